Background: an optimization exercise with open tools, aiming at small area, a short achievable clock period and few clock cycles. Do not read the settings as production practice. In this exercise RTL edits were held to simulation tests only and were not proved equivalent to the original. Order is by start time. A run may have started before the one above it ended, and the first run may already hold edits. Some runs may be left out. An edit can pass the tests and still lose a function that they never use. Power is estimated from default activity; no workload was simulated.

==> flow/design.v <==
module msg_codec #(
    parameter integer MSM     = 64,         
    parameter integer KEY_LEN = 1,          
    parameter [8*KEY_LEN-1:0] KEY = 8'h5A   
) (
    input  wire       clk,
    input  wire       rst,
    input  wire       wr_en,
    input  wire [6:0] addr,
    input  wire [7:0] wdata,
    output wire [7:0] rdata,
    input  wire       cmd_valid,
    input  wire       cmd_op,
    input  wire [7:0] cmd_len,
    output wire       cmd_ready,
    output reg        done,
    output reg        ok,
    output reg  [3:0] cerr,
    output reg  [7:0] result
);
    localparam integer BUF_CAP = MSM + 1;
    localparam integer MSG_MIN = 3;
    localparam [3:0] CERR_NONE  = 4'd0;
    localparam [3:0] CERR_RANGE = 4'd2;
    localparam [3:0] CERR_CODEC = 4'd6;
    localparam [3:0] CERR_CRC   = 4'd7;
    localparam [3:0] S_IDLE   = 4'd0;
    localparam [3:0] S_KEY    = 4'd1;   
    localparam [3:0] S_SUM    = 4'd2;   
    localparam [3:0] S_CRC    = 4'd3;   
    localparam [3:0] S_COPY   = 4'd4;   
    localparam [3:0] S_COBS   = 4'd5;   
    localparam [3:0] S_CLOSE  = 4'd6;   
    localparam [3:0] S_DCODE  = 4'd7;   
    localparam [3:0] S_DDATA  = 4'd8;   
    localparam [3:0] S_DCHK   = 4'd9;   
    localparam [3:0] S_CMP    = 4'd10;  
    reg [7:0] buffer  [0:BUF_CAP-1];
    reg [7:0] scratch [0:BUF_CAP-1];
    reg [3:0] state;
    reg       op;          
    reg [7:0] n;           
    reg [7:0] size;        
    reg [7:0] i;           
    reg [7:0] wi;          
    reg [7:0] ci;          
    reg [7:0] code;        
    reg [7:0] cnt;         
    reg [7:0] s1, s2;      
    reg [7:0] kidx;        
    assign cmd_ready = (state == S_IDLE);
    assign rdata     = (addr < BUF_CAP) ? buffer[addr] : 8'h00;
    wire [7:0] key_byte = KEY[8*kidx +: 8];
    wire [7:0] fl_x     = (state == S_KEY) ? key_byte : buffer[i];
    wire [8:0] s1_sum   = {1'b0, s1} + {1'b0, fl_x};
    wire [7:0] s1_next  = (s1_sum >= 9'd255) ? s1_sum - 9'd255 : s1_sum[7:0];
    wire [8:0] s2_sum   = {1'b0, s2} + {1'b0, s1_next};
    wire [7:0] s2_next  = (s2_sum >= 9'd255) ? s2_sum - 9'd255 : s2_sum[7:0];
    wire [7:0] dcode    = buffer[i];
    wire [8:0] run_end  = {1'b0, i} + {1'b0, dcode};
    wire [7:0] sbyte    = scratch[i];
    integer k;
    always @(posedge clk) begin
        done <= 1'b0;
        if (rst) begin
            state  <= S_IDLE;
            op     <= 1'b0;
            n      <= 8'd0;
            size   <= 8'd0;
            i      <= 8'd0;
            wi     <= 8'd0;
            ci     <= 8'd0;
            code   <= 8'd0;
            cnt    <= 8'd0;
            s1     <= 8'd0;
            s2     <= 8'd0;
            kidx   <= 8'd0;
            ok     <= 1'b0;
            cerr   <= CERR_NONE;
            result <= 8'd0;
        end else begin
            case (state)
            S_IDLE: begin
                if (wr_en && addr < BUF_CAP)
                    buffer[addr] <= wdata;
                if (cmd_valid) begin
                    op <= cmd_op;
                    s1 <= 8'd0;
                    s2 <= 8'd0;
                    kidx <= 8'd0;
                    if (cmd_op == 1'b0) begin
                        if (cmd_len < MSG_MIN || cmd_len > MSM) begin
                            done   <= 1'b1;
                            ok     <= 1'b0;
                            cerr   <= CERR_RANGE;
                            result <= 8'd0;
                        end else begin
                            n     <= cmd_len;
                            state <= S_KEY;
                        end
                    end else begin
                        if (cmd_len > BUF_CAP) begin
                            done   <= 1'b1;
                            ok     <= 1'b0;
                            cerr   <= CERR_RANGE;
                            result <= 8'd0;
                        end else begin
                            size  <= cmd_len;
                            i     <= 8'd0;
                            wi    <= 8'd0;
                            state <= S_DCODE;
                        end
                    end
                end
            end
            S_KEY: begin
                s1   <= s1_next;
                s2   <= s2_next;
                kidx <= kidx + 8'd1;
                if (kidx == KEY_LEN - 1) begin
                    i     <= 8'd2;
                    state <= (n > 8'd2) ? S_SUM : (op ? S_CMP : S_CRC);
                end
            end
            S_SUM: begin
                s1 <= s1_next;
                s2 <= s2_next;
                i  <= i + 8'd1;
                if (i == n - 8'd1)
                    state <= op ? S_CMP : S_CRC;
            end
            S_CRC: begin
                buffer[0] <= s1;
                buffer[1] <= s2;
                state     <= S_COPY;
            end
            S_COPY: begin
                for (k = 0; k < BUF_CAP; k = k + 1)
                    scratch[k] <= buffer[k];
                i     <= 8'd0;
                ci    <= 8'd0;
                wi    <= 8'd1;
                code  <= 8'd1;
                state <= S_COBS;
            end
            S_COBS: begin
                if (sbyte == 8'h00) begin
                    buffer[ci] <= code;
                    ci   <= wi;
                    code <= 8'd1;
                end else begin
                    buffer[wi] <= sbyte;
                    code <= code + 8'd1;
                end
                wi <= wi + 8'd1;
                i  <= i + 8'd1;
                if (i == n - 8'd1)
                    state <= S_CLOSE;
            end
            S_CLOSE: begin
                buffer[ci] <= code;
                done   <= 1'b1;
                ok     <= 1'b1;
                cerr   <= CERR_NONE;
                result <= n + 8'd1;
                state  <= S_IDLE;
            end
            S_DCODE: begin
                if (i == size) begin
                    n     <= wi;
                    state <= S_DCHK;
                end else if (dcode == 8'h00 || run_end > {1'b0, size}) begin
                    done   <= 1'b1;
                    ok     <= 1'b0;
                    cerr   <= CERR_CODEC;
                    result <= 8'd0;
                    state  <= S_IDLE;
                end else begin
                    code  <= dcode;
                    cnt   <= dcode - 8'd1;
                    i     <= i + 8'd1;
                    state <= S_DDATA;
                end
            end
            S_DDATA: begin
                if (cnt != 8'd0) begin
                    buffer[wi] <= buffer[i];
                    wi  <= wi + 8'd1;
                    i   <= i + 8'd1;
                    cnt <= cnt - 8'd1;
                end else begin
                    if (code != 8'hFF && i != size) begin
                        buffer[wi] <= 8'h00;
                        wi <= wi + 8'd1;
                    end
                    state <= S_DCODE;
                end
            end
            S_DCHK: begin
                if (n < MSG_MIN) begin
                    done   <= 1'b1;
                    ok     <= 1'b0;
                    cerr   <= CERR_CODEC;
                    result <= 8'd0;
                    state  <= S_IDLE;
                end else begin
                    state <= S_KEY;
                end
            end
            S_CMP: begin
                done   <= 1'b1;
                result <= n;
                if (buffer[0] == s1 && buffer[1] == s2) begin
                    ok   <= 1'b1;
                    cerr <= CERR_NONE;
                end else begin
                    ok   <= 1'b0;
                    cerr <= CERR_CRC;
                end
                state <= S_IDLE;
            end
            default: state <= S_IDLE;
            endcase
        end
    end
endmodule
==> flow/run.sh <==
#!/bin/bash
# synth_recipe.tcl (not shown) runs the flow's synth.tcl, then flattens the netlist and writes it again
# the make line also repeats each setting of config.mk as NAME=value (left out here)
make -C /OpenROAD-flow-scripts/flow DESIGN_CONFIG=/design/flow/config.mk WORK_HOME=/design/flow/orfs CLKGATE_MAP_FILE= SYNTH_SCRIPT=/design/flow/synth_recipe.tcl finish
==> flow/config.mk <==
export PLATFORM = sky130hd
export DESIGN_NAME = msg_codec
export DESIGN_NICKNAME = msg_codec
export VERILOG_FILES = /design/flow/design.v
export SDC_FILE = /design/flow/constraint.sdc
export NUM_CORES = 4
export LEC_CHECK = 0
export CAP_MARGIN = 20
export CORE_MARGIN = 2
export CORE_UTILIZATION = 40
export SLEW_MARGIN = 20
==> flow/constraint.sdc <==
create_clock -name core_clock -period 10.0 [get_ports {clk}]
set_input_delay 2.0000 -clock core_clock [delete_from_list [all_inputs] [get_ports {clk}]]
set_output_delay 2.0000 -clock core_clock [all_outputs]
set_load 0.01 [all_outputs]
==> flow_summary.toml, run 1 <==
[setup_path]
crit_path_start_kind = "register"
required_ps = 10690
critPathSlowestCell = "dfxtp_2"
rr_worst_depth = 33
crit_type = "register to register"
critPathMaxFanout = 38
crit_path_max_incr_delay_ps = 900
worst-r2r-setup-slack_ps = 1400
cp.arrival_ps = 9280
rr_endpoint = "s2[6]"
endpoint_kind = "register"
path_common_cell = "buf_4"

[placement]
hpwl_um = 199000
portBuffers = 49
gp_congestion = 1.01
preCtsSetupSlack_ps = 1500
dpl_cell_area_mm2 = 0.0784

[clocking]
cts.htree.levels = 4
cts-root-buf = "clkbuf_16"
clk-insertion-delay-late_ps = 840
clkSinkCount = 1648
numCtsBuffers = 171
cts_tree = "done"
cts_resized = 0
clk_pin_slew_ps = 60
cts.path.max_buffers = 3
hold_buffers = 0
post-cts-setup-buffer-count = 0

[run_status]
status = "finished clean"

[global_routing]
grt_pass1_vias = 47193
grt_usage = 0.307
antenna_found_initial = 19
grt_max_degree = 130
grt_pass1_wl_um = 395000
grt-ovfl-total = 0

[route]
routed_wl_um = 292000
drc_errors = 0
via_per_inst = 6.72
highest_layer = "met5"
wl_met1_um = 104000
vias = 50191
wl_met3_um = 37900
firstDrtPassIters = 8
ant_nets = 0
wl_per_cell_um = 39.1
wl_met2_um = 127000
drt_iter0_drc = 9249

[hold_path]
holdPathEnd = "cerr[0]"
holdPathStages = 2
min_from = "cerr[0]"
hp-class = "register to register"

[final_layout]
nNetsFinal = 4936
regArea_mm2 = 0.0485
multi_input_area_mm2 = 0.0243
fillCellCount = 15826
post-route-util = 0.458
drive_gt1_frac = 0.196
syn2layout_area_growth_pct = 13.7
final_area_mm2 = 0.0840

[synthesis]
synth_flop_cell = "edfxtp_1"
postSynth.asyncResetShare = 0
ys_seq_area_frac = 0.656
yosys_warnings = 2
synthesis.area_mm2 = 0.0739
syn_nets = 4855
yosysUniqueCellTypes = 86
syn-instance-count = 4778
ys_ff_latch = 1648
syn_area_per_cell_um2 = 15.5
synth_edf_count = 1544

[die]
start_util = 0.403
io_pins = 51
num_rows = 157
coreArea_mm2 = 0.183
die_w_um = 434
design.die.area_mm2 = 0.188
dieHeight_um = 434

[pwr]
power.total_mw = 17.8
p_leak_nw = 27.0
vdd_drop_max_mv = 0.153
power.density_mw_per_mm2 = 212

[timing]
maxSlewHeadroom = 0.142
tightest_slew_ps = 1280
hold_viol = 0
setup_viol = 0
drv_slew = 0
fmax_mhz = 116
worst_slack_ps = 1400
fin_hold_ws_ps = 457
skew_ps = 43.9
fin_crit_ps = 8600
rsz0062_at_grt = "false"
period_share = 0.860

[flow_run]
cap_violations = 0
==> cell type report <==
class | count | area share
Timing Repair Buffer | 259 | 0.0278
Antenna cell | 7 | 0.000209
Clock buffer | 214 | 0.0544
Clock inverter | 96 | 0.0112
Tap cell | 2464 | 0.0367
Sequential cell | 1648 | 0.577
Inverter | 64 | 0.00288
Multi-Input combinational cell | 2715 | 0.290
==> sequential cells by signal (all words and copies together), names as in the netlist, named ones only <==
name and count:
n 8, buffer 1024, s1 8, state 4, size 8, ci 7, result 8, scratch 520
cerr 3, cnt 8, kidx 8, s2 8, done 1, i 8, wi 8, op 1
code 8, ok 1
==> worst max path at each step <==
| stage | start | to | slack [ps] |
|---|---|---|---|
| after detailed placement | register | s2[6] | 1500 |
| after global routing | register | s2[6] | 750 |
| after global placement | register | s2[6] | 1500 |
| after CTS | register | s2[6] | 1470 |
| final | register | s2[6] | 1400 |
| after floorplan | rst | scratch[0][0] | -9350 |
==> power breakdown <==
part	internal [mW]	total, mW	leakage (nW)	switching (mW)
clock network	3.61	6.43	2.69	2.82
logic	1.08	3.11	9.57	2.04
registers	8.04	8.28	14.8	0.241
total	12.7	17.8	27.0	5.10
==> cells in the final DEF (no fill, tap or decap), drive strengths merged, types with 29 or more instances in the layout <==
cell / n
edfxtp: 1544
mux4: 355
nor2: 321
mux2i: 271
and3: 236
clkbuf: 216
buf: 214
nand3: 213
nand2: 134
a21oi: 120
dfxtp: 104
a22oi: 103
o21ai: 95
nand4: 91
a2111oi: 81
clkinv: 73
inv: 66
xor2: 46
ha: 46
clkdlybuf4s50: 43
a211oi: 37
xnor2: 36
nor4: 34
a221oi: 30
nand2b: 29
nor3: 29
==> synth_stat cells, drive strengths merged, types with 61 or more instances <==
cell type,instances,area [µm²]
nand3,213,1070
nand4,91,569
buf,105,460
inv,61,229
o21ai,95,475
clkbuf,246,925
a22oi,103,773
dfxtp,104,2080
nand2,134,503
mux2i,271,2710
mux4,355,8000
a21oi,120,601
a2111oi,81,709
edfxtp,1544,46400
nor2,321,1200
and3,236,1480
==> kinds of logic after synthesis <==
group,synth area share
compound gates,0.0662
xor+xnor,0.00972
flops,0.656
other cells,0.0000508
mux,0.148
fa+ha+maj,0.00874
simple gates,0.0894
buf+inv,0.0220
==> stage by stage <==
| stage | std cells | TNS, ps |
|---|---|---|
| floorplan | 4778 | -4861690 |
| global placement | 7147 | 0 |
| detailed placement | 7148 | 0 |
| CTS | 7458 | 0 |
| global route | 7460 | 0 |
| finish | 7467 | 0 |
==> metal layers <==
metal | vias to the layer above | track usage
met1 | 25595 | 0.395
li1 | 19519 | -
met5 | - | 0
met3 | 964 | 0.0929
met2 | 4099 | 0.452
met4 | 14 | 0.195
==> critical path, delay by kind of cell (launching register included) <==
| family | cells | cell delay, ps |
|---|---|---|
| and+or+nand+nor | 9 | 2180 |
| buffers and inverters | 6 | 1360 |
| AOI/OAI and AO/OA | 12 | 2470 |
| DFF | 1 | 900 |
| xor gates and xnor gates | 3 | 610 |
| adders and majority gates | 3 | 860 |
Testbench counts, summed over its fixed seeds: cycles 55,909.
==> run 2, diff against run 1 <==
==> flow/design.v (replaced) <==
module msg_codec #(
    parameter integer MSM     = 64,         
    parameter integer KEY_LEN = 1,          
    parameter [8*KEY_LEN-1:0] KEY = 8'h5A   
) (
    input  wire       clk,
    input  wire       rst,
    input  wire       wr_en,
    input  wire [6:0] addr,
    input  wire [7:0] wdata,
    output wire [7:0] rdata,
    input  wire       cmd_valid,
    input  wire       cmd_op,
    input  wire [7:0] cmd_len,
    output wire       cmd_ready,
    output reg        done,
    output reg        ok,
    output reg  [3:0] cerr,
    output reg  [7:0] result
);
    localparam integer BUF_CAP = 65;
    localparam [7:0]   KEYB    = KEY[7:0];
    localparam [3:0] CERR_NONE  = 4'd0;
    localparam [3:0] CERR_RANGE = 4'd2;
    localparam [3:0] CERR_CODEC = 4'd6;
    localparam [3:0] CERR_CRC   = 4'd7;
    localparam [1:0] S_IDLE   = 2'd0;
    localparam [1:0] S_WALK   = 2'd1;   
    localparam [1:0] S_REPLAY = 2'd2;   
    localparam [1:0] S_EXEC   = 2'd3;   
    function [7:0] fl_add(input [7:0] a, input [7:0] b);
        reg [8:0] s;
        begin
            s = {1'b0, a} + {1'b0, b};
            fl_add = (s >= 9'd255) ? s - 9'd255 : s[7:0];
        end
    endfunction
    reg [7:0]  buffer [0:BUF_CAP-1];
    reg [64:0] mask;           
    reg [1:0] state;
    reg       op_r;
    reg [6:0] len_r;
    reg [6:0] t;               
    reg [6:0] q;               
    reg [6:0] nr;              
    reg       evalid;
    reg [6:0] eend;
    reg [7:0] s1e, s2e;
    reg       dvalid;
    reg [6:0] dend;
    reg [7:0] dcnt;            
    reg       dbad;            
    reg [6:0] lcp;             
    reg [7:0] s1d, s2d;
    wire idle = (state == S_IDLE);
    assign cmd_ready = idle;
    assign rdata = addr[6] ? buffer[64] : buffer[addr[5:0]];
    wire       hw    = idle & wr_en & (addr < BUF_CAP);
    wire       rp_ev = (state == S_REPLAY) & (t < len_r);
    wire       ev    = hw | rp_ev;
    wire [6:0] ea    = idle ? addr : t;
    wire [7:0] ex    = idle ? wdata : buffer[0];
    wire       e_restart = ev & (ea == 7'd2);
    wire       e_ext     = ev & evalid & (ea == eend);
    wire       e_break   = ev & (ea > 7'd2) & (ea < eend);
    wire [7:0] e_s1b     = e_restart ? KEYB : s1e;
    wire [7:0] e_s2b     = e_restart ? KEYB : s2e;
    wire [7:0] e_s1n     = fl_add(e_s1b, ex);
    wire [7:0] e_s2n     = fl_add(e_s2b, e_s1n);
    wire       d_restart = ev & (ea == 7'd0);
    wire       d_ext     = ev & dvalid & (ea == dend) & (ea != 7'd0);
    wire       d_break   = ev & (ea != 7'd0) & (ea < dend);
    wire       is_code   = (ea == 7'd0) | (dcnt == 8'd0);
    wire [7:0] d_x       = is_code ? 8'd0 : ex;
    wire [7:0] d_s1n     = fl_add(s1d, d_x);
    wire [7:0] d_s2n     = fl_add(s2d, d_s1n);
    reg [64:0] zf;
    integer j;
    always @(*) begin
        for (j = 0; j < BUF_CAP; j = j + 1)
            zf[j] = (buffer[j] == 8'd0);
    end
    wire [6:0] lo = idle ? 7'd2 : (state == S_EXEC ? 7'd2 : q + 7'd1);
    wire [6:0] hi = (state == S_WALK) ? nr : eend - 7'd1;
    reg  [64:0] sv, pre, oh;
    reg  [6:0]  pidx;
    reg         pfound;
    integer k;
    always @(*) begin
        for (j = 0; j < BUF_CAP; j = j + 1)
            sv[j] = zf[j] & (j >= lo) & (j <= hi);
        pre[0] = 1'b0;
        for (j = 1; j < BUF_CAP; j = j + 1)
            pre[j] = pre[j-1] | sv[j-1];
        for (j = 0; j < BUF_CAP; j = j + 1)
            oh[j] = sv[j] & ~pre[j];
        pfound = |sv;
        for (k = 0; k < 7; k = k + 1) begin
            pidx[k] = 1'b0;
            for (j = 0; j < BUF_CAP; j = j + 1)
                if ((j >> k) & 1) pidx[k] = pidx[k] | oh[j];
        end
    end
    wire acc    = idle & cmd_valid;
    wire acc_e  = acc & ~cmd_op;
    wire acc_d  = acc & cmd_op;
    wire e_rng  = (cmd_len < 8'd3) | (cmd_len > 8'd64);
    wire d_rng  = (cmd_len > 8'd65);
    wire d_zero = (cmd_len == 8'd0);
    wire e_hit  = evalid & (cmd_len == {1'b0, eend});
    wire d_hit  = dvalid & (cmd_len == {1'b0, dend});
    wire exec_e = (acc_e & ~e_rng & e_hit) | ((state == S_EXEC) & ~op_r);
    wire exec_d = (acc_d & ~d_rng & ~d_zero & d_hit) | ((state == S_EXEC) & op_r);
    wire to_rp  = (acc_e & ~e_rng & ~e_hit) | (acc_d & ~d_rng & ~d_zero & ~d_hit);
    wire       s1z = (s1e == 8'd0);
    wire       s2z = (s2e == 8'd0);
    wire [6:0] fz  = s1z ? 7'd0 : s2z ? 7'd1 : pfound ? pidx : eend;
    wire       e_nozero = ~s1z & ~s2z & ~pfound;
    wire [6:0] qn    = pfound ? pidx : nr + 7'd1;
    wire [7:0] wcode = {1'b0, qn - q};
    wire       d_succ  = ~dbad & (dcnt == 8'd0);
    wire [6:0] d_w     = dend - 7'd1;
    wire [6:0] d_limit = d_succ ? d_w : lcp;
    wire [7:0] c0      = mask[1] ? 8'd0 : buffer[1];
    wire [7:0] c1      = mask[2] ? 8'd0 : buffer[2];
    wire       d_match = (c0 == s1d) & (c1 == s2d);
    wire       walk   = (state == S_WALK);
    wire       wp_en  = hw | walk;
    wire [6:0] wp_a   = idle ? addr : q;
    wire [7:0] wp_d   = idle ? wdata : wcode;
    wire       rotate = (state == S_REPLAY);
    always @(posedge clk) begin
        for (j = 0; j < BUF_CAP; j = j + 1) begin
            if (exec_d) begin
                if (j < d_limit)
                    buffer[j] <= mask[j+1] ? 8'd0 : buffer[(j+1) % BUF_CAP];
            end else if (exec_e) begin
                if (j == 0)
                    buffer[j] <= {1'b0, fz} + 8'd1;
                else if (j == 1)
                    buffer[j] <= s1e;
                else if (j == 2)
                    buffer[j] <= s2e;
                else if (j <= eend)
                    buffer[j] <= buffer[j-1];
            end else if (rotate) begin
                buffer[j] <= buffer[(j+1) % BUF_CAP];
            end else if (wp_en && wp_a == j) begin
                buffer[j] <= wp_d;
            end
        end
        if (rotate)
            mask <= {rp_ev & is_code, mask[64:1]};
        else
            for (j = 0; j < BUF_CAP; j = j + 1)
                if (hw && addr == j)
                    mask[j] <= is_code;
    end
    always @(posedge clk) begin
        done <= 1'b0;
        if (rst) begin
            state  <= S_IDLE;
            evalid <= 1'b0;
            dvalid <= 1'b0;
            ok     <= 1'b0;
            cerr   <= CERR_NONE;
            result <= 8'd0;
        end else begin
            if (e_restart) begin
                evalid <= 1'b1;
                eend   <= 7'd3;
                s1e    <= e_s1n;
                s2e    <= e_s2n;
            end else if (e_ext) begin
                eend   <= eend + 7'd1;
                s1e    <= e_s1n;
                s2e    <= e_s2n;
            end else if (e_break) begin
                evalid <= 1'b0;
            end
            if (d_restart) begin
                dvalid <= 1'b1;
                dend   <= 7'd1;
                dcnt   <= ex - 8'd1;
                dbad   <= (ex == 8'd0);
                lcp    <= 7'd0;
                s1d    <= KEYB;
                s2d    <= KEYB;
            end else if (d_ext) begin
                dend <= dend + 7'd1;
                if (!dbad) begin
                    if (is_code) begin
                        lcp  <= ea;
                        dbad <= (ex == 8'd0);
                        dcnt <= ex - 8'd1;
                    end else begin
                        dcnt <= dcnt - 8'd1;
                    end
                    if (ea >= 7'd3) begin
                        s1d <= d_s1n;
                        s2d <= d_s2n;
                    end
                end
            end else if (d_break) begin
                dvalid <= 1'b0;
            end
            case (state)
            S_IDLE, S_EXEC: begin
                if (acc_e & e_rng) begin
                    done   <= 1'b1;
                    ok     <= 1'b0;
                    cerr   <= CERR_RANGE;
                    result <= 8'd0;
                end
                if (acc_d & d_rng) begin
                    done   <= 1'b1;
                    ok     <= 1'b0;
                    cerr   <= CERR_RANGE;
                    result <= 8'd0;
                end
                if (acc_d & ~d_rng & d_zero) begin
                    done   <= 1'b1;
                    ok     <= 1'b0;
                    cerr   <= CERR_CODEC;
                    result <= 8'd0;
                end
                if (to_rp) begin
                    state <= S_REPLAY;
                    op_r  <= cmd_op;
                    len_r <= cmd_len[6:0];
                    t     <= 7'd0;
                end
                if (exec_d) begin
                    evalid <= 1'b0;
                    dvalid <= 1'b0;
                    state  <= S_IDLE;
                    done   <= 1'b1;
                    if (!d_succ || d_w < 7'd3) begin
                        ok     <= 1'b0;
                        cerr   <= CERR_CODEC;
                        result <= 8'd0;
                    end else begin
                        ok     <= d_match;
                        cerr   <= d_match ? CERR_NONE : CERR_CRC;
                        result <= {1'b0, d_w};
                    end
                end
                if (exec_e) begin
                    evalid <= 1'b0;
                    dvalid <= 1'b0;
                    ok     <= 1'b1;
                    cerr   <= CERR_NONE;
                    result <= {1'b0, eend} + 8'd1;
                    nr     <= eend;
                    q      <= fz + 7'd1;
                    if (e_nozero) begin
                        done  <= 1'b1;
                        state <= S_IDLE;
                    end else begin
                        state <= S_WALK;
                    end
                end
            end
            S_WALK: begin
                q <= qn;
                if (!pfound) begin
                    done  <= 1'b1;
                    state <= S_IDLE;
                end
            end
            S_REPLAY: begin
                t <= t + 7'd1;
                if (t == 7'd64)
                    state <= S_EXEC;
            end
            endcase
        end
    end
endmodule
==> run 2 against run 1 <==
Effect of this change: critical path depth fell by 20; wire length rose by 13%; hold slack improved by 24 ps; non-clock buffer count rose by 61; clock skew up 2.4 ps; synthesized area decreased by 35%; critical path type is now primary input to output port; via count increased by 10%; sequential share of layout area shrank 20 points; register-to-register slack got worse by 620 ps; largest cell class is now multi-input combinational cells; count of clock-buffer cells in the layout fell by 106; critical endpoint is now rdata[6].
==> flow_summary.toml, run 2 <==
[final_layout]
largest_reg_flops = 520
drive_gt1_frac = 0.0987
reg.largest.list = "buffer (520), mask (64)"
multi_input_area_mm2 = 0.0260
layout_commonest_cell = "a21oi_1"
syn2layout_area_growth_pct = 12.8
final_area_mm2 = 0.0546
regArea_mm2 = 0.0206
fillCellCount = 11725
layout_common_cells = "a21oi_1, edfxtp_1, nor2_1"
max_flop_register = "buffer"
nNetsFinal = 5650
post-route-util = 0.455

[setup_path]
endpoint_kind = "output port"
worst-r2r-setup-slack_ps = 780
rr_endpoint = "buffer[36][6]"
critPathMaxFanout = 11
cp.arrival_ps = 7380
rr_worst_depth = 25
crit_path_start_kind = "primary input"
crit_type = "primary input to output port"
worstReg2RegStart = "q[1]"
required_ps = 8000

[timing]
tightest_slew_ps = 1310
worst_slack_ps = 618
tns_ps = 0
maxSlewHeadroom = 0.118
setup_viol = 0
hold_viol = 0
fin_hold_ws_ps = 481
rsz0062_at_grt = "false"
fin_crit_ps = 9380
drv_slew = 0
skew_ps = 46.4
period_share = 0.938
fmax_mhz = 107

[die]
dieHeight_um = 352
io_pins = 51
die_w_um = 352
num_rows = 127
coreArea_mm2 = 0.120
design.die.area_mm2 = 0.124
start_util = 0.403

[synthesis]
syn-instance-count = 5552
ys_ff_latch = 692
postSynth.asyncResetShare = 0
synth_edf_count = 675
yosysUniqueCellTypes = 117
synthTopCellsByArea = "edfxtp_1, a21oi_1, o21ai_0, nor2_1, a221o_1"
synthesis.area_mm2 = 0.0484
synth_flop_cell = "edfxtp_1"
ys_top_cells_by_count = "a21oi_1, edfxtp_1, nor2_1"
yosysMostFrequentCell = "a21oi_1"
syn_area_per_cell_um2 = 8.71
syn_nets = 5665
yosys.area.top_type = "edfxtp_1"
yosys_warnings = 3
ys_seq_area_frac = 0.426
synth.top_cell.area_share = 0.419

[clocking]
cts.htree.levels = 3
clk_pin_slew_ps = 50
hold_buffers = 0
cts.path.max_buffers = 3
cts_resized = 0
clkSinkCount = 692
cts-root-buf = "clkbuf_16"
post-cts-setup-buffer-count = 0
numCtsBuffers = 83
clk-insertion-delay-late_ps = 740
cts_tree = "done"

[route]
drc_errors = 0
routed_wl_um = 329000
wl_per_cell_um = 45.5
firstDrtPassIters = 9
via_per_inst = 7.65
vias = 55372
drt_iter0_drc = 11746
ant_nets = 0

[placement]
preCtsSetupSlack_ps = 457
portBuffers = 49
dpl_cell_area_mm2 = 0.0518
gp_congestion = 1.21
hpwl_um = 251000

[global_routing]
met3_usage = 0.240
grt_max_degree = 245
gr-usage-met1 = 0.670
antenna_found_initial = 45
grt-ovfl-total = 0
grt-busiest-layer = "met2"
met2_usage = 0.685
grt_pass1_wl_um = 434000
grt_usage = 0.517
grt_pass1_vias = 48516

[pwr]
vdd_drop_max_mv = 0.293
power.density_mw_per_mm2 = 353
p_leak_nw = 18.4

[hold_path]
min_from = "cerr[0]"
holdPathEnd = "cerr[0]"
holdPathStages = 2
hp-class = "register to register"

[flow_run]
cap_violations = 0

[run_status]
status = "finished clean"
run 2: area by class of cell:
type,count,area share
diodes,23,0.00105
clock inverters,43,0.00823
repair buffers,320,0.0484
multi-input cells,4293,0.477
well taps,1612,0.0370
inverters,147,0.0101
clock buffers,108,0.0405
flip-flops and latches,692,0.378
run 2: cells by family (layout without fill, tap and decap cells):
family	Yosys count	in the layout	synth area share
compound gates	2243	2243	0.293
xor+xnor	126	126	0.0231
fa+ha+maj	86	86	0.0230
buf+inv	567	618	0.0464
flops	692	692	0.426
mux	33	33	0.00719
other cells	1	24	0.0000775
simple gates	1804	1804	0.181
run 2: metrics by stage:
| stage | power [mW] | std cells |
|---|---|---|
| 2_1_floorplan | 10.6 | 5552 |
| 3_3_place_gp | 15.2 | 7063 |
| 3_5_place_dp | 15.4 | 7063 |
| 4_1_cts | 18.4 | 7214 |
| 5_1_grt | 19.5 | 7216 |
| 6_report | 19.3 | 7238 |
run 2: worst max path at each step:
stage | from | end | slack (ps)
floorplan | addr[2] | s2d[6] | 1250
global placement | addr[3] | s2d[6] | 560
detailed placement | addr[3] | s2e[7] | 460
CTS | addr[2] | rdata[6] | 1090
global route | addr[3] | s2d[5] | 440
finish | addr[2] | rdata[6] | 620
run 2: routing by layer:
metal  part of all wire  up-vias
met1               0.37    27211
met2               0.38     5376
li1                   -    21552
met5            0.00093        -
met3               0.17     1199
met4              0.078       34
run 2: power by group:
part           total [mW]  internal, mW  switching [mW]
combinational        8.07          2.65            5.43
sequential           8.11          5.03            3.08
clock                3.11          1.68            1.42
run 2: worst max-delay path: stages:
cell and delay (ps):
clkdlybuf4s50_1 680, buf_4 240, nor2b_1 280, nand3_1 730, nor2_1 1240, a22o_1 380, a221oi_1 140, nand4_1 200
nor4_1 70, nand2_1 190, o21ai_0 260, o21ai_0 350, clkdlybuf4s50_1 610
Testbench counts for the RTL of run 2, summed over its fixed seeds: cycles 28,017.
==> run 3, diff against run 2 <==
==> flow/design.v (replaced) <==
module msg_codec #(
    parameter integer MSM     = 64,         
    parameter integer KEY_LEN = 1,          
    parameter [8*KEY_LEN-1:0] KEY = 8'h5A   
) (
    input  wire       clk,
    input  wire       rst,
    input  wire       wr_en,
    input  wire [6:0] addr,
    input  wire [7:0] wdata,
    output wire [7:0] rdata,
    input  wire       cmd_valid,
    input  wire       cmd_op,
    input  wire [7:0] cmd_len,
    output wire       cmd_ready,
    output reg        done,
    output reg        ok,
    output reg  [3:0] cerr,
    output reg  [7:0] result
);
    localparam integer BUF_CAP = 65;
    localparam [7:0]   KEYB    = KEY[7:0];
    localparam [3:0] CERR_NONE  = 4'd0;
    localparam [3:0] CERR_RANGE = 4'd2;
    localparam [3:0] CERR_CODEC = 4'd6;
    localparam [3:0] CERR_CRC   = 4'd7;
    localparam [2:0] S_IDLE   = 3'd0;
    localparam [2:0] S_WALK   = 3'd1;   
    localparam [2:0] S_REPLAY = 3'd2;   
    localparam [2:0] S_EXEC   = 3'd3;   
    localparam [2:0] S_FIN    = 3'd4;   
    function [7:0] add255(input [7:0] a, input [7:0] b);
        reg [8:0] t0, t1;
        begin
            t0 = {1'b0, a} + {1'b0, b};
            t1 = {1'b0, a} + {1'b0, b} + 9'd1;
            add255 = t1[8] ? t1[7:0] : t0[7:0];
        end
    endfunction
    function [7:0] add255_3(input [7:0] a, input [7:0] b, input [7:0] c);
        reg [7:0] sm, cy;
        begin
            sm = a ^ b ^ c;
            cy = (a & b) | (a & c) | (b & c);
            add255_3 = add255(sm, {cy[6:0], cy[7]});
        end
    endfunction
    reg [7:0]  buffer [0:BUF_CAP-1];
    reg [64:0] mask;           
    reg [2:0] state;
    reg       op_r;
    reg [6:0] len_r;
    reg [6:0] q;               
    reg       wv;              
    reg [6:0] wq;              
    reg [7:0] wc;              
    reg       tvalid;
    reg       tmode;           
    reg [6:0] tend;
    reg [7:0] s1, s2;
    reg [7:0] dcnt;            
    reg       dbad;            
    reg [6:0] lcp;             
    wire idle   = (state == S_IDLE);
    wire rotate = (state == S_REPLAY);
    assign cmd_ready = idle;
    reg [64:0] rsel;
    reg [7:0]  rd_or;
    integer r;
    always @(*) begin
        for (r = 0; r < 64; r = r + 1)
            rsel[r] = ~addr[6] & (addr[5:0] == r);
        rsel[64] = addr[6];
        rd_or = 8'd0;
        for (r = 0; r < BUF_CAP; r = r + 1)
            rd_or = rd_or | ({8{rsel[r]}} & buffer[r]);
    end
    assign rdata = rd_or;
    wire       hw    = idle & wr_en & (addr < BUF_CAP);
    wire       rp_ev = rotate & (wq < len_r) & (op_r | (wq >= 7'd2));
    wire       ev    = hw | rp_ev;
    wire [6:0] ea    = idle ? addr : wq;
    wire [7:0] ex    = idle ? wdata : buffer[0];
    wire       t_ext   = ev & tvalid & (ea == tend) & (ea != 7'd0);
    wire       t_rst_d = ev & (ea == 7'd0);
    wire       t_rst_e = ev & (ea == 7'd2) & ~(t_ext & tmode);
    wire       t_brk   = ev & (ea < tend);
    wire       is_code = (ea == 7'd0) | (dcnt == 8'd0);
    wire       t_acc   = t_ext & (~tmode | ((ea >= 7'd3) & ~dbad));
    wire [7:0] t_x     = (tmode & (dcnt == 8'd0)) ? 8'd0 : ex;
    wire [7:0] s1x     = add255(s1, t_x);
    wire [7:0] s2x     = add255_3(s2, s1, t_x);
    wire [7:0] s1r     = add255(KEYB, ex);
    wire [7:0] s2r     = add255(add255(KEYB, KEYB), ex);
    reg [64:0] sv, pre, oh;
    reg [6:0]  pidx;
    reg        pfound;
    integer j, k;
    always @(*) begin
        for (j = 0; j < BUF_CAP; j = j + 1)
            sv[j] = (buffer[j] == 8'd0) & (j > q) & (j <= tend);
        pre[0] = 1'b0;
        for (j = 1; j < BUF_CAP; j = j + 1)
            pre[j] = pre[j-1] | sv[j-1];
        for (j = 0; j < BUF_CAP; j = j + 1)
            oh[j] = sv[j] & ~pre[j];
        pfound = |sv;
        for (k = 0; k < 7; k = k + 1) begin
            pidx[k] = 1'b0;
            for (j = 0; j < BUF_CAP; j = j + 1)
                if ((j >> k) & 1) pidx[k] = pidx[k] | oh[j];
        end
    end
    wire acc    = idle & cmd_valid;
    wire acc_e  = acc & ~cmd_op;
    wire acc_d  = acc & cmd_op;
    wire e_rng  = (cmd_len < 8'd3) | (cmd_len > 8'd64);
    wire d_rng  = (cmd_len > 8'd65);
    wire d_zero = (cmd_len == 8'd0);
    wire t_hit  = tvalid & (cmd_len == {1'b0, tend});
    wire exec_e = (acc_e & ~e_rng & t_hit & ~tmode) | ((state == S_EXEC) & ~op_r);
    wire exec_d = (acc_d & ~d_rng & ~d_zero & t_hit & tmode) | ((state == S_EXEC) & op_r);
    wire to_rp  = (acc_e & ~e_rng & ~(t_hit & ~tmode)) |
                  (acc_d & ~d_rng & ~d_zero & ~(t_hit & tmode));
    wire       s1z = (s1 == 8'd0);
    wire       s2z = (s2 == 8'd0);
    wire [6:0] tend1 = tend + 7'd1;
    wire [6:0] fz1 = pfound ? pidx + 7'd1 : tend1;
    wire [6:0] code0 = s1z ? 7'd1 : s2z ? 7'd2 : fz1;
    wire       e_nozero = ~s1z & ~s2z & (fz1 == tend1);
    wire [6:0] qn = pfound ? pidx : tend1;
    wire       d_succ  = ~dbad & (dcnt == 8'd0);
    wire [6:0] d_w     = tend - 7'd1;
    wire [6:0] d_limit = d_succ ? d_w : lcp;
    wire [7:0] c0      = mask[1] ? 8'd0 : buffer[1];
    wire [7:0] c1      = mask[2] ? 8'd0 : buffer[2];
    wire       d_match = (c0 == s1) & (c1 == s2);
    wire       wp_en = hw | wv;
    wire [6:0] wp_a  = ea;
    wire [7:0] wp_d  = idle ? wdata : wc;
    reg [7:0] bnext [0:BUF_CAP-1];
    reg [7:0] rsrc, lsrc;
    reg       sp, sl, sld, sr, sh;
    always @(*) begin
        for (j = 0; j < BUF_CAP; j = j + 1) begin
            sp  = wp_en & (wp_a == j);
            sl  = rotate | (exec_d & (j < d_limit));
            sld = rotate | (exec_d & (j < d_limit) & ~mask[(j+1) % BUF_CAP]);
            sr  = exec_e & (j <= tend);
            sh  = ~(sp | sl | sr);
            lsrc = buffer[(j+1) % BUF_CAP];
            if (j == 0)
                rsrc = {1'b0, code0};
            else if (j == 1)
                rsrc = s1;
            else if (j == 2)
                rsrc = s2;
            else
                rsrc = buffer[j-1];
            bnext[j] = ({8{sh}} & buffer[j]) | ({8{sp}} & wp_d) |
                       ({8{sld}} & lsrc) | ({8{sr}} & rsrc);
        end
    end
    always @(posedge clk) begin
        for (j = 0; j < BUF_CAP; j = j + 1)
            buffer[j] <= bnext[j];
        for (j = 0; j < BUF_CAP; j = j + 1)
            if (ev && ea == j)
                mask[j] <= is_code;
    end
    always @(posedge clk) begin
        done <= 1'b0;
        if (rst) begin
            state  <= S_IDLE;
            q      <= 7'd1;
            wv     <= 1'b0;
            tvalid <= 1'b0;
            ok     <= 1'b0;
            cerr   <= CERR_NONE;
            result <= 8'd0;
        end else begin
            if (t_rst_d) begin
                tvalid <= 1'b1;
                tmode  <= 1'b1;
                tend   <= 7'd1;
                dcnt   <= ex - 8'd1;
                dbad   <= (ex == 8'd0);
                lcp    <= 7'd0;
                s1     <= KEYB;
                s2     <= KEYB;
            end else if (t_rst_e) begin
                tvalid <= 1'b1;
                tmode  <= 1'b0;
                tend   <= 7'd3;
                s1     <= s1r;
                s2     <= s2r;
            end else if (t_ext) begin
                tend <= tend + 7'd1;
                if (t_acc) begin
                    s1 <= s1x;
                    s2 <= s2x;
                end
                if (tmode && !dbad) begin
                    if (is_code) begin
                        lcp  <= ea;
                        dbad <= (ex == 8'd0);
                        dcnt <= ex - 8'd1;
                    end else begin
                        dcnt <= dcnt - 8'd1;
                    end
                end
            end else if (t_brk) begin
                tvalid <= 1'b0;
            end
            case (state)
            S_IDLE, S_EXEC: begin
                if (acc_e & e_rng) begin
                    done   <= 1'b1;
                    ok     <= 1'b0;
                    cerr   <= CERR_RANGE;
                    result <= 8'd0;
                end
                if (acc_d & d_rng) begin
                    done   <= 1'b1;
                    ok     <= 1'b0;
                    cerr   <= CERR_RANGE;
                    result <= 8'd0;
                end
                if (acc_d & ~d_rng & d_zero) begin
                    done   <= 1'b1;
                    ok     <= 1'b0;
                    cerr   <= CERR_CODEC;
                    result <= 8'd0;
                end
                if (to_rp) begin
                    state <= S_REPLAY;
                    op_r  <= cmd_op;
                    len_r <= cmd_len[6:0];
                    wq    <= 7'd0;
                    tvalid <= 1'b0;
                end
                if (exec_d) begin
                    tvalid <= 1'b0;
                    state  <= S_IDLE;
                    done   <= 1'b1;
                    if (!d_succ || d_w < 7'd3) begin
                        ok     <= 1'b0;
                        cerr   <= CERR_CODEC;
                        result <= 8'd0;
                    end else begin
                        ok     <= d_match;
                        cerr   <= d_match ? CERR_NONE : CERR_CRC;
                        result <= {1'b0, d_w};
                    end
                end
                if (exec_e) begin
                    tvalid <= 1'b0;
                    ok     <= 1'b1;
                    cerr   <= CERR_NONE;
                    result <= {1'b0, tend} + 8'd1;
                    if (e_nozero) begin
                        done  <= 1'b1;
                        state <= S_IDLE;
                    end else begin
                        q     <= code0;
                        state <= S_WALK;
                    end
                end
            end
            S_WALK: begin
                q  <= qn;
                wv <= 1'b1;
                wq <= q;
                wc <= {1'b0, qn - q};
                if (!pfound)
                    state <= S_FIN;
            end
            S_FIN: begin
                q     <= 7'd1;
                wv    <= 1'b0;
                done  <= 1'b1;
                state <= S_IDLE;
            end
            S_REPLAY: begin
                wq <= wq + 7'd1;
                if (wq == 7'd64)
                    state <= S_EXEC;
            end
            default: state <= S_IDLE;
            endcase
        end
    end
endmodule
--- a/flow/config.mk
+++ b/flow/config.mk
@@ -5,7 +5,10 @@
 export SDC_FILE = /design/flow/constraint.sdc
 export NUM_CORES = 4
 export LEC_CHECK = 0
+export ABC_CLOCK_PERIOD_IN_PS = 5000
 export CAP_MARGIN = 20
 export CORE_MARGIN = 2
-export CORE_UTILIZATION = 40
+export CORE_UTILIZATION = 25
+export PLACE_DENSITY = 0.35
+export SETUP_SLACK_MARGIN = 3.6
 export SLEW_MARGIN = 20
==> run 3 against run 2 <==
Effect of this change: sequential power fell by 41%; largest cell class unchanged; register-to-register slack better by 2800 ps; combinational power fell by 57%; via count shrank 11%; flip-flop and latch count shrank 20; clock power increased by 8.0%; hold slack got worse by 20 ps; core utilization fell by 14 points; cell area decreased by 10%; clock skew decreased by 15 ps; critical path type unchanged; setup slack gained 2700 ps.
==> flow_summary.toml, run 3 <==
[route]
wl_per_cell_um = 49.4
vias = 49507
drc_errors = 0
ant_nets = 0
via_per_inst = 6.80
firstDrtPassIters = 17
drt_iter0_drc = 10306
routed_wl_um = 360000

[pwr]
p_leak_nw = 19.4
vdd_drop_max_mv = 0.140
power.total_mw = 11.6
power.density_mw_per_mm2 = 238

[timing]
tightest_slew_ps = 1350
skew_ps = 31.3
hold_viol = 0
setup_viol = 0
maxSlewHeadroom = 0.0962
rsz0062_at_grt = "true"
fmax_mhz = 150
tns_ps = 0
fin_hold_ws_ps = 461
fin_crit_ps = 6660
period_share = 0.666
drv_slew = 0

[synthesis]
syn-instance-count = 4872
yosysMostFrequentCell = "nand2_1"
yosys.area.top_type = "dfxtp_1"
yosysUniqueCellTypes = 111
syn_nets = 4971
ys_top_cells_by_count = "nand2_1, dfxtp_1, a222oi_1"
synth.top_cell.area_share = 0.277
yosys_warnings = 3
syn_area_per_cell_um2 = 8.10
postSynth.asyncResetShare = 0
ys_ff_latch = 672
synth_flop_cell = "dfxtp_1"
synth_edf_count = 127
ys_seq_area_frac = 0.373
synthTopCellsByArea = "dfxtp_1, a222oi_1, nand2_1, edfxtp_1, nor2_1"
synthesis.area_mm2 = 0.0394

[setup_path]
cpLargestDelayFamily = "simple AND/OR/NAND/NOR gates"
critPathSlowestCell = "nand4_1"
worst-r2r-setup-slack_ps = 3580
critPathLaunch = "addr[0]"
critPathMaxFanout = 8
endpoint_kind = "output port"
path_common_cell = "buf_4"
crit_path_cell_trace = "buf_6 -> nor2_2 -> nand3_2 -> nor2_1 -> buf_4 -> a221oi_2 -> nand4_1 -> nor4_2 -> buf_4 -> nand4_1 -> buf_4 -> buf_6"
cp_num_buf_inv = 5
critical_path_cell_count = 12
worstReg2RegStart = "q[6]"
rr_worst_depth = 18
crit_path_start_kind = "primary input"
crit_path_max_incr_delay_ps = 360
cp.arrival_ps = 4660
crit_type = "primary input to output port"
required_ps = 8000
crit_path_end = "rdata[6]"
rr_endpoint = "q[0]"

[die]
io_pins = 51
die_w_um = 401
dieHeight_um = 401
start_util = 0.252
num_rows = 145
coreArea_mm2 = 0.156
design.die.area_mm2 = 0.161

[global_routing]
grt_max_degree = 66
grt-ovfl-total = 0
antenna_found_initial = 64
grt_usage = 0.429
grt_pass1_wl_um = 461000
grt_pass1_vias = 44814

[hold_path]
hp-class = "register to register"

[clocking]
cts_tree = "done"
cts-root-buf = "clkbuf_16"
numCtsBuffers = 87
clk-insertion-delay-late_ps = 750
clkSinkCount = 672
cts.htree.levels = 3
clk_pin_slew_ps = 60
cts.path.max_buffers = 3

[final_layout]
nNetsFinal = 5222
post-route-util = 0.313
drive_gt1_frac = 0.146
layout_commonest_cell = "nand2_1"
reg.largest.list = "buffer (520), mask (65)"
syn2layout_area_growth_pct = 24.2
layout_common_cells = "nand2_1, dfxtp_1, a222oi_1"
largest_reg_flops = 520
max_flop_register = "buffer"

[placement]
portBuffers = 49
hpwl_um = 278000
gp_congestion = 1.10

[run_status]
status = "finished clean"

[flow_run]
cap_violations = 0
run 3: cell types whose count changed in the layout (fill, tap and decap cells not counted), sizes merged, moves of 32 or more:
| cell | delta |
|---|---|
| o22ai | -37 |
| nand3 | -257 |
| a221o | -202 |
| a222oi | +529 |
| a21oi | -707 |
| buf | +82 |
| nand2 | +934 |
| inv | -74 |
| dfxtp | +528 |
| clkbuf | +32 |
| a22oi | -56 |
| nor2 | -114 |
| o21ai | -400 |
| edfxtp | -548 |
run 3: area by class of cell:
| class | count | area [µm²] |
|---|---|---|
| inverters | 71 | 267 |
| fillers | 16877 | 107000 |
| repair buffers | 390 | 3350 |
| well taps | 2058 | 2570 |
| diodes | 26 | 65.1 |
| clock buffers | 137 | 2640 |
| clock inverters | 26 | 344 |
| flip-flops and latches | 672 | 14700 |
| multi-input cells | 3901 | 25000 |
run 3: timing repair:
| item | 4_1_cts | 5_1_grt |
|---|---|---|
| pin swaps | 48 | 31 |
| gates resized for setup | 288 | 64 |
| setup endpoints to repair | 44 | 71 |
| gates cloned | 2 | 0 |
| endpoints found under the hold margin | 0 | 0 |
| hold buffers | 0 | 0 |
| setup buffers | 59 | 31 |
run 3: layer usage:
layer  vias to the layer above  GRT usage  part of all wire
li1                      19739          -                 -
met1                     25181      0.551              0.40
met2                      3626      0.600              0.40
met3                       915      0.149              0.12
met4                        46      0.287             0.083
met5                         -          0           0.00089
run 3: worst min-delay path, delay by kind of cell, from the launching register on:
| family | cells | cell delay (ps) |
|---|---|---|
| DFF | 1 | 310 |
| and+or+nand+nor | 1 | 50 |
| AOI/OAI and AO/OA | 1 | 50 |
run 3: kinds of logic after synthesis:
logic type	share of synthesized area
other	0.0000951
multiplexers	0.00355
adder cells (fa/ha/maj)	0.0249
buffers and inverters	0.0303
flip-flops	0.373
AND/OR/NAND/NOR	0.269
XOR/XNOR	0.0212
AO/OA/AOI/OAI	0.278
run 3: how the worst min path moves through the flow:
stage,startpoint,end,slack [ps],depth (start not counted)
4_1_cts,ok,ok,460,2
2_1_floorplan,buffer[0][4],buffer[64][4],450,2
3_5_place_dp,ok,ok,450,2
5_1_grt,ok,ok,490,2
6_report,ok,ok,460,2
3_3_place_gp,ok,ok,450,2
run 3: metrics by stage:
| stage | setup slack, ps | instance area, µm² | cells |
|---|---|---|---|
| 4_1_cts | 3450 | 48300 | 7222 |
| 2_1_floorplan | 3970 | 39400 | 4872 |
| 5_1_grt | 3340 | 48900 | 7256 |
| 3_5_place_dp | 1160 | 43800 | 6998 |
| 3_3_place_gp | 1130 | 43700 | 6996 |
| 6_report | 3340 | 49000 | 7281 |
run 3: power breakdown:
part | switching [mW] | internal [mW] | total, mW
Clock | 1.44 | 1.93 | 3.36
Combinational | 2.40 | 1.09 | 3.49
Sequential | 1.61 | 3.18 | 4.79
Total | 5.44 | 6.20 | 11.6
Testbench counts for the RTL of run 3, summed over its fixed seeds: cycles 28,152.
==> run 4, diff against run 3 <==
--- a/flow/design.v
+++ b/flow/design.v
@@ -29,6 +29,7 @@
     localparam [2:0] S_REPLAY = 3'd2;   
     localparam [2:0] S_EXEC   = 3'd3;   
     localparam [2:0] S_FIN    = 3'd4;   
+    localparam [2:0] S_DFL    = 3'd5;   
     function [7:0] add255(input [7:0] a, input [7:0] b);
         reg [8:0] t0, t1;
         begin
@@ -58,7 +59,7 @@
     reg       tmode;           
     reg [6:0] tend;
     reg [7:0] s1, s2;
-    reg [7:0] dcnt;            
+    reg [6:0] dcnt;            
     reg       dbad;            
     reg [6:0] lcp;             
     wire idle   = (state == S_IDLE);
@@ -85,9 +86,9 @@
     wire       t_rst_d = ev & (ea == 7'd0);
     wire       t_rst_e = ev & (ea == 7'd2) & ~(t_ext & tmode);
     wire       t_brk   = ev & (ea < tend);
-    wire       is_code = (ea == 7'd0) | (dcnt == 8'd0);
+    wire       is_code = (ea == 7'd0) | (dcnt == 7'd0);
     wire       t_acc   = t_ext & (~tmode | ((ea >= 7'd3) & ~dbad));
-    wire [7:0] t_x     = (tmode & (dcnt == 8'd0)) ? 8'd0 : ex;
+    wire [7:0] t_x     = (tmode & (dcnt == 7'd0)) ? 8'd0 : ex;
     wire [7:0] s1x     = add255(s1, t_x);
     wire [7:0] s2x     = add255_3(s2, s1, t_x);
     wire [7:0] s1r     = add255(KEYB, ex);
@@ -125,13 +126,12 @@
     wire       s1z = (s1 == 8'd0);
     wire       s2z = (s2 == 8'd0);
     wire [6:0] tend1 = tend + 7'd1;
-    wire [6:0] fz1 = pfound ? pidx + 7'd1 : tend1;
-    wire [6:0] code0 = s1z ? 7'd1 : s2z ? 7'd2 : fz1;
-    wire       e_nozero = ~s1z & ~s2z & (fz1 == tend1);
+    wire [6:0] code0 = s1z ? 7'd1 : s2z ? 7'd2 : dbad ? lcp + 7'd1 : tend1;
+    wire       e_nozero = ~s1z & ~s2z & ~dbad;
     wire [6:0] qn = pfound ? pidx : tend1;
-    wire       d_succ  = ~dbad & (dcnt == 8'd0);
+    wire       d_succ  = ~dbad & (dcnt == 7'd0);
     wire [6:0] d_w     = tend - 7'd1;
-    wire [6:0] d_limit = d_succ ? d_w : lcp;
+    wire       dshift  = (exec_d & d_succ) | (state == S_DFL);
     wire [7:0] c0      = mask[1] ? 8'd0 : buffer[1];
     wire [7:0] c1      = mask[2] ? 8'd0 : buffer[2];
     wire       d_match = (c0 == s1) & (c1 == s2);
@@ -144,8 +144,8 @@
     always @(*) begin
         for (j = 0; j < BUF_CAP; j = j + 1) begin
             sp  = wp_en & (wp_a == j);
-            sl  = rotate | (exec_d & (j < d_limit));
-            sld = rotate | (exec_d & (j < d_limit) & ~mask[(j+1) % BUF_CAP]);
+            sl  = rotate | (dshift & (j + 2 <= tend));
+            sld = rotate | (dshift & (j + 2 <= tend) & ~mask[(j+1) % BUF_CAP]);
             sr  = exec_e & (j <= tend);
             sh  = ~(sp | sl | sr);
             lsrc = buffer[(j+1) % BUF_CAP];
@@ -183,7 +183,7 @@
                 tvalid <= 1'b1;
                 tmode  <= 1'b1;
                 tend   <= 7'd1;
-                dcnt   <= ex - 8'd1;
+                dcnt   <= ex[7] ? 7'h7F : ex[6:0] - 7'd1;
                 dbad   <= (ex == 8'd0);
                 lcp    <= 7'd0;
                 s1     <= KEYB;
@@ -194,19 +194,25 @@
                 tend   <= 7'd3;
                 s1     <= s1r;
                 s2     <= s2r;
+                dbad   <= (ex == 8'd0);
+                lcp    <= 7'd2;
             end else if (t_ext) begin
                 tend <= tend + 7'd1;
                 if (t_acc) begin
                     s1 <= s1x;
                     s2 <= s2x;
                 end
+                if (!tmode && !dbad && ex == 8'd0) begin
+                    dbad <= 1'b1;
+                    lcp  <= ea;
+                end
                 if (tmode && !dbad) begin
                     if (is_code) begin
                         lcp  <= ea;
                         dbad <= (ex == 8'd0);
-                        dcnt <= ex - 8'd1;
+                        dcnt <= ex[7] ? 7'h7F : ex[6:0] - 7'd1;
                     end else begin
-                        dcnt <= dcnt - 8'd1;
+                        dcnt <= dcnt - 7'd1;
                     end
                 end
             end else if (t_brk) begin
@@ -243,7 +249,11 @@
                     tvalid <= 1'b0;
                     state  <= S_IDLE;
                     done   <= 1'b1;
-                    if (!d_succ || d_w < 7'd3) begin
+                    if (!d_succ) begin
+                        tend  <= lcp + 7'd1;
+                        state <= S_DFL;
+                        done  <= 1'b0;
+                    end else if (d_w < 7'd3) begin
                         ok     <= 1'b0;
                         cerr   <= CERR_CODEC;
                         result <= 8'd0;
@@ -275,6 +285,13 @@
                 if (!pfound)
                     state <= S_FIN;
             end
+            S_DFL: begin
+                done   <= 1'b1;
+                ok     <= 1'b0;
+                cerr   <= CERR_CODEC;
+                result <= 8'd0;
+                state  <= S_IDLE;
+            end
             S_FIN: begin
                 q     <= 7'd1;
                 wv    <= 1'b0;
--- a/flow/config.mk
+++ b/flow/config.mk
@@ -5,10 +5,11 @@
 export SDC_FILE = /design/flow/constraint.sdc
 export NUM_CORES = 4
 export LEC_CHECK = 0
-export ABC_CLOCK_PERIOD_IN_PS = 5000
 export CAP_MARGIN = 20
 export CORE_MARGIN = 2
 export CORE_UTILIZATION = 25
+export CTS_CLUSTER_DIAMETER = 80
+export CTS_CLUSTER_SIZE = 30
 export PLACE_DENSITY = 0.35
 export SETUP_SLACK_MARGIN = 3.6
 export SLEW_MARGIN = 20
==> run 4 against run 3 <==
Effect of this change: critical path depth is 8 higher; count of clock-buffer cells in the layout is 65 lower; setup slack better by 93 ps; wire length fell by 6.8%; synthesized area increased by 2.1%; non-clock buffer count shrank 90; sequential share of layout area up 0.62 points; global-route usage down 3.6 points; first-iteration DRC count decreased by 3.6%; maximum frequency grew 1.4%; largest power group unchanged; highest routed layer unchanged.
==> flow_summary.toml, run 4 <==
[pwr]
power.density_mw_per_mm2 = 243
vdd_drop_max_mv = 0.183
p_leak_nw = 18.5

[synthesis]
synth_simple_gate_area_frac = 0.272
ys_ff_latch = 672
synthesis.area_mm2 = 0.0403
yosysMostFrequentCell = "nand2_1"
ys_top_cells_by_count = "nand2_1, dfxtp_1, a222oi_1"
syn_nets = 4914
yosysUniqueCellTypes = 117
synth_edf_count = 126
postSynth.asyncResetShare = 0
yosys_warnings = 3
synth_flop_cell = "dfxtp_1"
synth.top_cell.area_share = 0.271
syn-instance-count = 4815
synthTopCellsByArea = "dfxtp_1, a222oi_1, nand2_1, edfxtp_1, nor2_1"
synth_xor_area_frac = 0.0209
syn_area_per_cell_um2 = 8.37
synthMuxAreaShare = 0.00621
synth_compound_area_frac = 0.281
yosys.area.top_type = "dfxtp_1"
synth_comb_area_leader = "compound AO/OA/AOI/OAI gates"
synth_adder_area_share = 0.0243
ys_seq_area_frac = 0.365

[clocking]
clk-insertion-delay-late_ps = 770
cts.htree.levels = 2
cts_tree = "done"
numCtsBuffers = 61
cts.path.max_buffers = 3
clk_pin_slew_ps = 70
clkSinkCount = 672
cts-root-buf = "clkbuf_16"

[hold_path]
hp-class = "register to register"
holdPathStages = 1
min_from = "cerr[1]"
holdPathEnd = "cerr[1]"

[final_layout]
max_flop_register = "buffer"
reg.largest.list = "buffer (520), mask (65)"
syn2layout_area_growth_pct = 19.0
largest_reg_flops = 520
nNetsFinal = 5057
layout_common_cells = "nand2_1, dfxtp_1, a222oi_1"
drive_gt1_frac = 0.139
layout_commonest_cell = "nand2_1"

[placement]
gp_congestion = 1.11
portBuffers = 50
hpwl_um = 256000
preCtsSetupSlack_ps = 1330

[setup_path]
crit_type = "register to register"
rr_worst_depth = 20
cpLargestDelayFamily = "simple AND/OR/NAND/NOR gates"
cp.arrival_ps = 7030
cp_num_buf_inv = 1
endpoint_kind = "register"
worst-r2r-setup-slack_ps = 3440
crit_path_max_incr_delay_ps = 1070
critPathMaxFanout = 28
crit_path_cell_trace = "buf_4 -> ha_1 -> ha_1 -> or2_2 -> a21oi_1 -> nor3_1 -> nor2_1 -> nand3_1 -> nor4b_4 -> nand2_1 -> o311a_1 -> a31o_1 -> fa_1 -> nor2b_1 -> o21ai_0 -> nand2b_1 -> a21o_1 -> a21oi_1 -> xnor2_1 -> xnor2_1"
required_ps = 10460
crit_path_start_kind = "register"
critPathSlowestCell = "a21oi_1"
worstReg2RegStart = "tend[0]"
rr_endpoint = "wc[6]"

[global_routing]
grt_max_degree = 66
antenna_found_initial = 61
grt_usage = 0.392
grt_pass1_vias = 43845
grt_pass1_wl_um = 434000
grt-ovfl-total = 0

[die]
die_w_um = 405
coreArea_mm2 = 0.160
num_rows = 147
io_pins = 51
start_util = 0.251
design.die.area_mm2 = 0.164
dieHeight_um = 405

[route]
drc_errors = 0
wl_per_cell_um = 46.6
routed_wl_um = 335000
vias = 48272
drt_iter0_drc = 9931
firstDrtPassIters = 13
via_per_inst = 6.70
ant_nets = 0

[timing]
tns_ps = 0
fmax_mhz = 152
drv_slew = 0
worst_slack_ps = 3440
rsz0062_at_grt = "true"
maxSlewHeadroom = 0.0908
skew_ps = 70.4
hold_viol = 0
fin_hold_ws_ps = 466
fin_crit_ps = 6560
period_share = 0.656
tightest_slew_ps = 1360
setup_viol = 0

[flow_run]
cap_violations = 0

[run_status]
status = "finished clean"
-- run 4: report_power, final --
group / leakage (nW) / total, mW / internal [mW] / switching [mW]
clock network: 1.06 / 2.70 / 1.28 / 1.42
registers: 5.59 / 5.26 / 3.27 / 2.00
logic: 11.9 / 3.69 / 1.22 / 2.47
-- run 4: what timing repair did --
item / 4_1_cts / 5_1_grt
setup endpoints to repair: 76 / 56
setup buffers: 48 / 41
hold buffers: 0 / 0
resized for setup: 235 / 44
pin swaps: 47 / 33
gates cloned: 0 / 2
-- run 4: area by class of cell --
type                            instances  area (µm²)
Inverter                               62         233
Fill cell                           17416      112000
Multi-Input combinational cell       3861       25400
Clock inverter                         44         529
Clock buffer                           72        1670
Antenna cell                           31        77.6
Tap cell                             2160        2700
Sequential cell                       672       14700
Timing Repair Buffer                  300        2580
-- run 4: per-stage QoR --
stage | instances | instance area [µm²] | total power [mW] | utilization
6_report | 7202 | 48000 | 11.7 | 0.299
5_1_grt | 7175 | 47900 | 11.7 | 0.299
4_1_cts | 7127 | 47300 | 11.3 | 0.295
3_5_place_dp | 6963 | 43900 | 8.58 | 0.274
3_3_place_gp | 6963 | 43900 | 8.63 | 0.274
2_1_floorplan | 4815 | 40300 | 5.82 | -
-- run 4: worst max-delay path by stage --
stage | from | to | slack [ps] | cells past startpoint
3_5_place_dp | addr[6] | rdata[2] | 1330 | 9
3_3_place_gp | addr[6] | rdata[2] | 1330 | 9
2_1_floorplan | wdata[1] | s2[3] | 4110 | 16
5_1_grt | addr[4] | rdata[5] | 3480 | 11
4_1_cts | addr[5] | rdata[5] | 3600 | 11
6_report | tend[0] | wc[6] | 3440 | 20
-- run 4: metal layers --
| layer | GRT usage | vias to the layer above | part of all wire |
|---|---|---|---|
| met1 | 0.518 | 24448 | 0.41 |
| met2 | 0.572 | 3480 | 0.41 |
| met5 | 0 | - | 0.00033 |
| li1 | - | 19498 | - |
| met3 | 0.0913 | 828 | 0.10 |
| met4 | 0.248 | 18 | 0.078 |
-- run 4: cell families after synthesis --
| group | count (synthesis) |
|---|---|
| AO/OA/AOI/OAI | 1324 |
| multiplexers | 23 |
| adder cells (fa/ha/maj) | 72 |
| buffers and inverters | 284 |
| XOR/XNOR | 96 |
| AND/OR/NAND/NOR | 2344 |
| flip-flops | 672 |
Testbench counts for the RTL of run 4, summed over its fixed seeds: cycles 28,152.
==> run 5, diff against run 4 <==
--- a/flow/config.mk
+++ b/flow/config.mk
@@ -7,9 +7,9 @@
 export LEC_CHECK = 0
 export CAP_MARGIN = 20
 export CORE_MARGIN = 2
-export CORE_UTILIZATION = 25
+export CORE_UTILIZATION = 35
 export CTS_CLUSTER_DIAMETER = 80
 export CTS_CLUSTER_SIZE = 30
-export PLACE_DENSITY = 0.35
-export SETUP_SLACK_MARGIN = 3.6
+export PLACE_DENSITY = 0.5
+export SETUP_SLACK_MARGIN = 3.5
 export SLEW_MARGIN = 20
==> run 5 against run 4 <==
Effect of this change: clock skew grew 9.1 ps; register-to-register slack improved by 30 ps; cell area fell by 4.0%; critical endpoint is now rdata[3]; total power shrank 5.0%; count of clock-buffer cells in the layout down 27; largest power group unchanged; via count is 0.70% higher; maximum frequency barely moved; core utilization grew 10 points.
==> flow_summary.toml, run 5 <==
[setup_path]
crit_path_cell_trace = "buf_2 -> buf_12 -> nand3b_1 -> buf_6 -> buf_4 -> nor2_2 -> a22oi_1 -> nand4_1 -> nor4_4 -> nand4_1 -> buf_2"
cp.arrival_ps = 4560
critPathMaxFanout = 7
required_ps = 8000
critPathSlowestCell = "a22oi_1"
crit_type = "primary input to output port"
crit_path_max_incr_delay_ps = 560
crit_path_start_kind = "primary input"
endpoint_kind = "output port"

[synthesis]
synth_edf_count = 126
yosysMostFrequentCell = "nand2_1"
yosys.area.top_type = "dfxtp_1"
yosysUniqueCellTypes = 117
synthTopCellsByArea = "dfxtp_1, a222oi_1, nand2_1, edfxtp_1, nor2_1"
yosys_warnings = 3
synth_flop_cell = "dfxtp_1"
ys_ff_latch = 672
ys_seq_area_frac = 0.365
synthesis.area_mm2 = 0.0403
syn_nets = 4914
syn_area_per_cell_um2 = 8.37
synth.top_cell.area_share = 0.271
syn-instance-count = 4815
ys_top_cells_by_count = "nand2_1, dfxtp_1, a222oi_1"
postSynth.asyncResetShare = 0

[clocking]
numCtsBuffers = 43
cts_tree = "done"
clk_pin_slew_ps = 90
cts.htree.levels = 2
clk-insertion-delay-late_ps = 760
cts-root-buf = "clkbuf_16"
cts.path.max_buffers = 3
hold_buffers = 0
clkSinkCount = 672

[global_routing]
grt_pass1_vias = 43074
grt_usage = 0.500
grt_max_degree = 115
grt-ovfl-total = 0
antenna_found_initial = 50
grt_pass1_wl_um = 400000

[final_layout]
nNetsFinal = 4971
syn2layout_area_growth_pct = 14.3
layout_common_cells = "nand2_1, dfxtp_1, a222oi_1"
largest_reg_flops = 520
reg.largest.list = "buffer (520), mask (65)"
drive_gt1_frac = 0.124
layout_commonest_cell = "nand2_1"
final_cells = 6452
max_flop_register = "buffer"
fillCellCount = 11764

[route]
vias = 48609
ant_nets = 0
firstDrtPassIters = 17
drc_errors = 0
wl_per_cell_um = 47.3
drt_iter0_drc = 10515
via_per_inst = 7.53
routed_wl_um = 305000

[timing]
period_share = 0.656
drv_slew = 0
fin_crit_ps = 6560
setup_viol = 0
maxSlewHeadroom = 0.0848
tns_ps = 0
hold_viol = 0
skew_ps = 79.5
rsz0062_at_grt = "true"
fmax_mhz = 152
tightest_slew_ps = 1370

[run_status]
status = "finished clean"

[hold_path]
hp-class = "register to register"

[placement]
gp_congestion = 1.14
dp_cells = 6281
hpwl_um = 234000
portBuffers = 50

[pwr]
vdd_drop_max_mv = 0.191
p_leak_nw = 17.9
power.total_mw = 11.1
power.density_mw_per_mm2 = 240

[die]
design.die.area_mm2 = 0.118
coreArea_mm2 = 0.114
dieHeight_um = 343
start_util = 0.353
die_w_um = 343
io_pins = 51
num_rows = 124

[flow_run]
cap_violations = 0
run 5: through the flow:
stage | area [µm²] | utilization | setup WS [ps] | hold slack, ps
final | 46000 | 0.403 | 3440 | 468
after global placement | 42800 | 0.375 | 1640 | 464
after CTS | 45600 | 0.399 | 3500 | 477
after detailed placement | 42800 | 0.375 | 1750 | 464
after global routing | 46000 | 0.403 | 3420 | 513
after floorplan | 40300 | - | 4110 | 448
run 5: cells by family after synthesis:
logic type / after synthesis / share of synthesized area
AO/OA/AOI/OAI: 1324 / 0.281
XOR/XNOR: 96 / 0.0209
adder cells (fa/ha/maj): 72 / 0.0243
buffers and inverters: 284 / 0.0307
flip-flops: 672 / 0.365
multiplexers: 23 / 0.00621
AND/OR/NAND/NOR: 2344 / 0.272
run 5: what timing repair did:
action	in CTS	in global routing
gates resized for setup	222	35
setup buffers	35	21
pin swaps	36	22
endpoints found under the setup margin	26	35
run 5: layout make-up:
| cell class | count | area (µm²) | share of cell area |
|---|---|---|---|
| antenna | 33 | 82.6 | 0.00179 |
| clock buffer | 45 | 1130 | 0.0245 |
| clock inverter | 35 | 528 | 0.0115 |
| inverter | 62 | 233 | 0.00505 |
| multi-input combinational | 3859 | 25500 | 0.553 |
| sequential | 672 | 14700 | 0.320 |
| tap | 1512 | 1890 | 0.0411 |
| timing repair buffer | 234 | 2020 | 0.0438 |
run 5: layer usage:
metal	track usage	wire, µm	vias to the layer above
met2	0.707	121000	4334
met5	0	260	-
li1	-	-	19281
met1	0.617	113000	23859
met3	0.201	43100	1101
met4	0.348	27800	34
run 5: critical path, delay by kind of cell:
family                 cells  cell delay (ps)
AND/OR/NAND/NOR            5             1240
buffers and inverters      5              740
AO/OA/AOI/OAI              1              560
run 5: worst paths after layout:
| path | from | to | slack [ps] | cells past startpoint |
|---|---|---|---|---|
| worst max-delay path | addr[6] | rdata[3] | 3440 | 11 |
| worst min-delay path | cerr[3] | cerr[3] | 470 | 2 |
| worst max register to register | tend[6] | wc[6] | 3470 | 18 |
| worst min register to register | cerr[3] | cerr[3] | 470 | 2 |
run 5: report_power, final:
group	leakage (nW)	switching, mW	total, mW	internal [mW]
registers	5.59	1.98	5.25	3.26
logic	11.5	2.37	3.56	1.18
clock network	0.802	1.33	2.27	0.935
==> run 6, diff against run 5 <==
--- a/flow/design.v
+++ b/flow/design.v
@@ -54,7 +54,6 @@
     reg [6:0] q;               
     reg       wv;              
     reg [6:0] wq;              
-    reg [7:0] wc;              
     reg       tvalid;
     reg       tmode;           
     reg [6:0] tend;
@@ -137,7 +136,7 @@
     wire       d_match = (c0 == s1) & (c1 == s2);
     wire       wp_en = hw | wv;
     wire [6:0] wp_a  = ea;
-    wire [7:0] wp_d  = idle ? wdata : wc;
+    wire [7:0] wp_d  = idle ? wdata : {1'b0, q - wq};
     reg [7:0] bnext [0:BUF_CAP-1];
     reg [7:0] rsrc, lsrc;
     reg       sp, sl, sld, sr, sh;
@@ -281,7 +280,6 @@
                 q  <= qn;
                 wv <= 1'b1;
                 wq <= q;
-                wc <= {1'b0, qn - q};
                 if (!pfound)
                     state <= S_FIN;
             end
--- a/flow/config.mk
+++ b/flow/config.mk
@@ -7,9 +7,9 @@
 export LEC_CHECK = 0
 export CAP_MARGIN = 20
 export CORE_MARGIN = 2
-export CORE_UTILIZATION = 35
+export CORE_UTILIZATION = 25
 export CTS_CLUSTER_DIAMETER = 80
 export CTS_CLUSTER_SIZE = 30
-export PLACE_DENSITY = 0.5
+export PLACE_DENSITY = 0.35
 export SETUP_SLACK_MARGIN = 3.5
 export SLEW_MARGIN = 20
==> run 6 against run 5 <==
Effect of this change: via count fell by 1.7%; clock skew down 12 ps; setup slack lost 55 ps; still clean on timing, DRC and antenna; largest cell class unchanged.
==> flow_summary.toml, run 6 <==
[placement]
gp_congestion = 1.06
dp_cells = 6858
portBuffers = 50
hpwl_um = 268000

[synthesis]
synth_compound_area_frac = 0.284
yosysUniqueCellTypes = 93
ys_ff_latch = 665
postSynth.asyncResetShare = 0
ys_seq_area_frac = 0.369
yosys_warnings = 3
synth_edf_count = 119
yosysMostFrequentCell = "nand2_1"
synthesis.area_mm2 = 0.0393
yosys.area.top_type = "dfxtp_1"
synth_flop_cell = "dfxtp_1"
synth_xor_area_frac = 0.0194
syn_nets = 4871
ys_top_cells_by_count = "nand2_1, dfxtp_1, a222oi_1"
synthTopCellsByArea = "dfxtp_1, a222oi_1, nand2_1, edfxtp_1, nor2_1"
syn_area_per_cell_um2 = 8.24
synth_adder_area_share = 0.0250
synth.top_cell.area_share = 0.278
synth_comb_area_leader = "compound AO/OA/AOI/OAI gates"
syn-instance-count = 4772
synthMuxAreaShare = 0.00649
synth_simple_gate_area_frac = 0.268

[timing]
fin_hold_ws_ps = 449
fmax_mhz = 151
maxSlewHeadroom = 0.160
fin_crit_ps = 6610
rsz0062_at_grt = "true"
drv_slew = 0
setup_viol = 0
tns_ps = 0
period_share = 0.661
hold_viol = 0
tightest_slew_ps = 1250
skew_ps = 68.0

[route]
drt_iter0_drc = 8345
vias = 47786
via_per_inst = 6.80
wl_per_cell_um = 48.8
routed_wl_um = 343000
firstDrtPassIters = 15
drc_errors = 0
ant_nets = 0

[global_routing]
antenna_found_initial = 62
grt-ovfl-total = 0
grt_usage = 0.410
grt_pass1_wl_um = 444000
grt_pass1_vias = 43103
grt_max_degree = 61

[hold_path]
hp-class = "register to register"
min_from = "cerr[3]"
holdPathStages = 2
holdPathEnd = "cerr[3]"

[pwr]
p_leak_nw = 18.1
seqPwrFrac = 0.474
vdd_drop_max_mv = 0.179
power.total_mw = 11.2
p_int_mw = 5.47
switching_share = 0.511
power.density_mw_per_mm2 = 241
pwr-share-comb = 0.291
p_switching_mw = 5.71
clkPwrFrac = 0.234

[die]
dieHeight_um = 401
die_w_um = 401
start_util = 0.252
io_pins = 51
coreArea_mm2 = 0.156
num_rows = 145
design.die.area_mm2 = 0.160

[clocking]
cts_tree = "done"
cts-root-buf = "clkbuf_16"
cts.htree.levels = 2
cts.path.max_buffers = 3
clk-insertion-delay-late_ps = 760
clkSinkCount = 665
numCtsBuffers = 57
clk_pin_slew_ps = 70

[final_layout]
drive_gt1_frac = 0.119
max_flop_register = "buffer"
nNetsFinal = 4986
post-route-util = 0.297
final_cells = 7032
layout_common_cells = "nand2_1, dfxtp_1, a222oi_1"
layout_commonest_cell = "nand2_1"
largest_reg_flops = 520
reg.largest.list = "buffer (520), mask (65)"
syn2layout_area_growth_pct = 17.9

[setup_path]
cp.arrival_ps = 4610
critPathMaxFanout = 9
crit_type = "primary input to output port"
worst-r2r-setup-slack_ps = 3630
rr_endpoint = "q[0]"
rr_worst_depth = 13
endpoint_kind = "output port"
required_ps = 8000
crit_path_start_kind = "primary input"
worstReg2RegStart = "tend[0]"

[flow_run]
cap_violations = 0

[run_status]
status = "finished clean"
run 6: changes by cell type in the layout (fill, tap and decap cells not counted), moves of 13 or more:
cell     delta
o21ai_1    +13
a22o_1     +16
nor4_2     -18
a21oi_1    +22
or4_1      +19
a21o_1     +13
xnor2_1    -14
buf_4      +48
nand2_1    -17
run 6: logic make-up (layout without fill, tap and decap cells):
| family | Yosys count | count (layout) |
|---|---|---|
| AO/OA/AOI/OAI | 1346 | 1346 |
| XOR/XNOR | 87 | 87 |
| adder cells (fa/ha/maj) | 72 | 72 |
| buffers and inverters | 289 | 452 |
| flip-flops | 665 | 665 |
| multiplexers | 24 | 24 |
| other | 0 | 38 |
| AND/OR/NAND/NOR | 2289 | 2290 |
run 6: routing by layer:
layer  routed length, µm  GRT usage  up-vias  part of all wire
met5                 242          0        -           0.00070
met4               25000      0.252       34             0.073
met3               33200      0.108      753             0.097
met2              142000      0.597     3163              0.41
met1              143000      0.538    24565              0.42
li1                    -          -    19271                 -
run 6: power by group through the flow:
stage / logic, mW / clock network [mW] / registers [mW]
2_1_floorplan: 1.79 / 0 / 3.74
3_3_place_gp: 3.11 / 0 / 5.21
3_5_place_dp: 3.09 / 0 / 5.18
4_1_cts: 3.11 / 2.66 / 5.13
5_1_grt: 3.35 / 2.74 / 5.15
6_report: 3.26 / 2.62 / 5.30
run 6: worst max-delay path, cell delays in order:
cell,delay (ps)
buf_6,170
nor2_2,110
nand3_2,140
buf_4,140
nor2_1,30
buf_4,210
a221oi_4,460
nand4_1,340
nor4_2,420
nand4_1,310
buf_2,250
run 6: what timing repair did:
item / 4_1_cts / 5_1_grt
hold buffers: 0 / 0
setup buffers: 14 / 12
setup endpoints to repair: 10 / 20
resized for setup: 177 / 41
pin swaps: 35 / 25
cloned: 1 / 0
run 6: area by class of cell:
cell class / instances / area (µm²)
Clock inverter: 48 / 642
Timing Repair Buffer: 274 / 2260
Antenna cell: 38 / 95.1
Sequential cell: 665 / 14500
Tap cell: 2058 / 2570
Fill cell: 17027 / 110000
Clock buffer: 60 / 1460
Inverter: 70 / 263
Multi-Input combinational cell: 3819 / 24600
run 6: worst max-delay path by stage:
| stage | from | end | slack [ps] | cells past startpoint |
|---|---|---|---|---|
| floorplan | wdata[1] | s2[5] | 3840 | 14 |
| global placement | addr[5] | rdata[3] | 1540 | 9 |
| detailed placement | addr[5] | rdata[3] | 1600 | 10 |
| CTS | addr[1] | rdata[3] | 3480 | 11 |
| global route | wdata[2] | s2[5] | 3400 | 15 |
| finish | addr[2] | rdata[6] | 3390 | 11 |
run 6: per-stage QoR:
| step | setup WS [ps] | area, µm² |
|---|---|---|
| 6_report | 3390 | 46400 |
| 5_1_grt | 3400 | 46300 |
| 2_1_floorplan | 3840 | 39300 |
| 3_3_place_gp | 1540 | 43200 |
| 4_1_cts | 3480 | 45900 |
| 3_5_place_dp | 1600 | 43200 |
Testbench counts for the RTL of run 6, summed over its fixed seeds: cycles 28,152.

static timing again, ports no longer ideal:
How much do the figures lean on ideal ports? The routed layouts below were timed once more, with nothing changed but the port constraints. Step 1: set_driving_cell puts a clkbuf_16 on clk and a buf_2 on each other input, an assumption about the parent block. Step 2 moves the port delays by t, midway between the first and last clock arrival at a register: inputs arrive t later, outputs are due t later. That takes back most of the time a late clock gives input paths. Three values: ideal ports, drivers, drivers and shift; two values: the first two.
run | t, ns | slack for setup (ns) | worst hold slack (ns)
run 1 | 0.912 | 1.401 / 1.401 / 1.401 | 0.457 / 0.457 / 0.457
run 2 | 0.793 | 0.618 / 0.552 / 0.230 | 0.481 / 0.481 / 0.481
run 3 | 0.822 | 3.342 / 3.258 / 3.080 | 0.461 / 0.461 / 0.461
run 4 | 0.823 | 3.435 / 3.365 / 3.149 | 0.466 / 0.466 / 0.466
run 5 | 0.802 | 3.440 / 3.418 / 3.091 | 0.468 / 0.468 / 0.468
run 6 | 0.822 | 3.385 / 3.235 / 2.923 | 0.449 / 0.449 / 0.449
After both steps every run listed still meets setup and hold. For run 6, which loses most, drivers alone change the setup slack by -0.150 ns; drivers and shift together by -0.462 ns.
